Source: an optimization exercise on an open RTL-to-GDS flow (aim: small area, a short achievable clock period and few clock cycles per item). Production flows keep margins and buffers that such runs may drop. In this exercise RTL edits were held to simulation tests only and were not proved equivalent to the original. Runs are listed by start time; runs that overlapped did not see each other's results, and the first one shown may already differ from the original design. Some runs may be left out. An edit can pass the tests and still lose a function that they never use. Power and IR drop assume default switching activity.

**flow/run.sh**
```bash
#!/bin/bash
# synth_recipe.tcl (not shown) runs the flow's synth.tcl, then flattens the netlist and writes it again
# the make line also repeats each setting of config.mk as NAME=value (left out here)
make -C /OpenROAD-flow-scripts/flow DESIGN_CONFIG=/design/flow/config.mk WORK_HOME=/design/flow/orfs CLKGATE_MAP_FILE= SYNTH_SCRIPT=/design/flow/synth_recipe.tcl finish
```
**flow/config.mk**
```make
export PLATFORM = sky130hd
export DESIGN_NAME = mars_core
export DESIGN_NICKNAME = mars_core
export VERILOG_FILES = /design/flow/design.v
export SDC_FILE = /design/flow/constraint.sdc
export NUM_CORES = 4
export LEC_CHECK = 0
export CAP_MARGIN = 20
export CORE_MARGIN = 2
export CORE_UTILIZATION = 40
export SLEW_MARGIN = 20
```
**flow/constraint.sdc**
```tcl
create_clock -name core_clock -period 24.0 [get_ports {clk}]
set_input_delay 4.8000 -clock core_clock [delete_from_list [all_inputs] [get_ports {clk}]]
set_output_delay 4.8000 -clock core_clock [all_outputs]
set_load 0.01 [all_outputs]
```
**flow/design.v**
```verilog
module mars_core (
    input  wire        clk,
    input  wire        rst,           
    input  wire        cmd_valid,
    input  wire        cmd_op,        
    input  wire [12:0] cmd_pc,        
    output wire        cmd_ready,
    output reg         mem_req,
    output reg  [2:0]  mem_we,        
    output reg  [12:0] mem_addr,
    output reg  [79:0] mem_wdata,
    input  wire        mem_ack,
    input  wire [79:0] mem_rdata,
    input  wire [2:0]  q_sel,
    output wire [12:0] q_pc,
    output wire        q_alive,
    output wire [3:0]  q_len,
    output wire [2:0]  q_cur,
    output reg  [3:0]  st_code,
    output reg  [2:0]  st_wid,
    output reg  [12:0] st_pc,
    output reg  [4:0]  st_op,
    output reg  [63:0] cycles
);
    localparam [12:0] CORESIZE = 13'd8000;
    localparam        QCAP     = 8;
    localparam [3:0] C_OK = 4'd1, C_DAT = 4'd2, C_DIVZ = 4'd3, C_OVF = 4'd4,
                     C_UNSUP = 4'd5, C_EMPTY = 4'd6;
    localparam [4:0] OP_DAT = 5'd0,  OP_MOV = 5'd1,  OP_ADD = 5'd2,  OP_SUB = 5'd3,
                     OP_MUL = 5'd4,  OP_DIV = 5'd5,  OP_MOD = 5'd6,  OP_JMP = 5'd7,
                     OP_JMZ = 5'd8,  OP_JMN = 5'd9,  OP_DJN = 5'd11, OP_CMP = 5'd12,
                     OP_SEQ = 5'd13, OP_SNE = 5'd14, OP_SLT = 5'd15, OP_NOP = 5'd18;
    localparam [2:0] M_A = 3'd0, M_B = 3'd1, M_AB = 3'd2, M_BA = 3'd3,
                     M_F = 3'd4, M_X = 3'd5, M_I = 3'd6;
    localparam [3:0] S_IDLE  = 4'd0,  S_FETCH = 4'd1,  S_CALC1 = 4'd2,  S_PRD  = 4'd3,
                     S_PDEC  = 4'd4,  S_CALC2 = 4'd5,  S_ORD   = 4'd6,  S_PINC = 4'd7,
                     S_EXEC  = 4'd8,  S_MD    = 4'd9,  S_MDEND = 4'd10, S_WRITE = 4'd11,
                     S_COMMIT = 4'd12;
    reg [3:0] state;
    reg [12:0] qpc   [0:QCAP-1];
    reg        qalive[0:QCAP-1];
    reg [3:0]  qlen;
    reg [2:0]  cur;
    reg [12:0] pc;
    reg [79:0] ir;
    reg        opsel;           
    reg [12:0] ptr;
    reg [31:0] p;
    reg [12:0] sa, da;
    reg [79:0] s_ins, d_ins;
    reg        killed;
    reg        taken;
    reg [12:0] target;
    reg [3:0]  code;
    reg [12:0] wr_addr;
    reg [2:0]  wr_we;
    reg [79:0] wr_data;
    reg        md_pass;         
    reg [5:0]  md_cnt;
    reg [31:0] md_hi, md_lo, md_y;
    reg        md_neg, md_sx;
    reg [31:0] r_a, r_b;
    reg        md_ovf;
    wire [4:0]  ir_op  = ir[4:0];
    wire [2:0]  ir_mod = ir[7:5];
    wire [2:0]  ir_am  = ir[10:8];
    wire [2:0]  ir_bm  = ir[13:11];
    wire [31:0] ir_af  = ir[47:16];
    wire [31:0] ir_bf  = ir[79:48];
    wire        ir_illegal = (ir_op >= 5'd20) || (ir_mod == 3'd7) || (ir[15:14] != 2'b00);
    wire [2:0]  o_mode  = opsel ? ir_bm : ir_am;
    wire [31:0] o_field = opsel ? ir_bf : ir_af;
    wire        o_ptr_a = (o_mode == 3'd2) || (o_mode == 3'd4) || (o_mode == 3'd5);
    wire        o_pre   = (o_mode == 3'd4) || (o_mode == 3'd6);
    wire        o_post  = (o_mode == 3'd5) || (o_mode == 3'd7);
    wire [12:0] wr_base  = (state == S_CALC1) ? pc : ptr;
    wire [31:0] wr_delta = (state == S_CALC1) ? o_field : p;
    wire signed [33:0] wrap_sum = $signed({21'd0, wr_base}) + $signed({{2{wr_delta[31]}}, wr_delta});
    wire signed [33:0] wrap_rem = wrap_sum % $signed({21'd0, CORESIZE});
    wire signed [33:0] wrap_pos = wrap_rem[33] ? wrap_rem + $signed({21'd0, CORESIZE}) : wrap_rem;
    wire [12:0] wrap_out = wrap_pos[12:0];
    wire [13:0] pc_p1  = {1'b0, pc} + 14'd1;
    wire [13:0] pc_p2  = {1'b0, pc} + 14'd2;
    wire [12:0] pc_next = (pc_p1 >= {1'b0, CORESIZE}) ? pc_p1[12:0] - CORESIZE : pc_p1[12:0];
    wire [12:0] pc_skip = (pc_p2 >= {1'b0, CORESIZE}) ? pc_p2[12:0] - CORESIZE : pc_p2[12:0];
    wire [31:0] s_af = s_ins[47:16];
    wire [31:0] s_bf = s_ins[79:48];
    wire [31:0] d_af = d_ins[47:16];
    wire [31:0] d_bf = d_ins[79:48];
    wire dst_a = (ir_mod == M_A) || (ir_mod == M_BA) || (ir_mod == M_F) || (ir_mod == M_X) || (ir_mod == M_I);
    wire dst_b = (ir_mod == M_B) || (ir_mod == M_AB) || (ir_mod == M_F) || (ir_mod == M_X) || (ir_mod == M_I);
    wire [31:0] src_for_a = ((ir_mod == M_BA) || (ir_mod == M_X)) ? s_bf : s_af;
    wire [31:0] src_for_b = ((ir_mod == M_AB) || (ir_mod == M_X)) ? s_af : s_bf;
    wire tf_a = (ir_mod == M_A) || (ir_mod == M_BA) || (ir_mod == M_F) || (ir_mod == M_X) || (ir_mod == M_I);
    wire tf_b = (ir_mod == M_B) || (ir_mod == M_AB) || (ir_mod == M_F) || (ir_mod == M_X) || (ir_mod == M_I);
    wire signed [32:0] add_a = $signed({d_af[31], d_af}) + $signed({src_for_a[31], src_for_a});
    wire signed [32:0] add_b = $signed({d_bf[31], d_bf}) + $signed({src_for_b[31], src_for_b});
    wire signed [32:0] sub_a = $signed({d_af[31], d_af}) - $signed({src_for_a[31], src_for_a});
    wire signed [32:0] sub_b = $signed({d_bf[31], d_bf}) - $signed({src_for_b[31], src_for_b});
    wire [32:0] as_a = (ir_op == OP_ADD) ? add_a : sub_a;
    wire [32:0] as_b = (ir_op == OP_ADD) ? add_b : sub_b;
    wire as_ovf = (dst_a && (as_a[32] != as_a[31])) || (dst_b && (as_b[32] != as_b[31]));
    wire same_a   = (src_for_a == d_af);
    wire same_b   = (src_for_b == d_bf);
    wire less_a   = $signed(src_for_a) < $signed(d_af);
    wire less_b   = $signed(src_for_b) < $signed(d_bf);
    wire cmp_same = (ir_mod == M_I) ? (s_ins == d_ins) : ((!dst_a || same_a) && (!dst_b || same_b));
    wire cmp_less = (!dst_a || less_a) && (!dst_b || less_b);
    wire jz = (!tf_a || (s_af == 32'd0)) && (!tf_b || (s_bf == 32'd0));
    wire jn = (!tf_a || (s_af != 32'd0)) && (!tf_b || (s_bf != 32'd0));
    wire [31:0] djn_a = s_af - 32'd1;
    wire [31:0] djn_b = s_bf - 32'd1;
    wire djn_ovf = (tf_a && (s_af == 32'h8000_0000)) || (tf_b && (s_bf == 32'h8000_0000));
    wire djn_nz  = (!tf_a || (djn_a != 32'd0)) && (!tf_b || (djn_b != 32'd0));
    wire divz = (dst_a && (src_for_a == 32'd0)) || (dst_b && (src_for_b == 32'd0));
    wire [31:0] md_x = md_pass ? d_bf : d_af;        
    wire [31:0] md_s = md_pass ? src_for_b : src_for_a;
    wire [31:0] md_ax = md_x[31] ? (32'd0 - md_x) : md_x;
    wire [31:0] md_ay = md_s[31] ? (32'd0 - md_s) : md_s;
    wire [32:0] mul_sum = {1'b0, md_hi} + (md_lo[0] ? {1'b0, md_y} : 33'd0);
    wire [32:0] div_sh  = {md_hi, md_lo[31]};
    wire        div_ge  = div_sh >= {1'b0, md_y};
    wire [32:0] div_sub = div_sh - {1'b0, md_y};
    wire [63:0] mul_mag = {md_hi, md_lo};
    reg  [63:0] res_mag;
    reg         res_neg;
    always @(*) begin
        if (ir_op == OP_MUL) begin
            res_mag = mul_mag;
            res_neg = md_neg;
        end else if (ir_op == OP_DIV) begin
            res_mag = {32'd0, md_lo};
            res_neg = md_neg;
        end else begin
            res_mag = {32'd0, md_hi};
            res_neg = md_sx;
        end
    end
    wire        res_ovf = res_neg ? (res_mag > 64'h8000_0000) : (res_mag > 64'h7FFF_FFFF);
    wire [31:0] res_val = res_neg ? (32'd0 - res_mag[31:0]) : res_mag[31:0];
    assign cmd_ready = (state == S_IDLE);
    assign q_pc      = qpc[q_sel];
    assign q_alive   = qalive[q_sel];
    assign q_len     = qlen;
    assign q_cur     = cur;
    always @(*) begin
        mem_req   = 1'b0;
        mem_we    = 3'b000;
        mem_addr  = 13'd0;
        mem_wdata = 80'd0;
        case (state)
            S_FETCH: begin
                mem_req  = 1'b1;
                mem_addr = pc;
            end
            S_PRD: begin
                mem_req  = 1'b1;
                mem_addr = ptr;
            end
            S_PDEC, S_PINC: begin
                mem_req   = 1'b1;
                mem_addr  = ptr;
                mem_we    = o_ptr_a ? 3'b010 : 3'b100;
                mem_wdata = {p, p, 16'd0};
            end
            S_ORD: begin
                mem_req  = 1'b1;
                mem_addr = opsel ? da : sa;
            end
            S_WRITE: begin
                mem_req   = 1'b1;
                mem_addr  = wr_addr;
                mem_we    = wr_we;
                mem_wdata = wr_data;
            end
            default: ;
        endcase
    end
    integer i;
    always @(posedge clk) begin
        if (rst) begin
            state   <= S_IDLE;
            qlen    <= 4'd0;
            cur     <= 3'd0;
            st_code <= 4'd0;
            st_wid  <= 3'd0;
            st_pc   <= 13'd0;
            st_op   <= 5'd0;
            cycles  <= 64'd0;
            for (i = 0; i < QCAP; i = i + 1) begin
                qpc[i]    <= 13'd0;
                qalive[i] <= 1'b0;
            end
        end else begin
            case (state)
                S_IDLE: begin
                    if (cmd_valid) begin
                        if (cmd_op) begin
                            if (qlen != QCAP) begin
                                qpc[qlen[2:0]]    <= cmd_pc;
                                qalive[qlen[2:0]] <= 1'b1;
                                qlen              <= qlen + 4'd1;
                            end
                        end else if (qlen == 4'd0) begin
                            st_code <= C_EMPTY;
                            st_wid  <= 3'd0;
                            st_pc   <= 13'd0;
                            st_op   <= 5'd0;
                        end else begin
                            pc     <= qpc[cur];
                            opsel  <= 1'b0;
                            killed <= 1'b0;
                            taken  <= 1'b0;
                            code   <= C_OK;
                            state  <= S_FETCH;
                        end
                    end
                end
                S_FETCH: if (mem_ack) begin
                    ir    <= mem_rdata;
                    state <= S_CALC1;
                end
                S_CALC1: begin
                    if (o_mode == 3'd0) begin
                        if (opsel) da <= pc; else sa <= pc;
                        state <= S_ORD;
                    end else if (o_mode == 3'd1) begin
                        if (opsel) da <= wrap_out; else sa <= wrap_out;
                        state <= S_ORD;
                    end else begin
                        ptr   <= wrap_out;
                        state <= S_PRD;
                    end
                end
                S_PRD: if (mem_ack) begin
                    if (o_pre) begin
                        if ((o_ptr_a ? mem_rdata[47:16] : mem_rdata[79:48]) == 32'h8000_0000) begin
                            killed <= 1'b1;
                            code   <= C_OVF;
                            state  <= S_COMMIT;
                        end else begin
                            p     <= (o_ptr_a ? mem_rdata[47:16] : mem_rdata[79:48]) - 32'd1;
                            state <= S_PDEC;
                        end
                    end else begin
                        p     <= o_ptr_a ? mem_rdata[47:16] : mem_rdata[79:48];
                        state <= S_CALC2;
                    end
                end
                S_PDEC: if (mem_ack) state <= S_CALC2;
                S_CALC2: begin
                    if (opsel) da <= wrap_out; else sa <= wrap_out;
                    state <= S_ORD;
                end
                S_ORD: if (mem_ack) begin
                    if (opsel) d_ins <= mem_rdata; else s_ins <= mem_rdata;
                    if (o_post) begin
                        if (p == 32'h7FFF_FFFF) begin
                            killed <= 1'b1;
                            code   <= C_OVF;
                            state  <= S_COMMIT;
                        end else begin
                            p     <= p + 32'd1;
                            state <= S_PINC;
                        end
                    end else if (!opsel) begin
                        opsel <= 1'b1;
                        state <= S_CALC1;
                    end else begin
                        state <= S_EXEC;
                    end
                end
                S_PINC: if (mem_ack) begin
                    if (!opsel) begin
                        opsel <= 1'b1;
                        state <= S_CALC1;
                    end else begin
                        state <= S_EXEC;
                    end
                end
                S_EXEC: begin
                    state <= S_COMMIT;
                    if (ir_illegal) begin
                        killed <= 1'b1;
                        code   <= C_UNSUP;
                    end else begin
                        case (ir_op)
                            OP_DAT: begin
                                killed <= 1'b1;
                                code   <= C_DAT;
                            end
                            OP_MOV: begin
                                wr_addr <= da;
                                state   <= S_WRITE;
                                if (ir_mod == M_I) begin
                                    wr_we   <= 3'b111;
                                    wr_data <= s_ins;
                                end else begin
                                    wr_we   <= {dst_b, dst_a, 1'b0};
                                    wr_data <= {src_for_b, src_for_a, 16'd0};
                                end
                            end
                            OP_ADD, OP_SUB: begin
                                if (as_ovf) begin
                                    killed <= 1'b1;
                                    code   <= C_OVF;
                                end else begin
                                    wr_addr <= da;
                                    wr_we   <= {dst_b, dst_a, 1'b0};
                                    wr_data <= {as_b[31:0], as_a[31:0], 16'd0};
                                    state   <= S_WRITE;
                                end
                            end
                            OP_MUL, OP_DIV, OP_MOD: begin
                                if ((ir_op != OP_MUL) && divz) begin
                                    killed <= 1'b1;
                                    code   <= C_DIVZ;
                                end else begin
                                    md_pass <= !dst_a;
                                    md_ovf  <= 1'b0;
                                    state   <= S_MDEND;    
                                    md_cnt  <= 6'd63;
                                end
                            end
                            OP_JMP: begin
                                taken  <= 1'b1;
                                target <= sa;
                            end
                            OP_JMZ: begin
                                taken  <= jz;
                                target <= sa;
                            end
                            OP_JMN: begin
                                taken  <= jn;
                                target <= sa;
                            end
                            OP_DJN: begin
                                if (djn_ovf) begin
                                    killed <= 1'b1;
                                    code   <= C_OVF;
                                end else begin
                                    taken   <= djn_nz;
                                    target  <= sa;
                                    wr_addr <= sa;
                                    wr_we   <= {tf_b, tf_a, 1'b0};
                                    wr_data <= {djn_b, djn_a, 16'd0};
                                    state   <= S_WRITE;
                                end
                            end
                            OP_CMP, OP_SEQ: begin
                                taken  <= cmp_same;
                                target <= pc_skip;
                            end
                            OP_SNE: begin
                                taken  <= !cmp_same;
                                target <= pc_skip;
                            end
                            OP_SLT: begin
                                taken  <= cmp_less;
                                target <= pc_skip;
                            end
                            OP_NOP: ;
                            default: begin
                                killed <= 1'b1;
                                code   <= C_UNSUP;
                            end
                        endcase
                    end
                end
                S_MDEND: begin
                    if (md_cnt != 6'd63) begin
                        if (md_pass) r_b <= res_val; else r_a <= res_val;
                        if (res_ovf) md_ovf <= 1'b1;
                    end
                    if (md_cnt != 6'd63 && (md_pass || !dst_b)) begin
                        if (md_ovf || res_ovf) begin
                            killed <= 1'b1;
                            code   <= C_OVF;
                            state  <= S_COMMIT;
                        end else begin
                            wr_addr <= da;
                            wr_we   <= {dst_b, dst_a, 1'b0};
                            wr_data <= {md_pass ? res_val : r_b, md_pass ? r_a : res_val, 16'd0};
                            state   <= S_WRITE;
                        end
                    end else begin
                        if (md_cnt != 6'd63) md_pass <= 1'b1;
                        state <= S_MD;
                        md_cnt <= 6'd0;
                    end
                end
                S_MD: begin
                    if (md_cnt == 6'd0) begin
                        md_hi  <= 32'd0;
                        md_lo  <= md_ax;
                        md_y   <= md_ay;
                        md_neg <= md_x[31] ^ md_s[31];
                        md_sx  <= md_x[31];
                        md_cnt <= 6'd1;
                    end else begin
                        if (ir_op == OP_MUL) begin
                            md_hi <= mul_sum[32:1];
                            md_lo <= {mul_sum[0], md_lo[31:1]};
                        end else begin
                            md_hi <= div_ge ? div_sub[31:0] : div_sh[31:0];
                            md_lo <= {md_lo[30:0], div_ge};
                        end
                        if (md_cnt == 6'd32) state <= S_MDEND;
                        md_cnt <= md_cnt + 6'd1;
                    end
                end
                S_WRITE: if (mem_ack) state <= S_COMMIT;
                S_COMMIT: begin
                    qpc[cur] <= taken ? target : pc_next;
                    if (killed) qalive[cur] <= 1'b0;
                    st_code <= code;
                    st_wid  <= cur;
                    st_pc   <= pc;
                    st_op   <= ir_op;
                    cycles  <= cycles + 64'd1;
                    cur     <= ({1'b0, cur} + 4'd1 == qlen) ? 3'd0 : cur + 3'd1;
                    state   <= S_IDLE;
                end
                default: state <= S_IDLE;
            endcase
        end
    end
endmodule
```
==> flow_metrics.py, run 1 <==
metrics = {
    "status": {
        "run_status": "finished clean",
    },
    "clock_tree": {
        "tritoncts.num_buffers": 97,
        "cts_max_path_buffers": 3,
        "clock_sink_count": 820,
        "clock_tree.htree_level_count": 3,
        "clockRootBuffer": "clkbuf_16",
        "clk_transition_reported_paths_ns": 0.06,
        "tritoncts": "built",
        "postCtsSetupBuffers": 0,
        "clk-insertion-delay-late_ns": 0.74,
    },
    "setup_path": {
        "timing.critical_path.slowest_cell_delay_ns": 0.90,
        "critPathLaunch": "state[0]$_SDFFE_PP0P_",
        "critPathArrivalTime_ns": 22.80,
        "endpoint_kind": "flip-flop",
        "crit-reg2reg-launch": "state[0]$_SDFFE_PP0P_",
        "cp.required_ns": 24.47,
        "cp_max_fo": 47,
        "timing.critical_path.mode_cell": "mux2i_1",
        "critical_setup_path_class": "reg2reg",
        "startpoint_type": "flip-flop",
        "crit_slowest_cell": "or4b_4",
    },
    "route": {
        "route.antenna.remaining_nets": 0,
        "dr_total_vias": 56584,
        "remaining_drc_errors": 0,
        "routedWlPerCell_um": 27.5,
        "detail_route.vias_per_cell": 6.18,
        "first_pass_drt_iterations": 6,
        "wl_um": 252000,
        "drt_iter0_markers": 7668,
    },
    "final_layout": {
        "post_route_cells_drive_above_1_share_pct": 8.33,
        "syn2layout_area_growth_pct": 13.2,
        "fill_cells": 15014,
        "finish.net_count": 7355,
        "multiInputGateArea_sq_mm": 0.0373,
        "sequential_cell_area_sq_mm": 0.0236,
    },
    "synth": {
        "muxShareOfSynthArea_pct": 9.11,
        "netlist.area_leader.share_pct": 34.2,
        "main_combinational_cell_family_by_area_after_synthesis": "compound AO/OA/AOI/OAI gates",
        "yosys_top_cell_by_area": "edfxtp_1",
        "post_synth_and_or_nand_nor_area_fraction_pct": 17.9,
        "synth_seq_area_share_pct": 37.4,
        "synth-edff-count": 721,
        "compound_gate_fraction_of_synth_area_pct": 18.0,
        "distinct_cell_type_count_of_the_synthesized_netlist": 139,
        "post_synth_fa_ha_maj_area_fraction_pct": 5.00,
        "synth_xor_xnor_area_share_pct": 8.67,
        "ys_dominant_reg_cell": "edfxtp_1",
        "syn-num-nets": 7227,
        "post_synth_main_area_contributors": "edfxtp_1 34%, xnor2_1 5.6%, mux2i_1 5.0%",
        "cells_after_synthesis": 6883,
        "syn_area_sq_mm": 0.0633,
        "ys.warnings.count": 1,
        "synth_seq_cells": 820,
        "synth_async_sr_flop_share_pct": 0,
        "syn-mean-instance-area_sq_um": 9.19,
    },
    "timing": {
        "final.setup.tns_ns": 0,
        "minimum_clock_period_after_layout_ns": 22.33,
        "grt_setup_unrepaired": "no",
        "post-route-period-util_pct": 93.0,
        "hold_violations": 0,
        "drv_slew": 0,
        "report.final.setup_viol": 0,
        "clock_skew_ns": 0.0433,
        "maxClockFrequency_mhz": 44.8,
        "fin_hold_ws_ns": 0.467,
        "tightestPinTransition_ns": 1.33,
        "worst_slew_margin_rel_pct": 10.6,
    },
    "floorplanning": {
        "core-area_sq_mm": 0.157,
        "effective_utilization_at_floorplan_pct": 40.4,
        "fp.dieW_um": 402,
        "ioPinCount": 309,
        "row_count": 145,
        "floorplan.die.height_um": 402,
        "die_area_sq_mm": 0.161,
    },
    "grt": {
        "overflow": 0,
        "first_global_vias": 50771,
        "wire_length_of_the_first_global_routing_pass_um": 358000,
        "pin_count_of_the_biggest_net_entering_global_routing": 131,
        "grtUsageTotal_pct": 29.8,
        "antenna_violations_before_repair": 9,
    },
    "placed_design": {
        "hpwl_um": 195000,
        "place_congestion": 1.01,
        "io_buffers": 307,
    },
    "hold_path": {
        "hold_path.startpoint": "st_code[1]$_SDFFE_PP0P_",
        "hold_path_class": "reg2reg",
    },
    "job": {
        "max_cap_violations": 0,
    },
}
layout make-up:
cell class	instances	area share (%)
flip-flops and latches	820	33.0
inverters	256	1.34
clock buffers	133	3.71
clock inverters	48	0.689
repair buffers	419	5.47
multi-input cells	5417	52.2
well taps	2058	3.60
diodes	5	0.0175
cell usage in the layout (no fill, tap or decap), drive strengths merged, types with 99 or more instances in the layout:
| cell type | count |
|---|---|
| inv | 259 |
| buf | 114 |
| ha | 236 |
| mux2 | 119 |
| o21ai | 313 |
| clkbuf | 133 |
| a21o | 135 |
| mux2i | 319 |
| dfxtp | 99 |
| a21oi | 419 |
| nand2 | 549 |
| nand3 | 180 |
| xnor2 | 409 |
| nor2 | 829 |
| clkdlybuf4s50 | 305 |
| edfxtp | 721 |
| xor2 | 208 |
| nor3 | 188 |
final timing paths:
kind / endpoint / cells past startpoint / slack [ns]
setup / recovery: da[11]$_DFFE_PP_ / 64 / 1.67
hold / removal: st_code[1]$_SDFFE_PP0P_ / 2 / 0.47
setup reg to reg: da[11]$_DFFE_PP_ / 64 / 1.67
hold reg to reg: st_code[1]$_SDFFE_PP0P_ / 2 / 0.47
metrics by stage:
stage / setup WS, ns / instances / cell area, sq um / util, %
after global routing: 0.0982 / 9152 / 71600 / 45.7
after global placement: 1.43 / 8968 / 68400 / 43.7
after CTS: 0.811 / 9149 / 71500 / 45.7
final: 1.67 / 9156 / 71600 / 45.7
after detailed placement: 0.867 / 8968 / 68400 / 43.7
after floorplan: 4.82 / 6883 / 63300 / -
critical path, delay by kind of cell (launching register included):
kind	cells	cell delay, ns
flops	1	0.58
compound gates	32	10.77
buf+inv	3	0.55
fa+ha+maj	2	0.63
xor+xnor	3	0.95
simple gates	17	5.91
mux	7	2.58
cell usage after synthesis, types with 69 or more instances:
master    instances
a211oi_1         72
a31oi_1          74
a21o_1          135
dfxtp_1          99
mux2_2          117
ha_1            236
a21oi_1         411
nor2_1          827
nand2_1         548
o21a_1           72
o22ai_1          75
nand4_1          97
a22o_1           69
nor3_1          186
nand3_1         177
o21ai_0         274
inv_1           252
nor4_1           72
nand2b_1         77
clkbuf_1        308
xor2_1          207
edfxtp_1        721
xnor2_1         402
and3_1           75
and2_1           92
mux2i_1         317
logic make-up after synthesis:
logic type               count (synthesis)
AND/OR/NAND/NOR                       2389
AO/OA/AOI/OAI                         1666
flip-flops                             820
buffers and inverters                  647
XOR/XNOR                               618
multiplexers                           492
adder cells (fa/ha/maj)                250
other                                    1
flip-flops by register name, summed over array words and instances, names as in the netlist, 64 cells and up:
name	cells
ir	80
cycles	64
s_ins	80
qpc	104
d_ins	80
wr_data	80
metal layers:
| metal | vias to the layer above | global-route usage [%] | wire [um] |
|---|---|---|---|
| li1 | 25573 | - | - |
| met1 | 27514 | 43.6 | 109000 |
| met2 | 3154 | 41.8 | 102000 |
| met3 | 339 | 8.93 | 31800 |
| met4 | 4 | 9.24 | 8900 |
| met5 | - | 0 | 27 |
repair_timing:
| item | CTS | global route |
|---|---|---|
| gates resized for setup | 0 | 6 |
| hold buffers | 0 | 0 |
| endpoints found under the setup margin | 0 | 21 |
Testbench counts, summed over its fixed seeds: cycles 456,120, steps 48,000.
Power of run 1 is not shown: default switching activity piles up to over one toggle a cycle in this logic, so the estimate is an artifact.
==> inputs of run 2 (changes only) <==
==> flow/design.v (replaced) <==
module mars_core (
    input  wire        clk,
    input  wire        rst,           
    input  wire        cmd_valid,
    input  wire        cmd_op,        
    input  wire [12:0] cmd_pc,        
    output wire        cmd_ready,
    output reg         mem_req,
    output reg  [2:0]  mem_we,        
    output reg  [12:0] mem_addr,
    output reg  [79:0] mem_wdata,
    input  wire        mem_ack,
    input  wire [79:0] mem_rdata,
    input  wire [2:0]  q_sel,
    output wire [12:0] q_pc,
    output wire        q_alive,
    output wire [3:0]  q_len,
    output wire [2:0]  q_cur,
    output reg  [3:0]  st_code,
    output reg  [2:0]  st_wid,
    output reg  [12:0] st_pc,
    output wire [4:0]  st_op,
    output reg  [63:0] cycles
);
    localparam [12:0] CORESIZE = 13'd8000;
    localparam [2:0] C_OK = 3'd1, C_DAT = 3'd2, C_DIVZ = 3'd3, C_OVF = 3'd4, C_UNSUP = 3'd5;
    localparam [3:0] S_IDLE  = 4'd0,  S_FETCH = 4'd1,
                     S_APTR  = 4'd2,  S_APRE  = 4'd3,  S_ASNAP = 4'd4,  S_APOST = 4'd5,
                     S_BPTR  = 4'd6,  S_BPRE  = 4'd7,  S_BSNAP = 4'd8,  S_BPOST = 4'd9,
                     S_WRITE = 4'd10, S_MD    = 4'd11, S_MDFIN = 4'd12,
                     S_SLINIT = 4'd13, S_SLRUN = 4'd14, S_SLFIX = 4'd15;
    reg [3:0] state;
    reg [12:0] qpc   [0:7];
    reg        qalive[0:7];
    reg [3:0]  qlen;
    reg [2:0]  cur;
    reg [4:0]  r_op;              
    reg [2:0]  r_mod, r_am, r_bm;
    reg        r_ill;
    reg        r_afz;             
    reg [79:0] s_ins;             
    reg [31:0] p;                 
    reg [12:0] sa, da, ptr;
    reg [2:0]  code;
    reg        taken;
    reg [3:0]  sl_ret;
    reg        sl_pb;      
    reg [1:0]  sl_sel;            
    reg [32:0] m_a, m_b;
    reg [31:0] m_c;
    reg [5:0]  m_k;
    reg        m_ph, m_neg, m_sx, m_ovf, m_big, m_p2;
    assign cmd_ready = (state == S_IDLE);
    assign q_pc      = qpc[q_sel];
    assign q_alive   = qalive[q_sel];
    assign q_len     = qlen;
    assign q_cur     = cur;
    assign st_op     = r_op;
    wire [12:0] curpc = qpc[cur];
    wire [13:0] pc1s  = {1'b0, curpc} + 14'd1;
    wire [13:0] pc2s  = {1'b0, curpc} + 14'd2;
    wire [12:0] pc1   = (pc1s >= {1'b0, CORESIZE}) ? pc1s[12:0] - CORESIZE : pc1s[12:0];
    wire [12:0] pc2   = (pc2s >= {1'b0, CORESIZE}) ? pc2s[12:0] - CORESIZE : pc2s[12:0];
    wire fetching = (state == S_IDLE) || (state == S_FETCH);
    wire [4:0] d_op  = fetching ? mem_rdata[4:0]   : r_op;
    wire [2:0] d_mod = fetching ? mem_rdata[7:5]   : r_mod;
    wire [2:0] d_am  = fetching ? mem_rdata[10:8]  : r_am;
    wire [2:0] d_bm  = fetching ? mem_rdata[13:11] : r_bm;
    wire f_ill = (mem_rdata[4:0] >= 5'd20) || (mem_rdata[7:5] == 3'd7) || (mem_rdata[15:14] != 2'b00);
    wire d_ill = fetching ? f_ill : r_ill;
    wire f_afz = (mem_rdata[47:16] == 32'd0);
    wire d_afz = fetching ? f_afz : r_afz;
    wire d_mov   = (d_op == 5'd1);
    wire d_arith = (d_op >= 5'd2) && (d_op <= 5'd6);
    wire d_md    = (d_op >= 5'd4) && (d_op <= 5'd6);
    wire d_jmp   = (d_op == 5'd7);
    wire d_jz    = (d_op == 5'd8) || (d_op == 5'd9);
    wire d_djn   = (d_op == 5'd11);
    wire d_cmp   = (d_op >= 5'd12) && (d_op <= 5'd15);
    wire d_slt   = (d_op == 5'd15);
    wire n_s   = !d_ill && (d_mov || d_arith || d_jz || d_djn || d_cmp);    
    wire n_a   = n_s || (!d_ill && d_jmp);                                  
    wire n_d   = !d_ill && (d_arith || d_cmp);                              
    wire n_b   = n_d || (!d_ill && d_mov);                                  
    wire n_w   = !d_ill && (d_mov || d_arith || d_djn);                     
    wire a_ind  = d_am[2] || d_am[1];
    wire a_pre  = (d_am == 3'd4) || (d_am == 3'd6);
    wire a_post = (d_am == 3'd5) || (d_am == 3'd7);
    wire b_ind  = d_bm[2] || d_bm[1];
    wire b_pre  = (d_bm == 3'd4) || (d_bm == 3'd6);
    wire b_post = (d_bm == 3'd5) || (d_bm == 3'd7);
    wire en_aptr  = a_ind && (d_am[2] || n_a);
    wire en_asnap = n_s && (a_ind || d_djn || ((d_am == 3'd1) && !d_afz));
    wire en_bptr  = b_ind && (d_bm[2] || n_b);
    function [3:0] nxt;
        input [3:0] pos;
        input e_aptr, e_apre, e_asnap, e_apost, e_bptr, e_bpre, e_bsnap, e_bpost, e_write;
        begin
            nxt = S_IDLE;
            if (e_write && pos < S_WRITE) nxt = S_WRITE;
            if (e_bpost && pos < S_BPOST) nxt = S_BPOST;
            if (e_bsnap && pos < S_BSNAP) nxt = S_BSNAP;
            if (e_bpre  && pos < S_BPRE)  nxt = S_BPRE;
            if (e_bptr  && pos < S_BPTR)  nxt = S_BPTR;
            if (e_apost && pos < S_APOST) nxt = S_APOST;
            if (e_asnap && pos < S_ASNAP) nxt = S_ASNAP;
            if (e_apre  && pos < S_APRE)  nxt = S_APRE;
            if (e_aptr  && pos < S_APTR)  nxt = S_APTR;
        end
    endfunction
    wire [3:0] pos = fetching ? S_FETCH : (state == S_MDFIN || state == S_MD) ? S_BSNAP : state;
    wire [3:0] next_pos = nxt(pos, en_aptr, a_pre, en_asnap, a_post, en_bptr, b_pre, n_d, b_post,
                              n_w || (!d_ill && d_slt));
    function [12:0] wrapf;
        input [12:0] base;
        input [12:0] f;
        input        dec;
        reg [14:0] s, sp, sm;
        begin
            s  = {2'b00, base} + {{2{f[12]}}, f} - {14'd0, dec};
            sp = s + 15'd8000;
            sm = s - 15'd8000;
            wrapf = s[14] ? sp[12:0] : (!sm[14] ? sm[12:0] : s[12:0]);
        end
    endfunction
    wire        ptr_st   = (state == S_APTR) || (state == S_BPTR);
    wire        ptr_isb  = (state == S_BPTR) || (state == S_BPRE) || (state == S_BPOST);
    wire [2:0]  ptr_mode = ptr_isb ? r_bm : r_am;
    wire        ptr_usea = (ptr_mode == 3'd2) || (ptr_mode == 3'd4) || (ptr_mode == 3'd5);
    wire        ptr_pre  = (ptr_mode == 3'd4) || (ptr_mode == 3'd6);
    wire        ptr_post = (ptr_mode == 3'd5) || (ptr_mode == 3'd7);
    wire [31:0] ptr_fld  = ptr_usea ? mem_rdata[47:16] : mem_rdata[79:48];
    wire        ptr_fault = (ptr_pre && ptr_fld == 32'h8000_0000) || (ptr_post && ptr_fld == 32'h7FFF_FFFF);
    wire [31:0] w1_f    = fetching ? mem_rdata[47:16] : ptr_fld;
    wire [12:0] w1_base = fetching ? curpc : ((state == S_BPTR) ? da : sa);
    wire [12:0] w1      = wrapf(w1_base, w1_f[12:0], ptr_st && ptr_pre);
    wire        w1_ok   = (w1_f[31:12] == 20'd0) || (w1_f[31:12] == 20'hFFFFF);
    wire        ptr_slow = !w1_ok && ((state == S_BPTR) ? n_b : n_a);
    wire [12:0] w2      = wrapf(curpc, mem_rdata[60:48], 1'b0);
    wire        w2_ok   = (mem_rdata[79:60] == 20'd0) || (mem_rdata[79:60] == 20'hFFFFF);
    wire r_dsta = (r_mod == 3'd0) || (r_mod == 3'd3) || (r_mod >= 3'd4);
    wire r_dstb = (r_mod == 3'd1) || (r_mod == 3'd2) || (r_mod >= 3'd4);
    wire [31:0] s_af = s_ins[47:16];
    wire [31:0] s_bf = s_ins[79:48];
    wire [31:0] src_a = ((r_mod == 3'd3) || (r_mod == 3'd5)) ? s_bf : s_af;
    wire [31:0] src_b = ((r_mod == 3'd2) || (r_mod == 3'd5)) ? s_af : s_bf;
    wire [31:0] rd_af = mem_rdata[47:16];
    wire [31:0] rd_bf = mem_rdata[79:48];
    wire        as_djn = (state == S_ASNAP);
    wire        as_inv = as_djn || (r_op == 5'd3) || (r_op == 5'd15);
    wire        as_cin = !as_djn && (r_op == 5'd3);
    wire [31:0] as_sa  = as_djn ? 32'd0 : src_a;
    wire [31:0] as_sb  = as_djn ? 32'd0 : src_b;
    wire [32:0] sum_a  = {rd_af[31], rd_af} + ({as_sa[31], as_sa} ^ {33{as_inv}}) + {32'd0, as_cin};
    wire [32:0] sum_b  = {rd_bf[31], rd_bf} + ({as_sb[31], as_sb} ^ {33{as_inv}}) + {32'd0, as_cin};
    wire        as_ovf = (r_dsta && (sum_a[32] != sum_a[31])) || (r_dstb && (sum_b[32] != sum_b[31]));
    wire        slt_t  = (!r_dsta || !sum_a[32]) && (!r_dstb || !sum_b[32]);
    wire jz_t   = (!r_dsta || rd_af == 32'd0) && (!r_dstb || rd_bf == 32'd0);
    wire f_dsta = (mem_rdata[7:5] == 3'd0) || (mem_rdata[7:5] == 3'd3) || (mem_rdata[7:5] >= 3'd4);
    wire f_dstb = (mem_rdata[7:5] == 3'd1) || (mem_rdata[7:5] == 3'd2) || (mem_rdata[7:5] >= 3'd4);
    wire fjz_t  = (!f_dsta || rd_af == 32'd0) && (!f_dstb || rd_bf == 32'd0);
    wire fjn_t  = (!f_dsta || rd_af != 32'd0) && (!f_dstb || rd_bf != 32'd0);
    wire f_taken = d_jmp || (d_jz && ((d_op == 5'd8) ? fjz_t : fjn_t));
    wire jn_t   = (!r_dsta || rd_af != 32'd0) && (!r_dstb || rd_bf != 32'd0);
    wire djn_nz = (!r_dsta || rd_af != 32'd1) && (!r_dstb || rd_bf != 32'd1);
    wire djn_ov = (r_dsta && rd_af == 32'h8000_0000) || (r_dstb && rd_bf == 32'h8000_0000);
    wire same   = (r_mod == 3'd6) ? (mem_rdata == s_ins)
                                  : ((!r_dsta || src_a == rd_af) && (!r_dstb || src_b == rd_bf));
    wire divz   = (r_dsta && src_a == 32'd0) || (r_dstb && src_b == 32'd0);
    wire        md_mul  = (r_op == 5'd4);
    wire        md_div  = (r_op == 5'd5);
    wire        in_sl   = (state == S_SLRUN) || (state == S_SLFIX) || (state == S_SLINIT);
    wire        m_shr   = (state == S_MD) && m_ph;             
    wire [32:0] m_op2   = m_shr ? {1'b0, m_b[32:1]} : m_b;
    wire        m_sub   = (state == S_MD) ? !md_mul : ((state == S_SLRUN) ? (m_ph && !m_a[32]) : 1'b0);
    wire        m_sext  = (state != S_MD);
    wire [33:0] m_sum   = {m_sext & m_a[32], m_a} + ({m_sext & m_op2[32], m_op2} ^ {34{m_sub}}) + {33'd0, m_sub};
    wire [33:0] m_usum  = {1'b0, m_a} + {1'b0, m_b};         
    wire        ld_first = (state == S_BSNAP);
    wire [31:0] ld_x  = ld_first ? (r_dsta ? rd_af : rd_bf) : src_a;
    wire [31:0] ld_y  = (ld_first && r_dsta) ? src_a : src_b;
    wire [32:0] abs_x = ld_x[31] ? (33'd0 - {ld_x[31], ld_x}) : {1'b0, ld_x};
    wire [32:0] abs_y = ld_y[31] ? (33'd0 - {ld_y[31], ld_y}) : {1'b0, ld_y};
    wire [32:0] md_mag = md_mul ? m_a : (md_div ? {1'b0, m_c} : {1'b0, m_a[31:0]});
    wire        md_sgn = (r_op == 5'd6) ? m_sx : m_neg;
    wire        md_ovf = m_ovf || md_mag[32] || (md_mag[31] && (!md_sgn || md_mag[30:0] != 31'd0));
    wire [31:0] md_res = md_sgn ? (32'd0 - md_mag[31:0]) : md_mag[31:0];
    wire        md_two = r_dsta && r_dstb;
    wire [31:0] sl_d    = (sl_sel == 2'd0) ? s_af : ((sl_sel == 2'd1) ? s_bf : p);
    wire [12:0] sl_base = sl_sel[1] ? ptr : curpc;
    wire        sl_postm = sl_sel[1] && ptr_post_r;
    wire [2:0]  ptr_mode_r = (sl_sel == 2'd3) ? r_bm : r_am;
    wire        ptr_post_r = (ptr_mode_r == 3'd5) || (ptr_mode_r == 3'd7);
    wire        sl_small = (sl_d[31:16] == 16'd0) || (sl_d[31:16] == 16'hFFFF);
    reg         commit;
    reg  [2:0]  c_code;
    reg         c_taken;
    reg  [12:0] c_tgt;
    wire [2:0]  f_code = f_ill ? C_UNSUP :
                         (mem_rdata[4:0] == 5'd0) ? C_DAT :
                         ((mem_rdata[4:0] == 5'd10) || (mem_rdata[4:0] == 5'd16) ||
                          (mem_rdata[4:0] == 5'd17) || (mem_rdata[4:0] == 5'd19)) ? C_UNSUP : C_OK;
    wire        r_skip = (r_op >= 5'd12) && (r_op <= 5'd15);
    wire [12:0] newpc = (c_taken && c_code == C_OK) ? c_tgt : pc1;
    wire step_acc = (state == S_IDLE) && cmd_valid && !cmd_op && (qlen != 4'd0);
    wire fetch_ok = ((state == S_FETCH) || step_acc) && mem_ack;
    wire f_slowa = !w1_ok && (((d_am == 3'd1) && n_a) || en_aptr);
    wire f_slowb = !w2_ok && (((d_bm == 3'd1) && n_b) || en_bptr);
    always @(*) begin
        commit  = 1'b0;
        c_code  = code;
        c_taken = taken;
        c_tgt   = r_skip ? pc2 : sa;
        case (state)
            S_IDLE, S_FETCH: begin
                c_code  = f_code;
                c_taken = f_taken;
                c_tgt   = (d_am == 3'd0) ? curpc : w1;
                commit  = fetch_ok && (next_pos == S_IDLE) && !f_slowa && !f_slowb;
            end
            S_APTR, S_BPTR: begin
                c_tgt  = (state == S_APTR) ? w1 : sa;
                commit = mem_ack && (next_pos == S_IDLE) && !ptr_slow && !ptr_fault;
            end
            S_APRE, S_BPRE, S_APOST, S_BPOST:
                commit = mem_ack && (next_pos == S_IDLE);
            S_ASNAP: begin
                c_taken = (r_op == 5'd8) ? jz_t : jn_t;
                commit  = mem_ack && (next_pos == S_IDLE);
            end
            S_BSNAP: begin
                c_taken = (r_op == 5'd14) ? !same : same;
                commit  = mem_ack && (next_pos == S_IDLE);
            end
            S_WRITE:
                commit = mem_ack || !mem_req;
            default: ;
        endcase
    end
    wire w_ptr = (state == S_APRE) || (state == S_APOST) || (state == S_BPRE) || (state == S_BPOST);
    wire w_mov = (r_op == 5'd1);
    always @(*) begin
        mem_req   = 1'b0;
        mem_we    = 3'b000;
        mem_addr  = curpc;
        mem_wdata = {s_bf, s_af, s_ins[15:0]};
        case (state)
            S_IDLE:  mem_req = (qlen != 4'd0);
            S_FETCH: mem_req = 1'b1;
            S_APTR, S_ASNAP: begin
                mem_req  = 1'b1;
                mem_addr = sa;
            end
            S_BPTR, S_BSNAP: begin
                mem_req  = 1'b1;
                mem_addr = da;
            end
            S_APRE, S_APOST, S_BPRE, S_BPOST: begin
                mem_req  = 1'b1;
                mem_addr = ptr;
                mem_we   = ptr_usea ? 3'b010 : 3'b100;
            end
            S_WRITE: begin
                mem_req  = (code == C_OK) && n_w;
                mem_addr = (r_op == 5'd11) ? sa : da;
                mem_we   = (w_mov && r_mod == 3'd6) ? 3'b111 : {r_dstb, r_dsta, 1'b0};
            end
            default: ;
        endcase
        if (w_ptr) mem_wdata[79:16] = {p, p};
        else if (w_mov && r_mod != 3'd6) mem_wdata[79:16] = {src_b, src_a};
    end
    always @(posedge clk) begin
        if (rst) begin
            state   <= S_IDLE;
            qlen    <= 4'd0;
            cur     <= 3'd0;
            st_code <= 4'd0;
            st_wid  <= 3'd0;
            st_pc   <= 13'd0;
            r_op    <= 5'd0;
            cycles  <= 64'd0;
        end else begin
            if (state == S_IDLE && cmd_valid) begin
                if (cmd_op) begin
                    if (qlen != 4'd8) begin
                        qpc[qlen[2:0]]    <= cmd_pc;
                        qalive[qlen[2:0]] <= 1'b1;
                        qlen              <= qlen + 4'd1;
                    end
                end else if (qlen == 4'd0) begin
                    st_code <= 4'd6;
                    st_wid  <= 3'd0;
                    st_pc   <= 13'd0;
                    r_op    <= 5'd0;
                end else begin
                    st_wid <= cur;
                    st_pc  <= curpc;
                    if (!mem_ack) state <= S_FETCH;
                end
            end
            if (fetch_ok) begin
                r_op   <= mem_rdata[4:0];
                r_mod  <= mem_rdata[7:5];
                r_am   <= mem_rdata[10:8];
                r_bm   <= mem_rdata[13:11];
                r_ill  <= f_ill;
                r_afz  <= f_afz;
                s_ins  <= mem_rdata;
                code   <= f_code;
                taken  <= f_taken;
                sa     <= (d_am == 3'd0) ? curpc : w1;
                da     <= (d_bm == 3'd0) ? curpc : w2;
                sl_pb  <= f_slowb;
                if (f_slowa || f_slowb) begin
                    state  <= S_SLINIT;
                    sl_sel <= f_slowa ? 2'd0 : 2'd1;
                    sl_ret <= (next_pos == S_IDLE) ? S_WRITE : next_pos;
                end else begin
                    state  <= next_pos;
                end
            end
            case (state)
                S_APTR, S_BPTR: if (mem_ack) begin
                    ptr <= (state == S_BPTR) ? da : sa;
                    if (state == S_BPTR) da <= w1; else sa <= w1;
                    p <= ptr_fld + (ptr_pre ? 32'hFFFF_FFFF : (ptr_post ? 32'd1 : 32'd0));
                    if (ptr_fault) begin
                        code  <= C_OVF;
                        state <= S_WRITE;
                    end else if (ptr_slow) begin
                        state  <= S_SLINIT;
                        sl_sel <= (state == S_BPTR) ? 2'd3 : 2'd2;
                        sl_ret <= (next_pos == S_IDLE) ? S_WRITE : next_pos;
                    end else begin
                        state <= next_pos;
                    end
                end
                S_APRE, S_BPRE, S_APOST, S_BPOST: if (mem_ack) state <= next_pos;
                S_ASNAP: if (mem_ack) begin
                    s_ins <= mem_rdata;
                    if (r_op == 5'd11) begin
                        s_ins[79:16] <= {sum_b[31:0], sum_a[31:0]};
                        taken <= djn_nz;
                        if (djn_ov) code <= C_OVF;
                    end else if (r_op == 5'd8 || r_op == 5'd9) begin
                        taken <= (r_op == 5'd8) ? jz_t : jn_t;
                    end
                    state <= next_pos;
                end
                S_BSNAP: if (mem_ack) begin
                    state <= next_pos;
                    if (r_op == 5'd14) taken <= !same;
                    else if (r_op == 5'd15) taken <= slt_t;
                    else if (r_op == 5'd12 || r_op == 5'd13) taken <= same;
                    if (r_op == 5'd2 || r_op == 5'd3) begin
                        s_ins[79:16] <= {sum_b[31:0], sum_a[31:0]};
                        if (as_ovf) code <= C_OVF;
                    end
                    if (d_md) begin
                        if (r_op != 5'd4 && divz) begin
                            code <= C_DIVZ;
                        end else begin
                            state <= S_MD;
                            if (r_mod == 3'd5) s_ins[79:48] <= rd_bf;
                            else s_ins[47:16] <= rd_bf;
                            m_p2  <= 1'b0;
                            m_a   <= md_mul ? 33'd0 : abs_x;
                            m_b   <= abs_y;
                            m_c   <= md_mul ? abs_x[31:0] : 32'd0;
                            m_k   <= 5'd0;
                            m_ph  <= 1'b0;
                            m_ovf <= 1'b0;
                            m_big <= 1'b0;
                            m_neg <= ld_x[31] ^ ld_y[31];
                            m_sx  <= ld_x[31];
                        end
                    end
                end
                S_MD: begin
                    if (md_mul) begin
                        if (m_c == 32'd0 || m_ovf) begin
                            state <= S_MDFIN;
                        end else begin
                            if (m_c[0]) begin
                                m_a <= m_usum[32:0];
                                if (m_usum[33] || m_big) m_ovf <= 1'b1;
                            end
                            m_b <= {m_b[31:0], 1'b0};
                            if (m_b[32]) m_big <= 1'b1;
                            m_c <= {1'b0, m_c[31:1]};
                        end
                    end else if (!m_ph) begin
                        if (!m_sum[33]) begin
                            m_b <= {m_b[31:0], 1'b0};
                            m_k <= m_k + 6'd1;
                        end else if (m_k == 6'd0) begin
                            state <= S_MDFIN;
                        end else begin
                            m_ph <= 1'b1;
                        end
                    end else begin
                        if (!m_sum[33]) m_a <= m_sum[32:0];
                        m_c <= {m_c[30:0], !m_sum[33]};
                        m_b <= {1'b0, m_b[32:1]};
                        m_k <= m_k - 6'd1;
                        if (m_k == 6'd1) state <= S_MDFIN;
                    end
                end
                S_MDFIN: begin
                    if (md_ovf) begin
                        code  <= C_OVF;
                        state <= next_pos;
                    end else if (md_two && !m_p2) begin
                        s_ins[47:16] <= md_res;
                        state <= S_MD;
                        m_p2  <= 1'b1;
                        m_a   <= md_mul ? 33'd0 : abs_x;
                        m_b   <= abs_y;
                        m_c   <= md_mul ? abs_x[31:0] : 32'd0;
                        m_k   <= 5'd0;
                        m_ph  <= 1'b0;
                        m_ovf <= 1'b0;
                        m_big <= 1'b0;
                        m_neg <= ld_x[31] ^ ld_y[31];
                        m_sx  <= ld_x[31];
                    end else begin
                        if (r_dsta && !md_two) s_ins[47:16] <= md_res;
                        else s_ins[79:48] <= md_res;
                        state <= next_pos;
                    end
                end
                S_WRITE: if (commit) state <= S_IDLE;
                S_SLINIT: begin
                    m_a   <= {sl_d[31], sl_d};
                    m_b   <= {20'd0, sl_base} - {32'd0, sl_postm};
                    m_big <= !sl_small;
                    state <= S_SLRUN;
                    m_ph  <= 1'b0;
                end
                S_SLRUN: begin
                    if (!m_ph) begin
                        m_a  <= m_sum[32:0];
                        m_b  <= m_big ? (33'd8000 << 18) : (33'd8000 << 3);
                        m_k  <= m_big ? 6'd18 : 6'd3;
                        m_ph <= 1'b1;
                    end else begin
                        m_a <= m_sum[32:0];
                        if (m_k == 6'd0) state <= S_SLFIX;
                        else begin
                            m_b <= {1'b0, m_b[32:1]};
                            m_k <= m_k - 6'd1;
                        end
                    end
                end
                S_SLFIX: begin
                    if (sl_sel == 2'd1 || sl_sel == 2'd3)
                        da <= m_a[32] ? m_sum[12:0] : m_a[12:0];
                    else
                        sa <= m_a[32] ? m_sum[12:0] : m_a[12:0];
                    if (sl_sel == 2'd0 && sl_pb) begin
                        sl_sel <= 2'd1;
                        state  <= S_SLINIT;
                    end else begin
                        state <= sl_ret;
                    end
                end
                default: ;
            endcase
            if (commit) begin
                qpc[cur] <= newpc;
                if (c_code != C_OK) qalive[cur] <= 1'b0;
                st_code <= {1'b0, c_code};
                cycles  <= cycles + 64'd1;
                cur     <= ({1'b0, cur} + 4'd1 == qlen) ? 3'd0 : cur + 3'd1;
                state   <= S_IDLE;
            end
        end
    end
endmodule
==> flow_metrics.py, run 2 <==
metrics = {
    "timing": {
        "final.setup.worst_slack_ns": 11.54,
        "fin_hold_ws_ns": 0.455,
        "maxClockFrequency_mhz": 80.3,
        "grt_setup_unrepaired": "no",
        "hold_violations": 0,
        "worst_slew_margin_rel_pct": 12.2,
        "tightestPinTransition_ns": 1.31,
        "drv_slew": 0,
        "clock_skew_ns": 0.0405,
        "minimum_clock_period_after_layout_ns": 12.46,
        "report.final.setup_viol": 0,
        "post-route-period-util_pct": 51.9,
        "final.setup.tns_ns": 0,
    },
    "grt": {
        "gr-usage-met1_pct": 52.8,
        "overflow": 0,
        "antenna_violations_before_repair": 21,
        "grtUsageTotal_pct": 39.4,
        "global_route_met2_utilization_pct": 53.7,
        "pin_count_of_the_biggest_net_entering_global_routing": 110,
        "gr-usage-met3_pct": 16.4,
        "wire_length_of_the_first_global_routing_pass_um": 395000,
        "grt-busiest-layer": "met2",
        "first_global_vias": 53983,
    },
    "final_layout": {
        "syn2layout_area_growth_pct": 13.9,
        "post_route_cells_drive_above_1_share_pct": 9.40,
        "largest_register_ffs": 104,
        "final_common_cell": "nor2_1",
        "layout_top_registers": "qpc (104), cycles (64), s_ins (64)",
        "finish.net_count": 7190,
        "top_register_by_number_of_flip_flops": "qpc",
        "final_cell_mix": "616 x nor2_1, 599 x nand2_1, 589 x a21oi_1",
        "final_design_area_no_fill_sq_mm": 0.0616,
    },
    "clock_tree": {
        "tritoncts": "built",
        "clk_transition_reported_paths_ns": 0.06,
        "clock_sink_count": 497,
        "cts_max_path_buffers": 3,
        "postCtsSetupBuffers": 0,
        "clk-insertion-delay-late_ns": 0.71,
        "hold_fix_buffers_cts": 0,
        "clockRootBuffer": "clkbuf_16",
        "cts_resized": 0,
        "clock_tree.htree_level_count": 3,
        "tritoncts.num_buffers": 67,
    },
    "synth": {
        "synth_seq_cells": 497,
        "synth-edff-count": 395,
        "most_used_standard_cell_by_instance_count_after_synthesis": "nor2_1",
        "synth_async_sr_flop_share_pct": 0,
        "post_synth_main_area_contributors": "edfxtp_1 22%, mux2i_1 5.9%, a21oi_1 5.5%",
        "synth_seq_area_share_pct": 25.7,
        "cells_after_synthesis": 6769,
        "yosys_top_cell_by_area": "edfxtp_1",
        "syn-mean-instance-area_sq_um": 7.99,
        "syn-num-nets": 7102,
        "most_numerous_cell_types_in_the_synthesized_netlist": "628 x nor2_1, 603 x nand2_1, 591 x a21oi_1",
        "netlist.area_leader.share_pct": 21.9,
        "ys.warnings.count": 1,
        "ys_dominant_reg_cell": "edfxtp_1",
        "distinct_cell_type_count_of_the_synthesized_netlist": 123,
        "syn_area_sq_mm": 0.0541,
    },
    "floorplanning": {
        "fp.dieW_um": 372,
        "ioPinCount": 309,
        "die_area_sq_mm": 0.138,
        "floorplan.die.height_um": 372,
        "row_count": 134,
        "effective_utilization_at_floorplan_pct": 40.4,
        "core-area_sq_mm": 0.134,
    },
    "placed_design": {
        "place_congestion": 1.07,
        "placed_cell_area_sq_mm": 0.0593,
        "io_buffers": 307,
        "hpwl_um": 210000,
        "pre_cts_ws_ns": 11.55,
    },
    "setup_path": {
        "startpoint_type": "input port",
        "cp_max_fo": 5,
        "critical_setup_path_class": "in2out",
        "critPathArrivalTime_ns": 7.66,
        "endpoint_kind": "output port",
        "cp.required_ns": 19.20,
    },
    "route": {
        "detail_route.vias_per_cell": 6.84,
        "wl_um": 283000,
        "drt_iter0_markers": 9984,
        "dr_total_vias": 59408,
        "route.antenna.remaining_nets": 0,
        "remaining_drc_errors": 0,
        "routedWlPerCell_um": 32.5,
        "first_pass_drt_iterations": 9,
    },
    "status": {
        "run_status": "finished clean",
    },
    "power_and_ir_drop": {
        "final_total_pwr_mw": 8.08,
        "power.static_leakage_nw": 23.1,
        "maximum_resistive_drop_on_vdd_mv": 0.119,
        "power.density_mw_per_mm2": 131,
    },
    "hold_path": {
        "hold_path_class": "reg2reg",
    },
    "job": {
        "max_cap_violations": 0,
    },
}
## run 2: per-stage QoR
stage,util (%),cells
floorplan,-,6769
global placement,44.3,8553
detailed placement,44.3,8553
CTS,45.9,8671
global route,46.0,8683
finish,46.0,8690
## run 2: logic make-up (layout without fill, tap and decap cells)
group,after synthesis,in the layout,synth area share [%]
adders and majority gates,232,232,5.51
other,1,17,0.00693
muxes,445,445,9.74
and+or+nand+nor,2341,2341,21.3
DFF,497,497,25.7
buffers and inverters,694,831,5.20
AOI/OAI and AO/OA,2109,2109,25.3
xor gates and xnor gates,450,450,7.32
## run 2: critical path, cell delays in order
cell             delay, ns
clkdlybuf4s50_1       0.56
and3_1                0.23
or4_1                 0.49
o32ai_1               0.14
o21ai_0               0.18
or4_1                 0.58
nand2_1               0.11
clkdlybuf4s50_1       0.55
## run 2: layer usage
metal  wire length (um)  share of wire (%)
met1             112000                 40
met3              44200                 16
met2             111000                 39
met5                256              0.091
met4              15700                5.6
## run 2: area by class of cell
cell class,count,area [sq um]
clock buffer,76,1770
sequential,497,13900
multi-input combinational,5578,37700
tap,1768,2210
fill,13281,72200
clock inverter,42,438
antenna,16,40.0
timing repair buffer,559,4980
inverter,154,581
## run 2: power by group
group / internal [mW] / total, mW / switching [mW]
Clock: 0.592 / 1.06 / 0.467
Combinational: 1.93 / 5.66 / 3.73
Sequential: 1.16 / 1.36 / 0.200
## run 2: path summary, 6_finish.rpt
kind / start / end / slack (ns) / cells after the start
worst max-delay path: mem_rdata[5] / mem_req / 11.54 / 8
worst min-delay path: st_wid[2]$_SDFFE_PP0P_ / st_wid[2]$_SDFFE_PP0P_ / 0.46 / 2
worst max register to register: state[2]$_SDFF_PP0_ / qpc[5][9]$_DFFE_PP_ / 15.37 / 23
worst min register to register: st_wid[2]$_SDFFE_PP0P_ / st_wid[2]$_SDFFE_PP0P_ / 0.46 / 2
Testbench counts for the RTL of run 2, summed over its fixed seeds: cycles 98,526, steps 48,000.
==> inputs of run 3 (changes only) <==
--- a/flow/design.v
+++ b/flow/design.v
@@ -83,6 +83,7 @@
     wire n_d   = !d_ill && (d_arith || d_cmp);                              
     wire n_b   = n_d || (!d_ill && d_mov);                                  
     wire n_w   = !d_ill && (d_mov || d_arith || d_djn);                     
+    wire r_nw  = !r_ill && ((r_op >= 5'd1 && r_op <= 5'd6) || r_op == 5'd11);
     wire a_ind  = d_am[2] || d_am[1];
     wire a_pre  = (d_am == 3'd4) || (d_am == 3'd6);
     wire a_post = (d_am == 3'd5) || (d_am == 3'd7);
@@ -175,7 +176,6 @@
     wire        m_sub   = (state == S_MD) ? !md_mul : ((state == S_SLRUN) ? (m_ph && !m_a[32]) : 1'b0);
     wire        m_sext  = (state != S_MD);
     wire [33:0] m_sum   = {m_sext & m_a[32], m_a} + ({m_sext & m_op2[32], m_op2} ^ {34{m_sub}}) + {33'd0, m_sub};
-    wire [33:0] m_usum  = {1'b0, m_a} + {1'b0, m_b};         
     wire        ld_first = (state == S_BSNAP);
     wire [31:0] ld_x  = ld_first ? (r_dsta ? rd_af : rd_bf) : src_a;
     wire [31:0] ld_y  = (ld_first && r_dsta) ? src_a : src_b;
@@ -261,7 +261,7 @@
                 mem_we   = ptr_usea ? 3'b010 : 3'b100;
             end
             S_WRITE: begin
-                mem_req  = (code == C_OK) && n_w;
+                mem_req  = (code == C_OK) && r_nw;
                 mem_addr = (r_op == 5'd11) ? sa : da;
                 mem_we   = (w_mov && r_mod == 3'd6) ? 3'b111 : {r_dstb, r_dsta, 1'b0};
             end
@@ -383,8 +383,8 @@
                             state <= S_MDFIN;
                         end else begin
                             if (m_c[0]) begin
-                                m_a <= m_usum[32:0];
-                                if (m_usum[33] || m_big) m_ovf <= 1'b1;
+                                m_a <= m_sum[32:0];
+                                if (m_sum[33] || m_big) m_ovf <= 1'b1;
                             end
                             m_b <= {m_b[31:0], 1'b0};
                             if (m_b[32]) m_big <= 1'b1;
==> flow_metrics.py, run 3 <==
metrics = {
    "final_layout": {
        "syn2layout_area_growth_pct": 14.9,
        "final_common_cell": "nor2_1",
        "largest_register_ffs": 104,
        "final_cell_mix": "555 x nor2_1, 552 x nand2_1, 494 x a21oi_1",
        "layout_top_registers": "qpc (104), cycles (64), s_ins (64)",
        "top_register_by_number_of_flip_flops": "qpc",
        "finish.net_count": 6638,
        "post_route_cells_drive_above_1_share_pct": 9.22,
    },
    "power_and_ir_drop": {
        "power.density_mw_per_mm2": 140,
        "power.static_leakage_nw": 21.7,
        "final_total_pwr_mw": 8.20,
        "maximum_resistive_drop_on_vdd_mv": 0.114,
    },
    "synth": {
        "ys.warnings.count": 1,
        "synth-edff-count": 395,
        "synth_seq_area_share_pct": 27.2,
        "cells_after_synthesis": 6252,
        "syn-mean-instance-area_sq_um": 8.17,
        "post_synth_and_or_nand_nor_area_fraction_pct": 19.1,
        "ys_dominant_reg_cell": "edfxtp_1",
        "muxShareOfSynthArea_pct": 11.6,
        "syn_area_sq_mm": 0.0511,
        "post_synth_main_area_contributors": "edfxtp_1 23%, mux2i_1 7.4%, xnor2_1 4.9%",
        "syn-num-nets": 6551,
        "yosys_top_cell_by_area": "edfxtp_1",
        "netlist.area_leader.share_pct": 23.2,
        "synth_xor_xnor_area_share_pct": 8.11,
        "post_synth_fa_ha_maj_area_fraction_pct": 4.98,
        "distinct_cell_type_count_of_the_synthesized_netlist": 101,
        "main_combinational_cell_family_by_area_after_synthesis": "compound AO/OA/AOI/OAI gates",
        "synth_seq_cells": 497,
        "most_used_standard_cell_by_instance_count_after_synthesis": "nor2_1",
        "synth_async_sr_flop_share_pct": 0,
        "most_numerous_cell_types_in_the_synthesized_netlist": "563 x nor2_1, 556 x nand2_1, 497 x a21oi_1",
        "compound_gate_fraction_of_synth_area_pct": 23.9,
    },
    "status": {
        "run_status": "finished clean",
    },
    "setup_path": {
        "startpoint_type": "input port",
        "r2r_setup_slk_ns": 15.36,
        "endpoint_kind": "output port",
        "critPathArrivalTime_ns": 6.98,
        "critical_setup_path_class": "in2out",
        "cp_max_fo": 28,
        "reg2reg_depth": 25,
        "cp.required_ns": 19.20,
    },
    "grt": {
        "first_global_vias": 50917,
        "grtUsageTotal_pct": 39.5,
        "pin_count_of_the_biggest_net_entering_global_routing": 102,
        "antenna_violations_before_repair": 28,
        "wire_length_of_the_first_global_routing_pass_um": 376000,
        "overflow": 0,
    },
    "clock_tree": {
        "tritoncts.num_buffers": 67,
        "cts_resized": 0,
        "cts_max_path_buffers": 3,
        "clock_tree.htree_level_count": 3,
        "clock_sink_count": 497,
        "clk_transition_reported_paths_ns": 0.06,
        "tritoncts": "built",
        "postCtsSetupBuffers": 0,
        "clk-insertion-delay-late_ns": 0.73,
        "clockRootBuffer": "clkbuf_16",
        "hold_fix_buffers_cts": 0,
    },
    "floorplanning": {
        "fp.dieW_um": 361,
        "effective_utilization_at_floorplan_pct": 40.2,
        "ioPinCount": 309,
        "die_area_sq_mm": 0.131,
        "row_count": 131,
        "core-area_sq_mm": 0.127,
        "floorplan.die.height_um": 361,
    },
    "placed_design": {
        "pre_cts_ws_ns": 12.16,
        "hpwl_um": 200000,
        "place_congestion": 1.05,
        "io_buffers": 307,
    },
    "hold_path": {
        "hold_path_class": "reg2reg",
        "min_path_cells": 2,
    },
    "timing": {
        "grt_setup_unrepaired": "no",
        "drv_slew": 0,
        "minimum_clock_period_after_layout_ns": 11.78,
        "fin_hold_ws_ns": 0.473,
        "maxClockFrequency_mhz": 84.9,
        "final.setup.tns_ns": 0,
        "final.setup.worst_slack_ns": 12.22,
        "post-route-period-util_pct": 49.1,
        "report.final.setup_viol": 0,
        "worst_slew_margin_rel_pct": 10.6,
        "hold_violations": 0,
        "tightestPinTransition_ns": 1.33,
        "clock_skew_ns": 0.0828,
    },
    "job": {
        "max_cap_violations": 0,
    },
    "route": {
        "wl_um": 269000,
        "remaining_drc_errors": 0,
        "detail_route.vias_per_cell": 6.88,
        "drt_iter0_markers": 8873,
        "route.antenna.remaining_nets": 0,
        "dr_total_vias": 55514,
        "first_pass_drt_iterations": 10,
        "routedWlPerCell_um": 33.4,
    },
}
run 3: cell count changes in the layout (fill, tap and decap cells not counted), sizes merged, moves of 52 or more:
cell / delta
o221ai: +62
o21a: -52
nor2: -69
nor3: -87
mux2i: +58
nand2: -52
a21oi: -94
run 3: power breakdown:
group | internal [mW] | switching (mW) | total, mW
combinational | 1.94 | 3.62 | 5.56
sequential | 1.19 | 0.325 | 1.51
clock | 0.653 | 0.472 | 1.12
total | 3.78 | 4.41 | 8.20
run 3: stage by stage:
step | utilization, % | cells | cell area (sq um)
finish | 46.2 | 8072 | 58700
global route | 46.1 | 8055 | 58700
CTS | 46.1 | 8051 | 58600
detailed placement | 44.2 | 7931 | 56200
global placement | 44.2 | 7930 | 56200
floorplan | - | 6252 | 51100
run 3: worst paths after layout:
kind | start | to
worst max-delay path | q_sel[0] | q_pc[9]
worst min-delay path | st_wid[2]$_SDFFE_PP0P_ | st_wid[2]$_SDFFE_PP0P_
worst max register to register | state[1]$_SDFF_PP0_ | code[1]$_DFFE_PN_
worst min register to register | st_wid[2]$_SDFFE_PP0P_ | st_wid[2]$_SDFFE_PP0P_
run 3: logic make-up after synthesis:
kind of cell,after synthesis
AO/OA/AOI/OAI,1880
XOR/XNOR,473
adder cells (fa/ha/maj),198
buffers and inverters,676
flip-flops,497
multiplexers,509
other,1
AND/OR/NAND/NOR,2018
run 3: metal layers:
metal	track usage [%]	part of all wire [%]	vias to the layer above
li1	-	-	23717
met1	51.3	38	26750
met2	56.7	41	4110
met3	14.6	14	903
met4	20.8	6.3	34
met5	0.407	0.14	-
run 3: critical path, stage by stage:
cell	delay (ns)
buf_2	0.74
mux4_2	0.61
mux2_2	0.32
clkdlybuf4s50_1	0.49
run 3: area by class of cell:
type	instances	area (sq um)
Tap cell	1662	2080
Inverter	156	588
Clock buffer	81	1830
Multi-Input combinational cell	5079	34900
Fill cell	12538	68500
Timing Repair Buffer	538	4800
Sequential cell	497	13900
Clock inverter	39	576
Antenna cell	20	50.0
Testbench counts for the RTL of run 3, summed over its fixed seeds: cycles 98,526, steps 48,000.
==> inputs of run 4 (changes only) <==
--- a/flow/design.v
+++ b/flow/design.v
@@ -179,8 +179,10 @@
     wire        ld_first = (state == S_BSNAP);
     wire [31:0] ld_x  = ld_first ? (r_dsta ? rd_af : rd_bf) : src_a;
     wire [31:0] ld_y  = (ld_first && r_dsta) ? src_a : src_b;
-    wire [32:0] abs_x = ld_x[31] ? (33'd0 - {ld_x[31], ld_x}) : {1'b0, ld_x};
-    wire [32:0] abs_y = ld_y[31] ? (33'd0 - {ld_y[31], ld_y}) : {1'b0, ld_y};
+    wire [31:0] ld_u  = md_mul ? ld_y : ld_x;
+    wire [31:0] ld_v  = md_mul ? ld_x : ld_y;
+    wire [32:0] abs_u = ld_u[31] ? (33'd0 - {ld_u[31], ld_u}) : {1'b0, ld_u};
+    wire [32:0] abs_v = ld_v[31] ? (33'd0 - {ld_v[31], ld_v}) : {1'b0, ld_v};
     wire [32:0] md_mag = md_mul ? m_a : (md_div ? {1'b0, m_c} : {1'b0, m_a[31:0]});
     wire        md_sgn = (r_op == 5'd6) ? m_sx : m_neg;
     wire        md_ovf = m_ovf || md_mag[32] || (md_mag[31] && (!md_sgn || md_mag[30:0] != 31'd0));
@@ -202,6 +204,11 @@
                           (mem_rdata[4:0] == 5'd17) || (mem_rdata[4:0] == 5'd19)) ? C_UNSUP : C_OK;
     wire        r_skip = (r_op >= 5'd12) && (r_op <= 5'd15);
     wire [12:0] newpc = (c_taken && c_code == C_OK) ? c_tgt : pc1;
+    wire        q_ld = (state == S_IDLE) && cmd_valid && cmd_op && (qlen != 4'd8);
+    wire        q_we = q_ld || commit;
+    wire [2:0]  q_wi = q_ld ? qlen[2:0] : cur;
+    wire [12:0] q_wd = q_ld ? cmd_pc : newpc;
+    wire        q_wa = q_ld || ((c_code == C_OK) && qalive[cur]);
     wire step_acc = (state == S_IDLE) && cmd_valid && !cmd_op && (qlen != 4'd0);
     wire fetch_ok = ((state == S_FETCH) || step_acc) && mem_ack;
     wire f_slowa = !w1_ok && (((d_am == 3'd1) && n_a) || en_aptr);
@@ -281,11 +288,10 @@
             r_op    <= 5'd0;
             cycles  <= 64'd0;
         end else begin
+            cycles <= cycles + {63'd0, commit};
             if (state == S_IDLE && cmd_valid) begin
                 if (cmd_op) begin
                     if (qlen != 4'd8) begin
-                        qpc[qlen[2:0]]    <= cmd_pc;
-                        qalive[qlen[2:0]] <= 1'b1;
                         qlen              <= qlen + 4'd1;
                     end
                 end else if (qlen == 4'd0) begin
@@ -365,9 +371,9 @@
                             if (r_mod == 3'd5) s_ins[79:48] <= rd_bf;
                             else s_ins[47:16] <= rd_bf;
                             m_p2  <= 1'b0;
-                            m_a   <= md_mul ? 33'd0 : abs_x;
-                            m_b   <= abs_y;
-                            m_c   <= md_mul ? abs_x[31:0] : 32'd0;
+                            m_a   <= md_mul ? 33'd0 : abs_u;
+                            m_b   <= abs_v;
+                            m_c   <= md_mul ? abs_u[31:0] : 32'd0;
                             m_k   <= 5'd0;
                             m_ph  <= 1'b0;
                             m_ovf <= 1'b0;
@@ -379,17 +385,14 @@
                 end
                 S_MD: begin
                     if (md_mul) begin
-                        if (m_c == 32'd0 || m_ovf) begin
-                            state <= S_MDFIN;
-                        end else begin
-                            if (m_c[0]) begin
-                                m_a <= m_sum[32:0];
-                                if (m_sum[33] || m_big) m_ovf <= 1'b1;
-                            end
-                            m_b <= {m_b[31:0], 1'b0};
-                            if (m_b[32]) m_big <= 1'b1;
-                            m_c <= {1'b0, m_c[31:1]};
+                        if (m_c[0]) begin
+                            m_a <= m_sum[32:0];
+                            if (m_sum[33] || m_big) m_ovf <= 1'b1;
                         end
+                        m_b <= {m_b[31:0], 1'b0};
+                        if (m_b[32]) m_big <= 1'b1;
+                        m_c <= {1'b0, m_c[31:1]};
+                        if (m_c[31:1] == 31'd0 || m_ovf) state <= S_MDFIN;
                     end else if (!m_ph) begin
                         if (!m_sum[33]) begin
                             m_b <= {m_b[31:0], 1'b0};
@@ -415,9 +418,9 @@
                         s_ins[47:16] <= md_res;
                         state <= S_MD;
                         m_p2  <= 1'b1;
-                        m_a   <= md_mul ? 33'd0 : abs_x;
-                        m_b   <= abs_y;
-                        m_c   <= md_mul ? abs_x[31:0] : 32'd0;
+                        m_a   <= md_mul ? 33'd0 : abs_u;
+                        m_b   <= abs_v;
+                        m_c   <= md_mul ? abs_u[31:0] : 32'd0;
                         m_k   <= 5'd0;
                         m_ph  <= 1'b0;
                         m_ovf <= 1'b0;
@@ -467,11 +470,12 @@
                 end
                 default: ;
             endcase
+            if (q_we) begin
+                qpc[q_wi]    <= q_wd;
+                qalive[q_wi] <= q_wa;
+            end
             if (commit) begin
-                qpc[cur] <= newpc;
-                if (c_code != C_OK) qalive[cur] <= 1'b0;
                 st_code <= {1'b0, c_code};
-                cycles  <= cycles + 64'd1;
                 cur     <= ({1'b0, cur} + 4'd1 == qlen) ? 3'd0 : cur + 3'd1;
                 state   <= S_IDLE;
             end
==> flow_metrics.py, run 4 <==
metrics = {
    "floorplanning": {
        "die_area_sq_mm": 0.133,
        "fp.dieW_um": 364,
        "ioPinCount": 309,
        "floorplan.die.height_um": 364,
        "row_count": 132,
        "core-area_sq_mm": 0.129,
        "effective_utilization_at_floorplan_pct": 40.2,
    },
    "power_and_ir_drop": {
        "power.static_leakage_nw": 21.9,
        "final_total_pwr_mw": 7.95,
        "power.density_mw_per_mm2": 134,
        "maximum_resistive_drop_on_vdd_mv": 0.202,
    },
    "synth": {
        "most_used_standard_cell_by_instance_count_after_synthesis": "nand2_1",
        "cells_after_synthesis": 6496,
        "netlist.area_leader.share_pct": 22.8,
        "syn-mean-instance-area_sq_um": 8.00,
        "ys.warnings.count": 1,
        "syn_area_sq_mm": 0.0520,
        "ys_dominant_reg_cell": "edfxtp_1",
        "yosys_top_cell_by_area": "edfxtp_1",
        "post_synth_main_area_contributors": "edfxtp_1 23%, mux2i_1 6.5%, a21oi_1 5.4%",
        "synth_seq_area_share_pct": 26.8,
        "synth-edff-count": 395,
        "syn-num-nets": 6796,
        "synth_async_sr_flop_share_pct": 0,
        "synth_seq_cells": 497,
        "distinct_cell_type_count_of_the_synthesized_netlist": 101,
        "most_numerous_cell_types_in_the_synthesized_netlist": "658 x nand2_1, 571 x nor2_1, 564 x a21oi_1",
    },
    "setup_path": {
        "path_cells": "buf_2, mux4_2, mux2_2, clkdlybuf4s50_1",
        "crit-reg2reg-launch": "state[2]$_SDFF_PP0_",
        "reg2reg_depth": 25,
        "critical_setup_path_class": "in2out",
        "r2r_setup_slk_ns": 14.41,
        "timing.critical_path.slowest_cell_delay_ns": 0.75,
        "startpoint_type": "input port",
        "cp_max_fo": 28,
        "endpoint_kind": "output port",
        "cp.required_ns": 19.20,
        "worstReg2RegEnd": "qpc[4][8]$_DFFE_PP_",
        "critPathArrivalTime_ns": 6.98,
        "crit_slowest_cell": "buf_2",
    },
    "hold_path": {
        "hold_path.startpoint": "st_wid[0]$_SDFFE_PP0P_",
        "min_path_cells": 2,
        "hold_path_class": "reg2reg",
        "worst_hold_path.endpoint": "st_wid[0]$_SDFFE_PP0P_",
    },
    "timing": {
        "worst_slew_margin_rel_pct": 10.6,
        "drv_slew": 0,
        "report.final.setup_viol": 0,
        "final.setup.tns_ns": 0,
        "hold_violations": 0,
        "maxClockFrequency_mhz": 84.9,
        "post-route-period-util_pct": 49.1,
        "grt_setup_unrepaired": "no",
        "clock_skew_ns": 0.0640,
        "tightestPinTransition_ns": 1.34,
        "minimum_clock_period_after_layout_ns": 11.78,
    },
    "route": {
        "drt_iter0_markers": 10087,
        "routedWlPerCell_um": 32.8,
        "remaining_drc_errors": 0,
        "first_pass_drt_iterations": 11,
        "route.antenna.remaining_nets": 0,
        "wl_um": 274000,
        "dr_total_vias": 57917,
        "detail_route.vias_per_cell": 6.91,
    },
    "final_layout": {
        "syn2layout_area_growth_pct": 14.5,
        "layout_top_registers": "qpc (104), cycles (64), s_ins (64)",
        "largest_register_ffs": 104,
        "post_route_cells_drive_above_1_share_pct": 8.63,
        "final_common_cell": "nand2_1",
        "final_cell_mix": "656 x nand2_1, 561 x nor2_1, 559 x a21oi_1",
        "top_register_by_number_of_flip_flops": "qpc",
        "finish.net_count": 6878,
    },
    "grt": {
        "first_global_vias": 52116,
        "overflow": 0,
        "wire_length_of_the_first_global_routing_pass_um": 382000,
        "antenna_violations_before_repair": 6,
        "pin_count_of_the_biggest_net_entering_global_routing": 111,
        "grtUsageTotal_pct": 39.6,
    },
    "clock_tree": {
        "tritoncts.num_buffers": 68,
        "clock_sink_count": 497,
        "tritoncts": "built",
        "clock_tree.htree_level_count": 3,
        "clockRootBuffer": "clkbuf_16",
        "clk_transition_reported_paths_ns": 0.06,
        "cts_max_path_buffers": 3,
        "clk-insertion-delay-late_ns": 0.74,
        "hold_fix_buffers_cts": 0,
        "cts_resized": 0,
        "postCtsSetupBuffers": 0,
    },
    "job": {
        "max_cap_violations": 0,
    },
    "placed_design": {
        "hpwl_um": 203000,
        "place_congestion": 1.09,
        "io_buffers": 307,
    },
    "status": {
        "run_status": "finished clean",
    },
}
==> run 4: kinds of logic after synthesis <==
logic type	after synthesis	synth area share [%]
DFF	497	26.8
other	1	0.00722
xor gates and xnor gates	498	8.39
muxes	467	10.5
AOI/OAI and AO/OA	1943	24.1
adders and majority gates	199	4.92
and+or+nand+nor	2220	20.4
buffers and inverters	671	4.96
==> run 4: layout make-up <==
class                           instances  area [sq um]
Fill cell                           12834         69700
Multi-Input combinational cell       5328         35800
Sequential cell                       497         13900
Timing Repair Buffer                  541          4820
Tap cell                             1742          2180
Clock buffer                           84          1810
Inverter                              142           536
Clock inverter                         37           450
Antenna cell                            8          20.0
==> run 4: worst max-delay path: cells and delay by family <==
| kind | cells | cell delay [ns] |
|---|---|---|
| buf+inv | 2 | 1.25 |
| mux | 2 | 0.92 |
==> run 4: through the flow <==
| step | utilization [%] | setup WS [ns] | hold slack (ns) | instance area [sq um] | cells |
|---|---|---|---|---|---|
| floorplan | - | 12.51 | 0.476 | 52000 | 6496 |
| global placement | 44.3 | 12.25 | 0.441 | 57200 | 8245 |
| detailed placement | 44.3 | 12.13 | 0.447 | 57200 | 8246 |
| CTS | 46.0 | 12.19 | 0.454 | 59400 | 8367 |
| global route | 46.1 | 12.10 | 0.469 | 59500 | 8373 |
| finish | 46.1 | 12.22 | 0.453 | 59500 | 8379 |
==> run 4: how the worst max path moves through the flow <==
stage,cells after the start,slack [ns],from,endpoint
2_1_floorplan,4,12.51,q_sel[0],q_alive
3_3_place_gp,4,12.25,q_sel[0],q_pc[10]
3_5_place_dp,19,12.13,mem_rdata[62],cycles[63]$_SDFF_PP0_
4_1_cts,4,12.19,q_sel[0],q_pc[12]
5_1_grt,4,12.10,q_sel[0],q_pc[12]
6_report,4,12.22,q_sel[0],q_pc[12]
==> run 4: where the power goes <==
group | total [mW] | leakage, nW | switching (mW) | internal [mW]
Clock | 1.07 | 1.08 | 0.470 | 0.601
Combinational | 5.47 | 16.4 | 3.63 | 1.84
Sequential | 1.41 | 4.49 | 0.234 | 1.18
==> run 4: routing by layer <==
metal	up-vias	share of wire, %	global-route usage (%)
li1	24528	-	-
met1	27624	38	51.7
met2	4742	39	54.0
met3	1015	17	18.7
met4	8	6.2	19.5
met5	-	0.086	1.23
Testbench counts for the RTL of run 4, summed over its fixed seeds: cycles 97,755, steps 48,000.
==> inputs of run 5 (changes only) <==
--- a/flow/design.v
+++ b/flow/design.v
@@ -116,11 +116,15 @@
         input [12:0] base;
         input [12:0] f;
         input        dec;
-        reg [14:0] s, sp, sm;
+        reg [14:0] b0, bp, bm, fx, s, sp, sm;
         begin
-            s  = {2'b00, base} + {{2{f[12]}}, f} - {14'd0, dec};
-            sp = s + 15'd8000;
-            sm = s - 15'd8000;
+            b0 = {2'b00, base} - {14'd0, dec};
+            bp = b0 + 15'd8000;
+            bm = b0 - 15'd8000;
+            fx = {{2{f[12]}}, f};
+            s  = b0 + fx;
+            sp = bp + fx;
+            sm = bm + fx;
             wrapf = s[14] ? sp[12:0] : (!sm[14] ? sm[12:0] : s[12:0]);
         end
     endfunction
==> flow/flow/run.sh (new file) <==
#!/bin/bash
set -e
export BUFFER_PORTS_ARGS="-buffer_cell sky130_fd_sc_hd__buf_2"
export SETUP_SLACK_MARGIN=13.5
bash standard.sh > standard.log 2>&1
==> flow/standard.sh (new file) <==
#!/bin/bash
# synth_recipe.tcl (not shown) runs the flow's synth.tcl, then flattens the netlist and writes it again
# the make line also repeats each setting of config.mk as NAME=value (left out here)
make -C /OpenROAD-flow-scripts/flow DESIGN_CONFIG=/design/flow/config.mk WORK_HOME=/design/flow/orfs CLKGATE_MAP_FILE= SYNTH_SCRIPT=/design/flow/synth_recipe.tcl "${@:-finish}"
--- a/flow/config.mk
+++ b/flow/config.mk
@@ -7,5 +7,5 @@
 export LEC_CHECK = 0
 export CAP_MARGIN = 20
 export CORE_MARGIN = 2
-export CORE_UTILIZATION = 40
+export CORE_UTILIZATION = 70
 export SLEW_MARGIN = 20
removed: flow/run.sh
==> flow_metrics.py, run 5 <==
metrics = {
    "floorplanning": {
        "row_count": 101,
        "fp.dieW_um": 279,
        "ioPinCount": 309,
        "effective_utilization_at_floorplan_pct": 70.3,
        "floorplan.die.height_um": 279,
    },
    "synth": {
        "yosys_top_cell_by_area": "edfxtp_1",
        "post_synth_main_area_contributors": "edfxtp_1 22%, mux2i_1 5.9%, a21oi_1 5.8%",
        "synth_async_sr_flop_share_pct": 0,
        "netlist.area_leader.share_pct": 22.3,
        "distinct_cell_type_count_of_the_synthesized_netlist": 120,
        "most_used_standard_cell_by_instance_count_after_synthesis": "a21oi_1",
        "ys.warnings.count": 1,
        "syn_area_sq_mm": 0.0531,
        "ys_dominant_reg_cell": "edfxtp_1",
        "cells_after_synthesis": 6582,
        "syn-num-nets": 6941,
        "syn-mean-instance-area_sq_um": 8.07,
        "synth_seq_cells": 497,
        "synth-edff-count": 395,
        "most_numerous_cell_types_in_the_synthesized_netlist": "615 x a21oi_1, 604 x nand2_1, 571 x nor2_1",
        "synth_seq_area_share_pct": 26.2,
    },
    "clock_tree": {
        "tritoncts.num_buffers": 57,
        "clockRootBuffer": "clkbuf_16",
        "cts_max_path_buffers": 3,
        "clock_tree.htree_level_count": 2,
        "hold_fix_buffers_cts": 0,
        "clock_sink_count": 497,
    },
    "grt": {
        "pin_count_of_the_biggest_net_entering_global_routing": 113,
        "grtUsageTotal_pct": 73.0,
        "wire_length_of_the_first_global_routing_pass_um": 417000,
        "first_global_vias": 62384,
        "overflow": 5,
    },
    "status": {
        "run_status": "did not finish",
        "failing_step": "global routing",
        "error": "[ERROR GRT-0116] Global routing finished with congestion. Check the congestion regions in the DRC Viewer.",
    },
    "placed_design": {
        "hpwl_um": 188000,
        "place_congestion": 1.17,
        "placed_cell_area_sq_mm": 0.0553,
        "io_buffers": 307,
    },
}
-- run 5: changes by cell type after synthesis, moves of 26 or more --
cell | before | now
nand2_1 | 658 | 604
nand4_1 | 102 | 76
nor3_1 | 178 | 219
ha_1 | 190 | 231
nor3b_1 | 48 | 16
a21oi_1 | 564 | 615
o221ai_1 | 116 | 90
nand3_1 | 205 | 157
xnor2_1 | 246 | 287
inv_1 | 137 | 189
-- run 5: worst min path at each step --
stage	to	startpoint	cells after the start
after floorplan	st_wid[0]$_SDFFE_PP0P_	st_wid[0]$_SDFFE_PP0P_	2
after global placement	st_wid[1]$_SDFFE_PP0P_	st_wid[1]$_SDFFE_PP0P_	2
after detailed placement	st_wid[0]$_SDFFE_PP0P_	st_wid[0]$_SDFFE_PP0P_	2
after CTS	st_wid[0]$_SDFFE_PP0P_	st_wid[0]$_SDFFE_PP0P_	2
-- run 5: cells by family after synthesis --
| kind of cell | share of synthesized area [%] |
|---|---|
| AND/OR/NAND/NOR | 18.9 |
| AO/OA/AOI/OAI | 23.7 |
| buffers and inverters | 5.30 |
| XOR/XNOR | 9.14 |
| flip-flops | 26.2 |
| multiplexers | 10.3 |
| adder cells (fa/ha/maj) | 6.46 |
| other | 0.00706 |
-- run 5: what timing repair did --
item	4_1_cts
resized for setup	31
hold endpoints to repair	0
setup buffers	0
cloned	3
endpoints found under the setup margin	18
-- run 5: metal layers --
metal | GRT overflow | GRT usage (%)
met5 | 0 | 37.4
met4 | 2 | 61.6
met2 | 3 | 89.3
met3 | 0 | 58.8
met1 | 0 | 76.0
-- run 5: per-stage QoR --
step           std cells  worst slack [ns]  utilization, %
2_1_floorplan       6582             13.34               -
3_3_place_gp        7515             12.63            73.2
3_5_place_dp        7515             12.52            73.2
4_1_cts             7626             13.30            76.1
Testbench counts for the RTL of run 5, summed over its fixed seeds: cycles 97,755, steps 48,000.
==> inputs of run 6 (changes only) <==
--- a/flow/config.mk
+++ b/flow/config.mk
@@ -7,5 +7,5 @@
 export LEC_CHECK = 0
 export CAP_MARGIN = 20
 export CORE_MARGIN = 2
-export CORE_UTILIZATION = 70
+export CORE_UTILIZATION = 40
 export SLEW_MARGIN = 20
==> flow_metrics.py, run 6 <==
metrics = {
    "power_and_ir_drop": {
        "power.static_leakage_nw": 22.9,
        "final_total_pwr_mw": 7.88,
        "maximum_resistive_drop_on_vdd_mv": 0.115,
        "power.density_mw_per_mm2": 133,
    },
    "clock_tree": {
        "clock_tree.htree_level_count": 3,
        "hold_fix_buffers_cts": 0,
        "clk-insertion-delay-late_ns": 0.71,
        "clock_sink_count": 497,
        "tritoncts": "built",
        "cts_max_path_buffers": 3,
        "clockRootBuffer": "clkbuf_16",
        "clk_transition_reported_paths_ns": 0.05,
        "tritoncts.num_buffers": 71,
    },
    "timing": {
        "final.setup.tns_ns": 0,
        "drv_slew": 0,
        "minimum_clock_period_after_layout_ns": 10.67,
        "clock_skew_ns": 0.0455,
        "post-route-period-util_pct": 44.4,
        "maxClockFrequency_mhz": 93.8,
        "grt_setup_unrepaired": "yes",
        "hold_violations": 0,
        "worst_slew_margin_rel_pct": 16.1,
        "report.final.setup_viol": 0,
        "tightestPinTransition_ns": 1.25,
        "fin_hold_ws_ns": 0.451,
    },
    "synth": {
        "syn-num-nets": 6941,
        "syn-mean-instance-area_sq_um": 8.07,
        "synth_seq_area_share_pct": 26.2,
        "yosys_top_cell_by_area": "edfxtp_1",
        "distinct_cell_type_count_of_the_synthesized_netlist": 120,
        "most_numerous_cell_types_in_the_synthesized_netlist": "615 x a21oi_1, 604 x nand2_1, 571 x nor2_1",
        "netlist.area_leader.share_pct": 22.3,
        "post_synth_fa_ha_maj_area_fraction_pct": 6.46,
        "main_combinational_cell_family_by_area_after_synthesis": "compound AO/OA/AOI/OAI gates",
        "post_synth_and_or_nand_nor_area_fraction_pct": 18.9,
        "synth-edff-count": 395,
        "muxShareOfSynthArea_pct": 10.3,
        "synth_xor_xnor_area_share_pct": 9.14,
        "syn_area_sq_mm": 0.0531,
        "ys.warnings.count": 1,
        "post_synth_main_area_contributors": "edfxtp_1 22%, mux2i_1 5.9%, a21oi_1 5.8%",
        "synth_seq_cells": 497,
        "most_used_standard_cell_by_instance_count_after_synthesis": "a21oi_1",
        "synth_async_sr_flop_share_pct": 0,
        "ys_dominant_reg_cell": "edfxtp_1",
        "compound_gate_fraction_of_synth_area_pct": 23.7,
        "cells_after_synthesis": 6582,
    },
    "final_layout": {
        "final_common_cell": "a21oi_1",
        "top_register_by_number_of_flip_flops": "qpc",
        "multiInputGateArea_sq_mm": 0.0367,
        "final_cell_mix": "609 x a21oi_1, 599 x nand2_1, 558 x nor2_1",
        "syn2layout_area_growth_pct": 11.4,
        "post_route_cells_drive_above_1_share_pct": 13.5,
        "layout_top_registers": "qpc (104), cycles (64), s_ins (64)",
        "final_design_area_no_fill_sq_mm": 0.0592,
        "largest_register_ffs": 104,
        "finish.net_count": 6992,
        "fill_cells": 13226,
        "sequential_cell_area_sq_mm": 0.0139,
    },
    "route": {
        "route.antenna.remaining_nets": 0,
        "detail_route.vias_per_cell": 6.79,
        "first_pass_drt_iterations": 10,
        "wl_um": 278000,
        "remaining_drc_errors": 0,
        "dr_total_vias": 57414,
        "drt_iter0_markers": 9857,
        "routedWlPerCell_um": 32.9,
    },
    "placed_design": {
        "io_buffers": 307,
        "place_congestion": 1.11,
        "placed_cell_area_sq_mm": 0.0565,
        "hpwl_um": 208000,
    },
    "grt": {
        "first_global_vias": 52165,
        "pin_count_of_the_biggest_net_entering_global_routing": 106,
        "antenna_violations_before_repair": 22,
        "wire_length_of_the_first_global_routing_pass_um": 387000,
        "grtUsageTotal_pct": 39.2,
        "overflow": 0,
    },
    "setup_path": {
        "cp.required_ns": 19.20,
        "endpoint_kind": "output port",
        "critical_setup_path_class": "in2out",
        "cp_max_fo": 7,
        "startpoint_type": "input port",
        "critPathArrivalTime_ns": 5.87,
    },
    "floorplanning": {
        "floorplan.die.height_um": 368,
        "effective_utilization_at_floorplan_pct": 40.4,
        "ioPinCount": 309,
        "row_count": 133,
        "core-area_sq_mm": 0.132,
        "fp.dieW_um": 368,
        "die_area_sq_mm": 0.136,
    },
    "status": {
        "run_status": "finished clean",
    },
    "job": {
        "max_cap_violations": 0,
    },
    "hold_path": {
        "hold_path_class": "reg2reg",
    },
}
run 6: cell counts after synthesis:
No cell type changed its count.
run 6: report_power, final:
part	total, mW	internal, mW	switching (mW)
registers	1.46	1.20	0.260
logic	5.30	1.76	3.53
clock network	1.12	0.645	0.479
total	7.88	3.61	4.27
run 6: per-stage QoR:
stage / setup slack (ns) / instances / util [%]
3_5_place_dp: 12.43 / 8310 / 42.9
2_1_floorplan: 13.34 / 6582 / -
4_1_cts: 13.33 / 8445 / 44.9
6_report: 13.33 / 8454 / 45.0
5_1_grt: 13.32 / 8447 / 45.0
3_3_place_gp: 12.53 / 8310 / 42.9
run 6: timing repair:
item	in CTS	in global routing
gates cloned	3	0
setup buffers	1	0
setup endpoints to repair	21	21
resized for setup	29	5
pin swaps	1	0
run 6: routing by layer:
metal	vias up	track usage [%]	share of wire [%]
met1	27754	52.8	39
met3	788	17.5	16
met2	4310	53.2	39
li1	24554	-	-
met4	8	17.9	5.6
met5	-	0	0.020
run 6: worst paths after layout:
check / cells past startpoint / start / end / slack, ns
setup reg to reg: 22 / state[0]$_SDFF_PP0_ / qpc[4][7]$_DFFE_PP_ / 14.83
hold / removal: 2 / st_wid[1]$_SDFFE_PP0P_ / st_wid[1]$_SDFFE_PP0P_ / 0.45
setup / recovery: 4 / q_sel[0] / q_pc[5] / 13.33
hold reg to reg: 2 / st_wid[1]$_SDFFE_PP0P_ / st_wid[1]$_SDFFE_PP0P_ / 0.45
run 6: critical path, stage by stage:
cell and delay [ns]:
buf_16 0.12, mux4_2 0.50, mux2_4 0.30, buf_6 0.13
run 6: layout make-up:
class	count	share of cell area (%)
Multi-Input combinational cell	5368	62.1
Sequential cell	497	23.5
Timing Repair Buffer	500	5.35
Tap cell	1755	3.71
Clock buffer	85	3.11
Inverter	195	1.24
Clock inverter	46	0.989
Antenna cell	8	0.0338
run 6: kinds of logic after synthesis:
kind of cell             count (synthesis)
AO/OA/AOI/OAI                         1979
flip-flops                             497
other                                    1
multiplexers                           464
buffers and inverters                  717
XOR/XNOR                               553
adder cells (fa/ha/maj)                258
AND/OR/NAND/NOR                       2113
==> inputs of run 7 (changes only) <==
==> flow/flow/run.sh (replaced) <==
#!/bin/bash
set -e
export BUFFER_PORTS_ARGS="-buffer_cell sky130_fd_sc_hd__buf_2"
export SETUP_SLACK_MARGIN=13.5
export CTS_ARGS="-sink_clustering_enable -repair_clock_nets -sink_clustering_size 20 -buf_list sky130_fd_sc_hd__clkbuf_8 -dont_use_dummy_load"
bash standard.sh > standard.log 2>&1
==> flow_metrics.py, run 7 <==
metrics = {
    "route": {
        "route.antenna.remaining_nets": 0,
        "routedWlPerCell_um": 33.0,
        "detail_route.vias_per_cell": 6.81,
        "drt_iter0_markers": 9739,
        "wl_um": 278000,
        "first_pass_drt_iterations": 11,
        "dr_total_vias": 57475,
        "remaining_drc_errors": 0,
    },
    "final_layout": {
        "top_register_by_number_of_flip_flops": "qpc",
        "finish.net_count": 7020,
        "final_core_utilization_pct": 44.2,
        "final_common_cell": "a21oi_1",
        "finalNonFillerCells": 8438,
        "final_design_area_no_fill_sq_mm": 0.0582,
        "final_cell_mix": "609 x a21oi_1, 599 x nand2_1, 558 x nor2_1",
        "largest_register_ffs": 104,
        "syn2layout_area_growth_pct": 9.49,
        "post_route_cells_drive_above_1_share_pct": 13.4,
        "layout_top_registers": "qpc (104), cycles (64), s_ins (64)",
    },
    "clock_tree": {
        "cts_max_path_buffers": 3,
        "tritoncts": "built",
        "clk-insertion-delay-late_ns": 0.86,
        "clock_tree.htree_level_count": 3,
        "clockRootBuffer": "clkbuf_8",
        "tritoncts.num_buffers": 100,
        "clock_sink_count": 497,
        "clk_transition_reported_paths_ns": 0.05,
    },
    "setup_path": {
        "timing.critical_path.slowest_cell_delay_ns": 0.50,
        "endpoint_kind": "output port",
        "startpoint_type": "input port",
        "reg2reg_depth": 23,
        "cp.required_ns": 19.20,
        "worstReg2RegEnd": "qpc[2][4]$_DFFE_PP_",
        "cp_max_fo": 7,
        "crit-reg2reg-launch": "state[0]$_SDFF_PP0_",
        "critical_setup_path_class": "in2out",
        "r2r_setup_slk_ns": 14.90,
        "critPathArrivalTime_ns": 5.86,
        "path_cells": "buf_16, mux4_2, mux2_4, buf_6",
        "crit_slowest_cell": "mux4_2",
    },
    "synth": {
        "synth-edff-count": 395,
        "netlist.area_leader.share_pct": 22.3,
        "post_synth_fa_ha_maj_area_fraction_pct": 6.46,
        "yosys_top_cell_by_area": "edfxtp_1",
        "syn-mean-instance-area_sq_um": 8.07,
        "muxShareOfSynthArea_pct": 10.3,
        "ys_dominant_reg_cell": "edfxtp_1",
        "most_numerous_cell_types_in_the_synthesized_netlist": "615 x a21oi_1, 604 x nand2_1, 571 x nor2_1",
        "compound_gate_fraction_of_synth_area_pct": 23.7,
        "distinct_cell_type_count_of_the_synthesized_netlist": 120,
        "synth_seq_cells": 497,
        "post_synth_and_or_nand_nor_area_fraction_pct": 18.9,
        "cells_after_synthesis": 6582,
        "ys.warnings.count": 1,
        "synth_async_sr_flop_share_pct": 0,
        "syn_area_sq_mm": 0.0531,
        "post_synth_main_area_contributors": "edfxtp_1 22%, mux2i_1 5.9%, a21oi_1 5.8%",
        "syn-num-nets": 6941,
        "synth_xor_xnor_area_share_pct": 9.14,
        "main_combinational_cell_family_by_area_after_synthesis": "compound AO/OA/AOI/OAI gates",
        "most_used_standard_cell_by_instance_count_after_synthesis": "a21oi_1",
        "synth_seq_area_share_pct": 26.2,
    },
    "timing": {
        "post-route-period-util_pct": 44.4,
        "final.setup.worst_slack_ns": 13.34,
        "grt_setup_unrepaired": "yes",
        "tightestPinTransition_ns": 1.26,
        "worst_slew_margin_rel_pct": 15.1,
        "report.final.setup_viol": 0,
        "drv_slew": 0,
        "clock_skew_ns": 0.0971,
        "fin_hold_ws_ns": 0.452,
        "hold_violations": 0,
        "final.setup.tns_ns": 0,
        "minimum_clock_period_after_layout_ns": 10.66,
        "maxClockFrequency_mhz": 93.8,
    },
    "placed_design": {
        "dpl.cell_count": 8310,
        "pre_cts_ws_ns": 12.43,
        "place_congestion": 1.11,
        "io_buffers": 307,
        "hpwl_um": 208000,
        "placed_cell_area_sq_mm": 0.0565,
    },
    "floorplanning": {
        "effective_utilization_at_floorplan_pct": 40.4,
        "fp.dieW_um": 368,
        "die_area_sq_mm": 0.136,
        "ioPinCount": 309,
        "row_count": 133,
        "core-area_sq_mm": 0.132,
        "floorplan.die.height_um": 368,
    },
    "power_and_ir_drop": {
        "power.static_leakage_nw": 22.4,
        "power.density_mw_per_mm2": 129,
        "maximum_resistive_drop_on_vdd_mv": 0.112,
        "final_total_pwr_mw": 7.51,
    },
    "grt": {
        "wire_length_of_the_first_global_routing_pass_um": 386000,
        "first_global_vias": 52252,
        "antenna_violations_before_repair": 20,
        "pin_count_of_the_biggest_net_entering_global_routing": 106,
        "overflow": 0,
        "grtUsageTotal_pct": 39.2,
    },
    "hold_path": {
        "worst_hold_path.endpoint": "st_wid[1]$_SDFFE_PP0P_",
        "min_path_cells": 2,
        "hold_path_class": "reg2reg",
        "hold_path.startpoint": "st_wid[1]$_SDFFE_PP0P_",
    },
    "job": {
        "max_cap_violations": 0,
    },
    "status": {
        "run_status": "finished clean",
    },
}
==> run 7: timing repair <==
action	CTS	global route
pin swaps	1	0
setup endpoints to repair	18	19
hold buffers	0	0
gates cloned	3	0
setup buffers	1	0
gates resized for setup	29	3
==> run 7: metal layers <==
metal	vias to the layer above	GRT usage [%]	share of wire (%)
li1	24546	-	-
met5	-	0	0.040
met2	4308	53.3	39
met4	12	18.1	5.6
met3	873	17.8	16
met1	27736	52.3	40
==> run 7: kinds of logic after synthesis <==
kind of cell / Yosys count
AOI/OAI and AO/OA: 1979
xor gates and xnor gates: 553
adders and majority gates: 258
buffers and inverters: 717
DFF: 497
muxes: 464
other: 1
and+or+nand+nor: 2113
==> run 7: area by class of cell <==
cell class              instances  area [sq um]
diodes                         24          60.1
clock buffers                 100          1380
fillers                     13323         73500
inverters                     195           734
multi-input cells            5368         36700
flip-flops and latches        497         13900
well taps                    1755          2200
repair buffers                499          3160
==> run 7: how the worst max path moves through the flow <==
stage	startpoint	endpoint	slack [ns]	cells past startpoint
after global routing	q_sel[0]	q_pc[7]	13.32	4
final	q_sel[0]	q_pc[5]	13.34	4
after global placement	mem_rdata[32]	cycles[60]$_SDFF_PP0_	12.53	23
after floorplan	q_sel[0]	q_pc[10]	13.34	4
after CTS	q_sel[0]	q_pc[5]	13.33	4
after detailed placement	mem_rdata[32]	cycles[58]$_SDFF_PP0_	12.43	23
==> run 7: power by group <==
part | internal (mW) | total, mW | switching (mW)
Sequential | 1.20 | 1.46 | 0.260
Clock | 0.362 | 0.759 | 0.396
Combinational | 1.76 | 5.30 | 3.53
Total | 3.32 | 7.51 | 4.19
==> run 7: critical path: cells and delay by family <==
family / cells / cell delay (ns)
muxes: 2 / 0.80
buffers and inverters: 2 / 0.25
==> inputs of run 8 (changes only) <==
==> flow/flow/run.sh (replaced) <==
#!/bin/bash
set -e
export BUFFER_PORTS_ARGS="-buffer_cell sky130_fd_sc_hd__buf_2"
export SETUP_SLACK_MARGIN=13.5
export CTS_ARGS="-sink_clustering_enable -repair_clock_nets -sink_clustering_size 24 -buf_list {sky130_fd_sc_hd__clkbuf_4 sky130_fd_sc_hd__clkbuf_8} -dont_use_dummy_load"
bash standard.sh > standard.log 2>&1
==> flow_metrics.py, run 8 <==
metrics = {
    "synth": {
        "most_used_standard_cell_by_instance_count_after_synthesis": "a21oi_1",
        "distinct_cell_type_count_of_the_synthesized_netlist": 120,
        "synth_async_sr_flop_share_pct": 0,
        "ys.warnings.count": 1,
        "synth-edff-count": 395,
        "most_numerous_cell_types_in_the_synthesized_netlist": "615 x a21oi_1, 604 x nand2_1, 571 x nor2_1",
        "synth_seq_area_share_pct": 26.2,
        "synth_seq_cells": 497,
        "syn_area_sq_mm": 0.0531,
        "netlist.area_leader.share_pct": 22.3,
        "ys_dominant_reg_cell": "edfxtp_1",
        "cells_after_synthesis": 6582,
        "syn-num-nets": 6941,
        "post_synth_main_area_contributors": "edfxtp_1 22%, mux2i_1 5.9%, a21oi_1 5.8%",
        "yosys_top_cell_by_area": "edfxtp_1",
        "syn-mean-instance-area_sq_um": 8.07,
    },
    "timing": {
        "report.final.setup_viol": 0,
        "clock_skew_ns": 0.0971,
        "hold_violations": 0,
        "final.setup.tns_ns": 0,
        "drv_slew": 0,
        "tightestPinTransition_ns": 1.26,
        "post-route-period-util_pct": 44.4,
        "maxClockFrequency_mhz": 93.8,
        "grt_setup_unrepaired": "yes",
        "worst_slew_margin_rel_pct": 15.1,
        "minimum_clock_period_after_layout_ns": 10.66,
        "final.setup.worst_slack_ns": 13.34,
    },
    "placed_design": {
        "hpwl_um": 208000,
        "dpl.cell_count": 8310,
        "pre_cts_ws_ns": 12.43,
        "place_congestion": 1.11,
        "io_buffers": 307,
    },
    "grt": {
        "antenna_violations_before_repair": 20,
        "grtUsageTotal_pct": 39.2,
        "wire_length_of_the_first_global_routing_pass_um": 386000,
        "first_global_vias": 52252,
        "overflow": 0,
        "pin_count_of_the_biggest_net_entering_global_routing": 106,
    },
    "floorplanning": {
        "die_area_sq_mm": 0.136,
        "row_count": 133,
        "ioPinCount": 309,
        "effective_utilization_at_floorplan_pct": 40.4,
        "core-area_sq_mm": 0.132,
        "floorplan.die.height_um": 368,
        "fp.dieW_um": 368,
    },
    "power_and_ir_drop": {
        "power.static_leakage_nw": 22.4,
        "final_total_pwr_mw": 7.51,
        "power.density_mw_per_mm2": 129,
        "maximum_resistive_drop_on_vdd_mv": 0.112,
    },
    "final_layout": {
        "largest_register_ffs": 104,
        "syn2layout_area_growth_pct": 9.49,
        "fill_cells": 13323,
        "final_common_cell": "a21oi_1",
        "sequential_cell_area_sq_mm": 0.0139,
        "finalNonFillerCells": 8438,
        "top_register_by_number_of_flip_flops": "qpc",
        "final_core_utilization_pct": 44.2,
        "final_cell_mix": "609 x a21oi_1, 599 x nand2_1, 558 x nor2_1",
        "multiInputGateArea_sq_mm": 0.0367,
        "post_route_cells_drive_above_1_share_pct": 13.4,
        "layout_top_registers": "qpc (104), cycles (64), s_ins (64)",
        "finish.net_count": 7020,
    },
    "setup_path": {
        "r2r_setup_slk_ns": 14.90,
        "critical_setup_path_class": "in2out",
        "endpoint_kind": "output port",
        "critical-path-top-delay-family": "multiplexers",
        "cp.required_ns": 19.20,
        "cp_max_fo": 7,
        "number_of_buffer_and_inverter_stages_on_the_critical_path": 2,
        "startpoint_type": "input port",
        "crit_slowest_cell": "mux4_2",
        "timing.critical_path.slowest_cell_delay_ns": 0.50,
        "critPathArrivalTime_ns": 5.86,
        "path_cells": "buf_16, mux4_2, mux2_4, buf_6",
    },
    "route": {
        "first_pass_drt_iterations": 11,
        "dr_total_vias": 57475,
        "routedWlPerCell_um": 33.0,
        "detail_route.vias_per_cell": 6.81,
        "wl_um": 278000,
        "route.antenna.remaining_nets": 0,
        "remaining_drc_errors": 0,
        "drt_iter0_markers": 9739,
    },
    "job": {
        "max_cap_violations": 0,
    },
    "clock_tree": {
        "cts_max_path_buffers": 3,
        "clockRootBuffer": "clkbuf_8",
        "clock_tree.htree_level_count": 3,
        "tritoncts.num_buffers": 100,
        "clock_sink_count": 497,
        "clk_transition_reported_paths_ns": 0.05,
        "clk-insertion-delay-late_ns": 0.86,
        "hold_fix_buffers_cts": 0,
        "tritoncts": "built",
    },
    "hold_path": {
        "hold_path_class": "reg2reg",
    },
    "status": {
        "run_status": "finished clean",
    },
}
[run 8: cell counts after synthesis]
No cell type changed its count.
[run 8: what timing repair did]
item                                    in CTS  in global routing
pin swaps                                    1                  0
setup buffers                                1                  0
gates cloned                                 3                  0
endpoints found under the setup margin      18                 19
resized for setup                           29                  3
hold endpoints to repair                     0                  0
[run 8: metal layers]
metal  wire, um  vias up  global-route usage, %  share of wire (%)
met2     108000     4308                   53.3                 39
met4      15700       12                   18.1                5.6
met1     110000    27736                   52.3                 40
met3      44100      873                   17.8                 16
li1           -    24546                      -                  -
met5        112        -                      0              0.040
[run 8: final timing paths]
path / start / end / depth (start not counted)
min reg2reg: st_wid[1]$_SDFFE_PP0P_ / st_wid[1]$_SDFFE_PP0P_ / 2
max reg2reg: state[0]$_SDFF_PP0_ / qpc[2][4]$_DFFE_PP_ / 23
min: st_wid[1]$_SDFFE_PP0P_ / st_wid[1]$_SDFFE_PP0P_ / 2
max: q_sel[0] / q_pc[5] / 4
[run 8: through the flow]
step	instance area (sq um)	hold WS (ns)
after floorplan	53200	0.476
after CTS	58100	0.453
after detailed placement	56500	0.445
after global routing	58100	0.468
final	58200	0.452
after global placement	56500	0.444
[run 8: cell families after synthesis]
| group | count (synthesis) | share of synthesized area, % |
|---|---|---|
| and+or+nand+nor | 2113 | 18.9 |
| AOI/OAI and AO/OA | 1979 | 23.7 |
| buffers and inverters | 717 | 5.30 |
| xor gates and xnor gates | 553 | 9.14 |
| DFF | 497 | 26.2 |
| muxes | 464 | 10.3 |
| adders and majority gates | 258 | 6.46 |
| other | 1 | 0.00706 |
[run 8: report_power, final]
part | switching [mW] | internal, mW | total, mW
Clock | 0.396 | 0.362 | 0.759
Sequential | 0.260 | 1.20 | 1.46
Combinational | 3.53 | 1.76 | 5.30
Total | 4.19 | 3.32 | 7.51
[run 8: worst register-to-register path, delay by kind of cell (launching register included)]
kind / cells / cell delay, ns
flip-flops: 1 / 0.31
buffers and inverters: 2 / 0.92
adder cells (fa/ha/maj): 2 / 0.76
multiplexers: 3 / 1.19
AND/OR/NAND/NOR: 7 / 1.86
AO/OA/AOI/OAI: 9 / 3.74
[run 8: layout make-up]
type                       count  area share, %
antenna                       24          0.103
clock buffer                 100           2.37
inverter                     195           1.26
multi-input combinational   5368           63.2
sequential                   497           23.9
tap                         1755           3.77
timing repair buffer         499           5.43

## static timing again, ports no longer ideal
The results above use ideal ports. As a check the final layouts listed here were re-extracted and re-timed, cells and wires unchanged. Step 1 (the two cells are an assumption about what drives the block):
set clk [get_ports {clk}]
set_driving_cell -lib_cell sky130_fd_sc_hd__clkbuf_16 $clk
set_driving_cell -lib_cell sky130_fd_sc_hd__buf_2 [delete_from_list [all_inputs] $clk]
Step 2 adds t to the input delays and takes it off the output delays; t is the mean of the earliest and latest rising clock arrival at the registers after step 1. Input paths then give back, and output paths get back, about the clock's delay inside the block. Three values: ideal, step 1, step 2; two values: the first two.
run	t, ns	slack for setup (ns)	worst register clock-pin slew, ns
run 1	0.804	1.673 / 1.673 / 1.673	0.07 / 0.07
run 2	0.774	11.542 / 11.519 / 11.519	0.07 / 0.07
run 3	0.764	12.219 / 12.192 / 12.192	0.07 / 0.07
run 4	0.782	12.221 / 12.196 / 11.949	0.07 / 0.07
run 6	0.767	13.334 / 12.993 / 12.993	0.07 / 0.07
run 7	0.892	13.338 / 13.006 / 13.006	0.07 / 0.07
run 8	0.892	13.338 / 13.006 / 13.006	0.07 / 0.07
After both steps every run listed still meets setup and hold. For run 6, which loses most, drivers alone change the setup slack by -0.341 ns; drivers and shift together by -0.341 ns.
